Background: an optimization exercise with open tools, aiming at small area. Do not read the settings as production practice. Where RTL was checked, it was by simulation tests only, not by an equivalence proof against the original. The runs stand in the order in which they began. Some may have run side by side, so a run need not build on the results above it, and the first need not be the original design. The series may have gaps, and a smaller design here may also do less where the tests do not look. Only the layout flow was run in runs 1 to 3, 11 and 13; the RTL was not checked for function there. Power is estimated from default activity; no workload was simulated.

File: flow/config.mk
export PLATFORM = sky130hd
export DESIGN_NAME = sgp41_pl
export DESIGN_NICKNAME = sgp41_pl
export VERILOG_FILES = /design/flow/design.v
export SDC_FILE = /design/flow/constraint.sdc
export NUM_CORES = 4
export LEC_CHECK = 0
export CAP_MARGIN = 20
export CORE_MARGIN = 2
export CORE_UTILIZATION = 40
export SLEW_MARGIN = 20
File: flow/constraint.sdc
create_clock -name core_clock -period 10.0 [get_ports {clk}]
set_input_delay 2.0000 -clock core_clock [delete_from_list [all_inputs] [get_ports {clk}]]
set_output_delay 2.0000 -clock core_clock [all_outputs]
set_load 0.01 [all_outputs]
File: flow/design.v
module sgp41_crc8 (
    input  wire [15:0] data,
    output reg  [7:0]  crc
);
    integer i;
    always @* begin
        crc = 8'hFF;
        for (i = 15; i >= 0; i = i - 1) begin
            if (crc[7] ^ data[i])
                crc = {crc[6:0], 1'b0} ^ 8'h31;
            else
                crc = {crc[6:0], 1'b0};
        end
    end
endmodule
module sgp41_pl (
    input  wire        clk,
    input  wire        rst,
    input  wire        req_valid,
    input  wire [2:0]  req_op,
    input  wire [7:0]  req_addr,
    input  wire [15:0] req_p0,
    input  wire [15:0] req_p1,
    output wire        busy,
    output reg         done,
    output reg  [2:0]  res_status,
    output reg  [2:0]  res_op,
    output reg  [1:0]  res_nwords,
    output reg  [15:0] res_w0,
    output reg  [15:0] res_w1,
    output reg  [15:0] res_w2,
    output reg         res_bound,
    output wire        st_pass,
    output wire        st_voc_fail,
    output wire        st_nox_fail,
    input  wire [15:0] crc_in,
    output wire [7:0]  crc_out,
    output reg         t_valid,
    output reg  [2:0]  t_kind,
    output wire [7:0]  t_addr,
    output wire [7:0]  t_hnd,
    output reg  [3:0]  t_len,
    output wire [63:0] t_wdata,
    input  wire        t_done,
    input  wire        t_ok,
    input  wire [7:0]  t_rhnd,
    input  wire [71:0] t_rdata,
    output wire        z_valid,
    output reg  [8:0]  z_ms,
    input  wire        z_done
);
    localparam [2:0] OP_BEGIN      = 3'd0;
    localparam [2:0] OP_END        = 3'd1;
    localparam [2:0] OP_GET_SERIAL = 3'd2;
    localparam [2:0] OP_CONDITION  = 3'd3;
    localparam [2:0] OP_MEASURE    = 3'd4;
    localparam [2:0] OP_SELF_TEST  = 3'd5;
    localparam [2:0] OP_HEATER_OFF = 3'd6;
    localparam [2:0] OP_SOFT_RESET = 3'd7;
    localparam [2:0] ST_OK        = 3'd0;
    localparam [2:0] ST_E_OPEN    = 3'd1;
    localparam [2:0] ST_E_WRITE   = 3'd2;
    localparam [2:0] ST_E_READ    = 3'd3;
    localparam [2:0] ST_E_CRC     = 3'd4;
    localparam [2:0] ST_E_IDENT   = 3'd5;
    localparam [2:0] ST_E_NOTRDY  = 3'd6;
    localparam [2:0] TK_OPEN    = 3'd1;
    localparam [2:0] TK_RELEASE = 3'd2;
    localparam [2:0] TK_WRITE   = 3'd3;
    localparam [2:0] TK_WRITE_G = 3'd4;
    localparam [2:0] TK_READ    = 3'd5;
    localparam [2:0] PH_IDLE     = 3'd0;
    localparam [2:0] PH_REL_OLD  = 3'd1;
    localparam [2:0] PH_OPEN     = 3'd2;
    localparam [2:0] PH_WRITE    = 3'd3;
    localparam [2:0] PH_DELAY    = 3'd4;
    localparam [2:0] PH_READ     = 3'd5;
    localparam [2:0] PH_CHECK    = 3'd6;
    localparam [2:0] PH_REL_FAIL = 3'd7;
    reg [2:0]  phase;
    reg [7:0]  addr;
    reg [7:0]  hnd;
    reg [63:0] txbuf;
    reg [3:0]  txlen;
    reg [71:0] rxbuf;
    function [15:0] cmd_word(input [2:0] op);
        case (op)
            OP_BEGIN, OP_GET_SERIAL: cmd_word = 16'h3682;
            OP_CONDITION:            cmd_word = 16'h2612;
            OP_MEASURE:              cmd_word = 16'h2619;
            OP_SELF_TEST:            cmd_word = 16'h280E;
            OP_HEATER_OFF:           cmd_word = 16'h3615;
            OP_SOFT_RESET:           cmd_word = 16'h0006;
            default:                 cmd_word = 16'h0000;
        endcase
    endfunction
    function [1:0] resp_words(input [2:0] op);
        case (op)
            OP_BEGIN, OP_GET_SERIAL: resp_words = 2'd3;
            OP_CONDITION:            resp_words = 2'd1;
            OP_MEASURE:              resp_words = 2'd2;
            OP_SELF_TEST:            resp_words = 2'd1;
            default:                 resp_words = 2'd0;
        endcase
    endfunction
    function [8:0] delay_ms(input [2:0] op);
        case (op)
            OP_BEGIN, OP_GET_SERIAL: delay_ms = 9'd1;
            OP_CONDITION:            delay_ms = 9'd50;
            OP_MEASURE:              delay_ms = 9'd50;
            OP_SELF_TEST:            delay_ms = 9'd320;
            OP_HEATER_OFF:           delay_ms = 9'd1;
            OP_SOFT_RESET:           delay_ms = 9'd20;
            default:                 delay_ms = 9'd0;
        endcase
    endfunction
    wire [7:0] crc_req_p0, crc_req_p1;
    wire [7:0] crc_rx0, crc_rx1, crc_rx2;
    sgp41_crc8 u_crc_port (.data(crc_in),             .crc(crc_out));
    sgp41_crc8 u_crc_tx0  (.data(req_p0),             .crc(crc_req_p0));
    sgp41_crc8 u_crc_tx1  (.data(req_p1),             .crc(crc_req_p1));
    sgp41_crc8 u_crc_rx0  (.data(rxbuf[71:56]),       .crc(crc_rx0));
    sgp41_crc8 u_crc_rx1  (.data(rxbuf[47:32]),       .crc(crc_rx1));
    sgp41_crc8 u_crc_rx2  (.data(rxbuf[23:8]),        .crc(crc_rx2));
    wire [15:0] rx_w0 = rxbuf[71:56];
    wire [15:0] rx_w1 = rxbuf[47:32];
    wire [15:0] rx_w2 = rxbuf[23:8];
    wire rx_ok0 = (rxbuf[55:48] == crc_rx0);
    wire rx_ok1 = (rxbuf[31:24] == crc_rx1);
    wire rx_ok2 = (rxbuf[7:0]   == crc_rx2);
    wire [1:0] n_resp = resp_words(res_op);
    wire parse_ok = rx_ok0 &&
                    (n_resp < 2'd2 || rx_ok1) &&
                    (n_resp < 2'd3 || rx_ok2);
    wire ident_bad = (rx_w0 == rx_w1) && (rx_w1 == rx_w2) &&
                     (rx_w0 == 16'h0000 || rx_w0 == 16'hFFFF);
    assign busy    = (phase != PH_IDLE);
    assign z_valid = (phase == PH_DELAY);
    assign t_addr  = addr;
    assign t_hnd   = hnd;
    assign t_wdata = txbuf;
    always @* begin
        t_valid = 1'b0;
        t_kind  = 3'd0;
        t_len   = 4'd0;
        case (phase)
            PH_REL_OLD, PH_REL_FAIL: begin
                t_valid = 1'b1;
                t_kind  = TK_RELEASE;
            end
            PH_OPEN: begin
                t_valid = 1'b1;
                t_kind  = TK_OPEN;
            end
            PH_WRITE: begin
                t_valid = 1'b1;
                t_kind  = (res_op == OP_SOFT_RESET) ? TK_WRITE_G : TK_WRITE;
                t_len   = txlen;
            end
            PH_READ: begin
                t_valid = 1'b1;
                t_kind  = TK_READ;
                t_len   = {n_resp, 1'b0} + {2'b00, n_resp};
            end
            default: ;
        endcase
        z_ms = delay_ms(res_op);
    end
    assign st_pass     = (res_w0 == 16'hD400);
    assign st_voc_fail = res_w0[0];
    assign st_nox_fail = res_w0[1];
    wire fail_to_release = (res_op == OP_BEGIN) && res_bound;
    always @(posedge clk) begin
        if (rst) begin
            phase      <= PH_IDLE;
            done       <= 1'b0;
            res_status <= ST_OK;
            res_op     <= OP_END;
            res_nwords <= 2'd0;
            res_w0     <= 16'h0000;
            res_w1     <= 16'h0000;
            res_w2     <= 16'h0000;
            res_bound  <= 1'b0;
        end else begin
            done <= 1'b0;
            case (phase)
                PH_IDLE: begin
                    if (req_valid) begin
                        res_op     <= req_op;
                        res_status <= ST_OK;
                        res_nwords <= 2'd0;
                        res_w0     <= 16'h0000;
                        res_w1     <= 16'h0000;
                        res_w2     <= 16'h0000;
                        case (req_op)
                            OP_BEGIN: begin
                                addr  <= req_addr;
                                phase <= res_bound ? PH_REL_OLD : PH_OPEN;
                            end
                            OP_END: begin
                                if (res_bound)
                                    phase <= PH_REL_OLD;
                                else
                                    done  <= 1'b1;
                            end
                            default: begin
                                if (!res_bound) begin
                                    res_status <= ST_E_NOTRDY;
                                    done       <= 1'b1;
                                end else begin
                                    if (req_op == OP_CONDITION || req_op == OP_MEASURE) begin
                                        txbuf <= {cmd_word(req_op),
                                                  req_p0, crc_req_p0,
                                                  req_p1, crc_req_p1};
                                        txlen <= 4'd8;
                                    end else begin
                                        txbuf[63:48] <= cmd_word(req_op);
                                        txlen        <= 4'd2;
                                    end
                                    phase <= PH_WRITE;
                                end
                            end
                        endcase
                    end
                end
                PH_REL_OLD: begin
                    if (t_done) begin
                        res_bound <= 1'b0;
                        if (res_op == OP_BEGIN) begin
                            phase <= PH_OPEN;
                        end else begin
                            phase <= PH_IDLE;
                            done  <= 1'b1;
                        end
                    end
                end
                PH_OPEN: begin
                    if (t_done) begin
                        if (t_ok) begin
                            hnd          <= t_rhnd;
                            res_bound    <= 1'b1;
                            txbuf[63:48] <= cmd_word(OP_GET_SERIAL);
                            txlen        <= 4'd2;
                            phase        <= PH_WRITE;
                        end else begin
                            res_status <= ST_E_OPEN;
                            phase      <= PH_IDLE;
                            done       <= 1'b1;
                        end
                    end
                end
                PH_WRITE: begin
                    if (t_done) begin
                        if (t_ok || res_op == OP_SOFT_RESET) begin
                            phase <= PH_DELAY;
                        end else begin
                            res_status <= ST_E_WRITE;
                            if (fail_to_release) begin
                                phase <= PH_REL_FAIL;
                            end else begin
                                phase <= PH_IDLE;
                                done  <= 1'b1;
                            end
                        end
                    end
                end
                PH_DELAY: begin
                    if (z_done) begin
                        if (n_resp == 2'd0) begin
                            phase <= PH_IDLE;
                            done  <= 1'b1;
                        end else begin
                            phase <= PH_READ;
                        end
                    end
                end
                PH_READ: begin
                    if (t_done) begin
                        if (t_ok) begin
                            rxbuf <= t_rdata;
                            phase <= PH_CHECK;
                        end else begin
                            res_status <= ST_E_READ;
                            if (fail_to_release) begin
                                phase <= PH_REL_FAIL;
                            end else begin
                                phase <= PH_IDLE;
                                done  <= 1'b1;
                            end
                        end
                    end
                end
                PH_CHECK: begin
                    if (!parse_ok || (res_op == OP_BEGIN && ident_bad)) begin
                        res_status <= parse_ok ? ST_E_IDENT : ST_E_CRC;
                        if (fail_to_release) begin
                            phase <= PH_REL_FAIL;
                        end else begin
                            phase <= PH_IDLE;
                            done  <= 1'b1;
                        end
                    end else begin
                        res_w0     <= rx_w0;
                        res_w1     <= (n_resp >= 2'd2) ? rx_w1 : 16'h0000;
                        res_w2     <= (n_resp >= 2'd3) ? rx_w2 : 16'h0000;
                        res_nwords <= n_resp;
                        phase      <= PH_IDLE;
                        done       <= 1'b1;
                    end
                end
                PH_REL_FAIL: begin
                    if (t_done) begin
                        res_bound <= 1'b0;
                        phase     <= PH_IDLE;
                        done      <= 1'b1;
                    end
                end
                default: phase <= PH_IDLE;
            endcase
        end
    end
endmodule
File: flow/run.sh
#!/bin/bash
# synth_recipe.tcl (not shown) runs the flow's synth.tcl, then flattens the netlist and writes it again
# the make line also repeats each setting of config.mk as NAME=value (left out here)
make -C /OpenROAD-flow-scripts/flow DESIGN_CONFIG=/design/flow/config.mk WORK_HOME=/design/flow/orfs CLKGATE_MAP_FILE= SYNTH_SCRIPT=/design/flow/synth_recipe.tcl finish
==> summary.txt, run 1 <==
Hold Path Class - reg2reg
# H-tree levels - 1
most frequent cells in the layout - clkdlybuf4s50_1 (304), edfxtp_1 (148), xnor2_1 (126)
cts bufs inserted - 24
most frequent CP cell - xnor2_1
First DRT Iteration DRCs - 337
Clock Sinks - 209
CP Class - in2out
Synth Area per Inst - 12.0 um^2
Worst path slowest cell - clkdlybuf4s50_1
area grow syn2layout - 38.8%
maximum vdd drop - 0.171 mV
vias in the first global route - 7730
worst slew pin tran - 1.03 ns
initial antenna violation count - 1
core footprint - 26100 um^2
Post-DRT Antenna Nets - 0
Tot GR Track Use - 20.2%
Initial Util - 40.7%
CTS resizes - 0
Seq cells post-synth - 209
Sw Ratio - 27.2%
commonest register cell after synthesis - edfxtp_1
clock power share - 35.3%
status - finished clean
CTS tree - done
Die W - 167 um
share of cells above drive strength 1 - 4.97%
asr flop ratio synth - 0%
Placer Congestion - 0.849
fin crit period - 6.73 ns
row cnt - 59
Post-Syn Area - 10600 um^2
Leak Pwr - 5.27 nW
Worst EP arrival - 4.73 ns
NumNets Final - 1318
unrepaired setup endpoints after global routing - no
CP required - 8.00 ns
Pwr Density - 172 nW/um^2
TritonRoute pass-1 iters - 5
final period utilization - 67.3%
Sum Neg Setup Slack - 0 ns
Logic pwr share - 25.0%
metal3 WL - 1900 um
Fill cells - 2258
Flop pwr share - 39.7%
first-pass GRT wire length - 44400 um
Syn Inst Count - 883
uppermost layer routed - met4
most common cell after layout, fill and taps aside - clkdlybuf4s50_1
final setup violation count - 0
CP Capture Type - primary output
WL met2 - 13900 um
Worst path max stage delay - 0.57 ns
io pins - 313
IO Port Bufs - 305
Synth cell types - 62
Peak Freq - 149 MHz
# DRC - 0
vias - 7682
clock latency (worst-skew pair) - 0.52 ns
routed length per placed instance - 18.9 um
Die ar. - 27800 um^2
critical path fanouts, max - 3
Max-Cap Viols - 0
Post-DP HPWL - 21200 um
sw power - 0.686 mW
Seq/Total Area, Yosys - 53.5%
crit-path cells - clkdlybuf4s50_1 -> xor2_1 -> xnor2_1 -> xnor2_1 -> xnor2_1 -> xnor2_1 -> xnor2_1 -> xor2_1 -> clkdlybuf4s50_1
Core Util, Final - 56.4%
# Post-CTS Setup Buffers - 0
cts hold-fix bufs - 0
slew margin rel. - 31.1%
Int Power - 1.84 mW
final wirelength - 28800 um
die height - 167 um
Root Buffer - clkbuf_16
nature of the critical path startpoint - input pin
grt ovf - 0
clock-pin slew on the worst setup and hold paths - 0.06 ns
worst-case clock buffer depth - 3
Fin. Hold Viols - 0
Via density - 5.04
Post-synth EDFFs - 148
Final Skew - 0.0204 ns
Ys Warns - 2
Met1 Wirelength - 12600 um
largest net degree at the start of global routing - 73
Max Slew Vio Count - 0
## state kept, by name, summed over array words and instances, names as in the netlist, 3 cells and up
| register | flops |
|---|---|
| res_w0 | 16 |
| addr | 8 |
| rxbuf | 72 |
| res_w1 | 16 |
| res_w2 | 16 |
| txbuf | 58 |
| phase | 3 |
| hnd | 8 |
| res_status | 3 |
| res_op | 3 |
## path summary, 6_finish.rpt
path	startpoint	to	slack, ns	cells past startpoint
setup / recovery	crc_in[14]	crc_out[5]	3.27	9
hold / removal	res_w2[3]	res_w2[3]	0.47	2
setup reg to reg	rxbuf[44]	res_w2[11]	5.45	10
hold reg to reg	res_w2[3]	res_w2[3]	0.47	2
## per-layer routing
metal	global-route usage, %	vias to the layer above
met5	0	-
met2	33.4	279
met4	4.87	0
li1	-	3715
met3	4.16	36
met1	27.4	3652
## stage by stage
stage | setup slack, ns | power (mW) | cell area (um^2) | hold slack (ns) | std cells
floorplan | 2.10 | 1.39 | 10600 | 0.496 | 889
global placement | 3.30 | 1.65 | 13900 | 0.463 | 1478
detailed placement | 3.28 | 1.65 | 13900 | 0.469 | 1478
CTS | 3.26 | 2.55 | 14700 | 0.479 | 1522
global route | 3.06 | 2.64 | 14700 | 0.502 | 1523
finish | 3.27 | 2.52 | 14700 | 0.471 | 1523
## worst max-delay path, delay by kind of cell
family,cells,cell delay (ns)
xor+xnor,7,1.60
buf+inv,2,1.12
## area by class of cell
class / count / area [um^2] / share of cell area (%)
tap: 335 / 419 / 2.85
inverter: 15 / 56.3 / 0.383
antenna: 1 / 2.50 / 0.0170
multi-input combinational: 608 / 4660 / 31.7
clock buffer: 35 / 716 / 4.87
clock inverter: 9 / 95.1 / 0.646
sequential: 209 / 5670 / 38.5
timing repair buffer: 311 / 3090 / 21.0
## kinds of logic after synthesis
group                    after synthesis  share of synthesized area (%)
other                                  1                         0.0354
XOR/XNOR                             196                           19.5
AO/OA/AOI/OAI                         90                           5.86
adder cells (fa/ha/maj)                4                          0.472
AND/OR/NAND/NOR                      271                           13.6
buffers and inverters                 72                           3.29
multiplexers                          40                           3.79
flip-flops                           209                           53.5
## Yosys cell counts (19+ instances only)
cell	n	area share, %
clkbuf_1	38	1.3
nand2_1	63	2.2
nor2_1	45	1.6
and3_1	22	1.3
edfxtp_1	148	42
nor3_1	32	1.5
dfxtp_1	61	12
xnor2_1	126	10
nand2b_1	40	2.4
a31oi_1	19	1.1
mux2i_1	39	3.7
xor2_1	45	3.7
## power groups by stage
stage / Combinational (mW) / Clock (mW) / Sequential [mW]
2_1_floorplan: 0.387 / 0 / 1.01
3_3_place_gp: 0.628 / 0 / 1.02
3_5_place_dp: 0.632 / 0 / 1.02
4_1_cts: 0.634 / 0.917 / 1.00
5_1_grt: 0.688 / 0.946 / 1.01
6_report: 0.631 / 0.891 / 1.00
==> run 2, diff against run 1 <==
==> flow/design.v (replaced) <==
module sgp41_crc8 (
    input  wire [15:0] data,
    output reg  [7:0]  crc
);
    integer i;
    always @* begin
        crc = 8'hFF;
        for (i = 15; i >= 0; i = i - 1) begin
            if (crc[7] ^ data[i])
                crc = {crc[6:0], 1'b0} ^ 8'h31;
            else
                crc = {crc[6:0], 1'b0};
        end
    end
endmodule
module sgp41_pl (
    input  wire        clk,
    input  wire        rst,
    input  wire        req_valid,
    input  wire [2:0]  req_op,
    input  wire [7:0]  req_addr,
    input  wire [15:0] req_p0,
    input  wire [15:0] req_p1,
    output wire        busy,
    output reg         done,
    output reg  [2:0]  res_status,
    output reg  [2:0]  res_op,
    output wire [1:0]  res_nwords,
    output wire [15:0] res_w0,
    output wire [15:0] res_w1,
    output wire [15:0] res_w2,
    output reg         res_bound,
    output wire        st_pass,
    output wire        st_voc_fail,
    output wire        st_nox_fail,
    input  wire [15:0] crc_in,
    output wire [7:0]  crc_out,
    output wire        t_valid,
    output wire [2:0]  t_kind,
    output wire [7:0]  t_addr,
    output wire [7:0]  t_hnd,
    output reg  [3:0]  t_len,
    output wire [63:0] t_wdata,
    input  wire        t_done,
    input  wire        t_ok,
    input  wire [7:0]  t_rhnd,
    input  wire [71:0] t_rdata,
    output wire        z_valid,
    output reg  [8:0]  z_ms,
    input  wire        z_done
);
    localparam [2:0] OP_BEGIN      = 3'd0;
    localparam [2:0] OP_END        = 3'd1;
    localparam [2:0] OP_GET_SERIAL = 3'd2;
    localparam [2:0] OP_CONDITION  = 3'd3;
    localparam [2:0] OP_MEASURE    = 3'd4;
    localparam [2:0] OP_SELF_TEST  = 3'd5;
    localparam [2:0] OP_HEATER_OFF = 3'd6;
    localparam [2:0] OP_SOFT_RESET = 3'd7;
    localparam [2:0] ST_OK        = 3'd0;
    localparam [2:0] ST_E_OPEN    = 3'd1;
    localparam [2:0] ST_E_WRITE   = 3'd2;
    localparam [2:0] ST_E_READ    = 3'd3;
    localparam [2:0] ST_E_CRC     = 3'd4;
    localparam [2:0] ST_E_IDENT   = 3'd5;
    localparam [2:0] ST_E_NOTRDY  = 3'd6;
    localparam [2:0] PH_IDLE   = 3'd0;
    localparam [2:0] PH_OPEN   = 3'd1;    
    localparam [2:0] PH_REL    = 3'd2;    
    localparam [2:0] PH_WRITE  = 3'd3;    
    localparam [2:0] PH_WRITEG = 3'd4;    
    localparam [2:0] PH_READ   = 3'd5;    
    localparam [2:0] PH_DELAY  = 3'd6;    
    localparam [2:0] PH_ROT    = 3'd7;    
    reg [2:0]  phase;
    reg        chk;       
    reg [7:0]  hnd;
    reg [71:0] ring;
    reg [7:0]  lf;        
    reg [4:0]  bitc;      
    reg [1:0]  trip;      
    reg        bad;       
    reg        nz;        
    reg        no;        
    function [15:0] cmd_word(input [2:0] op);
        case (op)
            OP_BEGIN, OP_GET_SERIAL: cmd_word = 16'h3682;
            OP_CONDITION:            cmd_word = 16'h2612;
            OP_MEASURE:              cmd_word = 16'h2619;
            OP_SELF_TEST:            cmd_word = 16'h280E;
            OP_HEATER_OFF:           cmd_word = 16'h3615;
            OP_SOFT_RESET:           cmd_word = 16'h0006;
            default:                 cmd_word = 16'h0000;
        endcase
    endfunction
    function [1:0] resp_words(input [2:0] op);
        case (op)
            OP_BEGIN, OP_GET_SERIAL: resp_words = 2'd3;
            OP_CONDITION:            resp_words = 2'd1;
            OP_MEASURE:              resp_words = 2'd2;
            OP_SELF_TEST:            resp_words = 2'd1;
            default:                 resp_words = 2'd0;
        endcase
    endfunction
    function [8:0] delay_ms(input [2:0] op);
        case (op)
            OP_BEGIN, OP_GET_SERIAL: delay_ms = 9'd1;
            OP_CONDITION:            delay_ms = 9'd50;
            OP_MEASURE:              delay_ms = 9'd50;
            OP_SELF_TEST:            delay_ms = 9'd320;
            OP_HEATER_OFF:           delay_ms = 9'd1;
            OP_SOFT_RESET:           delay_ms = 9'd20;
            default:                 delay_ms = 9'd0;
        endcase
    endfunction
    sgp41_crc8 u_crc_port (.data(crc_in), .crc(crc_out));
    wire [1:0] n_resp = resp_words(res_op);
    assign busy     = (phase != PH_IDLE);
    assign t_valid  = (phase != PH_IDLE) && (phase != PH_DELAY) && (phase != PH_ROT);
    assign t_kind   = phase;
    assign z_valid  = (phase == PH_DELAY);
    assign t_addr   = ring[23:16];
    assign t_hnd    = hnd;
    assign t_wdata  = {cmd_word(res_op), ring[71:24]};
    assign res_w0     = ring[71:56];
    assign res_w1     = ring[47:32];
    assign res_w2     = ring[23:8];
    assign res_nwords = (res_status == ST_OK) ? n_resp : 2'd0;
    always @* begin
        if (phase == PH_READ)
            t_len = {n_resp, 1'b0} + {2'b00, n_resp};
        else if (res_op == OP_CONDITION || res_op == OP_MEASURE)
            t_len = 4'd8;
        else
            t_len = 4'd2;
        z_ms = delay_ms(res_op);
    end
    assign st_pass     = (res_w0 == 16'hD400);
    assign st_voc_fail = res_w0[0];
    assign st_nox_fail = res_w0[1];
    wire rot      = (phase == PH_ROT);
    wire in_word  = !bitc[4];                         
    wire trip_end = bitc[4] & bitc[2] & bitc[1] & bitc[0];    
    wire last     = trip_end & trip[1];
    wire keep     = (trip < n_resp);
    wire d        = ring[71];
    wire fb       = lf[7] ^ d;
    wire ring_in  = in_word ? (d & (keep | !chk)) : (lf[7] & !chk);
    wire mism     = chk & !in_word & keep & (d ^ lf[7]);
    wire bad_now  = bad | mism;
    wire ident    = !nz | !no;
    wire accept  = (phase == PH_IDLE) && req_valid;
    wire answer  = t_valid && t_done;
    wire ld_rd   = (phase == PH_READ) && t_done && t_ok;
    reg [2:0] phase_n;
    reg [2:0] status_n;
    reg       fin;        
    reg       clr;        
    reg       bound_n;
    always @* begin
        phase_n  = phase;
        status_n = res_status;
        fin      = 1'b0;
        clr      = 1'b0;
        bound_n  = res_bound;
        case (phase)
            PH_IDLE: if (req_valid) begin
                status_n = ST_OK;
                case (req_op)
                    OP_BEGIN: phase_n = res_bound ? PH_REL : PH_OPEN;
                    OP_END: begin
                        if (res_bound) phase_n = PH_REL;
                        else begin fin = 1'b1; clr = 1'b1; end
                    end
                    default: begin
                        if (!res_bound) begin
                            status_n = ST_E_NOTRDY;
                            fin = 1'b1; clr = 1'b1;
                        end else if (req_op == OP_CONDITION || req_op == OP_MEASURE)
                            phase_n = PH_ROT;
                        else if (req_op == OP_SOFT_RESET)
                            phase_n = PH_WRITEG;
                        else
                            phase_n = PH_WRITE;
                    end
                endcase
            end
            PH_REL: if (t_done) begin
                bound_n = 1'b0;
                if (res_op == OP_BEGIN && res_status == ST_OK)
                    phase_n = PH_OPEN;
                else begin fin = 1'b1; clr = 1'b1; end
            end
            PH_OPEN: if (t_done) begin
                if (t_ok) begin
                    bound_n = 1'b1;
                    phase_n = PH_WRITE;
                end else begin
                    status_n = ST_E_OPEN;
                    fin = 1'b1; clr = 1'b1;
                end
            end
            PH_WRITE: if (t_done) begin
                if (t_ok) phase_n = PH_DELAY;
                else begin
                    status_n = ST_E_WRITE;
                    if (res_op == OP_BEGIN) phase_n = PH_REL;
                    else begin fin = 1'b1; clr = 1'b1; end
                end
            end
            PH_WRITEG: if (t_done) phase_n = PH_DELAY;
            PH_DELAY: if (z_done) begin
                if (n_resp == 2'd0) begin fin = 1'b1; clr = 1'b1; end
                else phase_n = PH_READ;
            end
            PH_READ: if (t_done) begin
                if (t_ok) phase_n = PH_ROT;
                else begin
                    status_n = ST_E_READ;
                    if (res_op == OP_BEGIN) phase_n = PH_REL;
                    else begin fin = 1'b1; clr = 1'b1; end
                end
            end
            PH_ROT: if (last) begin
                if (!chk) phase_n = PH_WRITE;
                else if (bad_now || (res_op == OP_BEGIN && ident)) begin
                    status_n = bad_now ? ST_E_CRC : ST_E_IDENT;
                    if (res_op == OP_BEGIN) phase_n = PH_REL;
                    else begin fin = 1'b1; clr = 1'b1; end
                end else
                    fin = 1'b1;
            end
            default: ;
        endcase
        if (fin) phase_n = PH_IDLE;
    end
    always @(posedge clk) begin
        if (rst) begin
            phase      <= PH_IDLE;
            done       <= 1'b0;
            res_status <= ST_OK;
            res_op     <= OP_END;
            res_bound  <= 1'b0;
        end else begin
            phase      <= phase_n;
            done       <= fin;
            res_status <= status_n;
            res_bound  <= bound_n;
            if (accept) res_op <= req_op;
        end
    end
    always @(posedge clk) begin
        if (phase == PH_OPEN && t_done && t_ok) hnd <= t_rhnd;
        if (ld_rd) chk <= 1'b1;
        else if (accept) chk <= 1'b0;
    end
    always @(posedge clk) begin
        if (!rot || trip_end) lf <= 8'hFF;
        else if (in_word)     lf <= {lf[6:0], 1'b0} ^ (fb ? 8'h31 : 8'h00);
        else                  lf <= {lf[6:0], 1'b0};
        if (!rot) begin
            bitc <= 5'd0;
            trip <= 2'd0;
        end else if (trip_end) begin
            bitc <= 5'd0;
            trip <= trip + 2'd1;
        end else
            bitc <= bitc + 5'd1;
        bad <= rot & bad_now;
        nz  <= rot & (nz | (in_word & d));
        no  <= rot & (no | (in_word & !d));
    end
    always @(posedge clk) begin
        if (rst || clr) begin
            ring[71:56] <= 16'h0000;
            ring[47:32] <= 16'h0000;
            ring[23:8]  <= 16'h0000;
        end else if (ld_rd)
            ring <= t_rdata;
        else if (accept) begin
            ring[71:56] <= req_p0;
            ring[47:32] <= req_p1;
            ring[23:16] <= req_addr;
        end else if (rot)
            ring <= {ring[70:0], ring_in};
    end
endmodule
==> summary.txt, run 2 <==
status - finished clean
Post-synth top cells - nand2_1 (162), buf_4 (115), nor2_1 (79), dfxtp_1 (78), a21oi_1 (51)
cts bufs inserted - 9
vias - 6245
Max Slew Vio Count - 0
fin crit period - 6.25 ns
Initial Util - 40.4%
hold depth - 1
worst slew pin tran - 0.893 ns
area grow syn2layout - 38.4%
CTS resizes - 0
Die W - 135 um
worst reg2reg path startpoint - res_op[0]
Ys Warns - 2
Max-Cap Viols - 0
Synth Area per Inst - 8.38 um^2
worst reg2reg endpoint - ring[30]
worst-case clock buffer depth - 2
first-pass GRT wire length - 32400 um
max reg flops - 72
Final Skew - 0.00554 ns
maximum vdd drop - 0.125 mV
Pwr Density - 123 nW/um^2
final period utilization - 62.5%
Leak Pwr - 3.27 nW
critical path fanouts, max - 3
vias in the first global route - 5949
asr flop ratio synth - 0%
Syn Inst Count - 823
largest cells by area after synthesis - dfxtp_1 (23%), edfxtp_1 (14%), buf_4 (13%), nand2_1 (8.8%), a311o_1 (5.8%)
Via density - 5.14
Fin. Hold Viols - 0
clock latency (worst-skew pair) - 0.35 ns
die height - 135 um
reg-to-reg slack, setup - 6.25 ns
Tot GR Track Use - 22.6%
Post-Syn Area - 6900 um^2
nature of the critical path startpoint - input pin
# H-tree levels - 3
Post-DRT Antenna Nets - 0
First DRT Iteration DRCs - 347
most common cell after layout, fill and taps aside - clkdlybuf4s50_1
registers with the most flip-flops - ring (72), hnd (8), lf (8)
io pins - 313
row cnt - 48
Seq cells post-synth - 110
Min-Delay Startpoint - lf[2]
unrepaired setup endpoints after global routing - no
largest net degree at the start of global routing - 83
Synth cell types - 63
hold endpoint - lf[3]
grt ovf - 0
Hold Path Class - reg2reg
Root Buffer - clkbuf_16
cts hold-fix bufs - 0
CP required - 8.00 ns
slew margin rel. - 40.5%
Die ar. - 18300 um^2
IO Port Bufs - 305
# DRC - 0
NumNets Final - 1134
Placer Congestion - 0.875
Worst R2R Path Depth - 11
leading area contributor after synthesis - dfxtp_1
final wirelength - 21300 um
cell area after layout - 9550 um^2
count leader, synth - nand2_1
most frequent cells in the layout - clkdlybuf4s50_1 (305), nand2_1 (162), nor2_1 (79)
CP Class - in2out
Peak Freq - 160 MHz
top cell type's share of synthesized area - 22.6%
Worst EP arrival - 4.25 ns
core footprint - 17100 um^2
share of cells above drive strength 1 - 6.77%
initial antenna violation count - 0
final setup violation count - 0
commonest register cell after synthesis - dfxtp_1
CP Capture Type - primary output
Area after DPL - 9240 um^2
CTS tree - done
routed length per placed instance - 17.6 um
Top reg by flops - ring
# Post-CTS Setup Buffers - 0
Clock Sinks - 110
clock-pin slew on the worst setup and hold paths - 0.07 ns
Seq/Total Area, Yosys - 36.6%
Post-synth EDFFs - 32
Sum Neg Setup Slack - 0 ns
Post-DP HPWL - 15700 um
TritonRoute pass-1 iters - 5
[run 2: cell types whose count changed after synthesis, moves of 22 or more]
cell and delta:
a21oi_1 +35, a311o_1 +39, buf_4 +103, edfxtp_1 -116, mux2_2 +22, mux2i_1 -37, nand2_1 +99, nand2b_1 -27
nor2_1 +34, nor3_1 -26, xnor2_1 -94, xor2_1 -30
[run 2: area by class of cell]
cell class / count / area [um^2]
timing repair buffer: 312 / 3110
tap: 225 / 282
fill: 1583 / 7510
clock buffer: 12 / 278
multi-input combinational: 542 / 3300
antenna: 1 / 2.50
sequential: 110 / 2520
clock inverter: 4 / 26.3
inverter: 9 / 33.8
[run 2: power breakdown]
group          switching (mW)  leakage (nW)  total (mW)  internal, mW
clock network           0.166         0.150       0.364         0.198
registers              0.0194         0.917       0.486         0.467
logic                   0.144          2.21       0.329         0.184
total                   0.329          3.27        1.18         0.849
[run 2: worst max-delay path by stage]
stage / startpoint / endpoint / slack (ns) / cells past startpoint
3_5_place_dp: crc_in[12] / crc_out[5] / 3.77 / 7
5_1_grt: crc_in[12] / crc_out[5] / 3.61 / 7
4_1_cts: crc_in[12] / crc_out[5] / 3.74 / 7
3_3_place_gp: crc_in[12] / crc_out[5] / 3.85 / 7
2_1_floorplan: crc_in[12] / crc_out[5] / 4.73 / 5
6_report: crc_in[12] / crc_out[5] / 3.75 / 7
[run 2: worst max-delay path, stage by stage]
cell             delay, ns
clkdlybuf4s50_1       0.52
xor2_1                0.36
xnor2_1               0.19
xnor2_1               0.27
xnor2_1               0.19
xnor2_1               0.16
clkdlybuf4s50_1       0.56
[run 2: metrics by stage]
step	instances	power (mW)	hold slack [ns]	utilization, %	worst slack, ns
after floorplan	829	0.666	0.386	-	4.73
after global placement	1198	0.823	0.391	54.2	3.85
after detailed placement	1198	0.825	0.403	54.2	3.77
after CTS	1214	1.19	0.419	55.9	3.74
after global routing	1214	1.24	0.436	55.9	3.61
final	1215	1.18	0.415	56.0	3.75
[run 2: layer usage]
metal  global-route usage, %  vias up  routed length (um)
met2                    39.1      247               10500
met4                    6.83        0                 407
met1                    28.4     2944                8950
met3                    4.71       22                1470
li1                        -     3032                   -
met5                       0        -                   0
[run 2: logic make-up after synthesis]
logic type,synth area share [%]
buffers and inverters,16.3
adder cells (fa/ha/maj),0.907
other,0.0544
flip-flops,36.6
XOR/XNOR,5.97
AO/OA/AOI/OAI,16.0
multiplexers,4.05
AND/OR/NAND/NOR,20.2
==> run 3, diff against run 2 <==
==> flow/flow/run.sh (new file) <==
#!/bin/bash
# Standard ORFS layout, with the smallest buffer for the port buffers.
set -euo pipefail
export BUFFER_PORTS_ARGS="-buffer_cell sky130_fd_sc_hd__buf_1"
bash standard.sh > run_standard.log 2>&1
==> flow/standard.sh (new file) <==
#!/bin/bash
# synth_recipe.tcl (not shown) runs the flow's synth.tcl, then flattens the netlist and writes it again
# the make line also repeats each setting of config.mk as NAME=value (left out here)
make -C /OpenROAD-flow-scripts/flow DESIGN_CONFIG=/design/flow/config.mk WORK_HOME=/design/flow/orfs CLKGATE_MAP_FILE= SYNTH_SCRIPT=/design/flow/synth_recipe.tcl "${@:-finish}"
removed: flow/run.sh
==> summary.txt, run 3 <==
worst slew pin tran - 0.783 ns
Logic pwr share - 22.0%
Hold Path Class - reg2reg
CTS resizes - 0
Max-Cap Viols - 0
Top reg by flops - ring
Fill cells - 1814
Initial Util - 40.4%
Flop pwr share - 45.5%
core footprint - 17100 um^2
clock-pin slew on the worst setup and hold paths - 0.08 ns
maximum vdd drop - 0.115 mV
cts bufs inserted - 9
sw power - 0.330 mW
status - finished clean
Via density - 5.07
CP Capture Type - primary output
Worst R2R Path Depth - 11
CP Class - in2out
Leak Pwr - 2.48 nW
Post-DRT Antenna Nets - 0
max reg flops - 72
clock power share - 32.5%
Seq cells post-synth - 110
NumNets Final - 1134
# H-tree levels - 3
hold depth - 1
Tot GR Track Use - 19.3%
clock latency (worst-skew pair) - 0.35 ns
Placer Congestion - 0.830
worst reg2reg endpoint - ring[54]
grt ovf - 0
Clock Sinks - 110
nature of the critical path startpoint - input pin
unrepaired setup endpoints after global routing - no
Sum Neg Setup Slack - 0 ns
count leader, synth - nand2_1
First DRT Iteration DRCs - 322
largest cells by area after synthesis - dfxtp_1 (23%), edfxtp_1 (14%), buf_4 (13%), nand2_1 (8.8%), a311o_1 (5.8%)
leading area contributor after synthesis - dfxtp_1
Sw Ratio - 31.0%
top cell type's share of synthesized area - 22.6%
Syn Inst Count - 823
most common cell after layout, fill and taps aside - buf_1
Post-DP HPWL - 13500 um
first-pass GRT wire length - 27900 um
Int Power - 0.735 mW
row cnt - 48
share of cells above drive strength 1 - 6.77%
Area after DPL - 7330 um^2
area grow syn2layout - 10.4%
hold endpoint - lf[7]
Fin. Hold Viols - 0
largest net degree at the start of global routing - 79
io pins - 313
CP required - 8.00 ns
Ant. Diodes - 0
routed length per placed instance - 15.4 um
Final Skew - 0.00897 ns
initial antenna violation count - 0
Die W - 135 um
final period utilization - 54.8%
CTS tree - done
cell area after layout - 7610 um^2
worst reg2reg path startpoint - res_op[0]
most frequent CP cell - xnor2_1
cts hold-fix bufs - 0
# Post-CTS Setup Buffers - 0
crit-path cells - buf_1 -> xor2_1 -> xnor2_1 -> xnor2_1 -> xnor2_1 -> xor2_1 -> buf_1
Worst path slowest cell - xor2_1
# DRC - 0
TritonRoute pass-1 iters - 5
asr flop ratio synth - 0%
worst-case clock buffer depth - 2
Pwr Density - 140 nW/um^2
registers with the most flip-flops - ring (72), hnd (8), lf (8)
Post-synth top cells - nand2_1 (162), buf_4 (115), nor2_1 (79), dfxtp_1 (78), a21oi_1 (51)
die height - 135 um
final wirelength - 18700 um
fin crit period - 5.48 ns
reg-to-reg slack, setup - 6.43 ns
Post-synth EDFFs - 32
Worst EP arrival - 3.48 ns
Synth cell types - 63
Worst path max stage delay - 0.38 ns
slew margin rel. - 47.7%
most frequent cells in the layout - buf_1 (305), nand2_1 (162), nor2_1 (79)
IO Port Bufs - 305
Peak Freq - 182 MHz
vias in the first global route - 5394
Max Slew Vio Count - 0
Synth Area per Inst - 8.38 um^2
Ys Warns - 2
critical path fanouts, max - 3
Post-Syn Area - 6900 um^2
Seq/Total Area, Yosys - 36.6%
final setup violation count - 0
Die ar. - 18300 um^2
Min-Delay Startpoint - lf[6]
Root Buffer - clkbuf_16
vias - 6157
commonest register cell after synthesis - dfxtp_1
[run 3: layout make-up]
cell class,count,area [um^2],area share (%)
clock buffer,10,239,3.14
clock inverter,6,43.8,0.575
inverter,9,33.8,0.444
multi-input combinational,542,3300,43.3
sequential,110,2520,33.1
tap,225,282,3.70
timing repair buffer,312,1200,15.7
[run 3: critical path: cells and delay by family]
kind                   cells  cell delay, ns
XOR/XNOR                   5            1.15
buffers and inverters      2            0.33
[run 3: power by group through the flow]
stage               clock network [mW]  registers [mW]  logic, mW
global placement                     0           0.495      0.233
global route                     0.373           0.487      0.258
CTS                              0.357           0.485      0.236
finish                           0.346           0.485      0.234
floorplan                            0           0.487      0.179
detailed placement                   0           0.495      0.235
[run 3: cells by family after synthesis]
family | synth area share [%]
AOI/OAI and AO/OA | 16.0
xor gates and xnor gates | 5.97
adders and majority gates | 0.907
buffers and inverters | 16.3
DFF | 36.6
muxes | 4.05
other | 0.0544
and+or+nand+nor | 20.2
[run 3: worst max-delay path by stage]
stage | startpoint | to | slack (ns)
2_1_floorplan | crc_in[12] | crc_out[5] | 4.73
6_report | crc_in[12] | crc_out[7] | 4.52
4_1_cts | crc_in[12] | crc_out[7] | 4.50
3_3_place_gp | crc_in[12] | crc_out[5] | 4.60
5_1_grt | crc_in[12] | crc_out[5] | 4.40
3_5_place_dp | crc_in[12] | crc_out[7] | 4.50
[run 3: per-stage QoR]
step	setup slack, ns	total power, mW	util [%]	instances	hold slack [ns]
4_1_cts	4.50	1.08	44.6	1214	0.413
2_1_floorplan	4.73	0.666	-	829	0.386
5_1_grt	4.40	1.12	44.6	1214	0.421
3_5_place_dp	4.50	0.730	43.0	1198	0.393
3_3_place_gp	4.60	0.729	43.0	1198	0.389
6_report	4.52	1.07	44.6	1214	0.410
[run 3: routing by layer]
| metal | global-route usage, % | part of all wire, % | up-vias |
|---|---|---|---|
| li1 | - | - | 3021 |
| met1 | 24.6 | 43 | 2879 |
| met2 | 33.0 | 49 | 236 |
| met3 | 3.48 | 6.6 | 21 |
| met4 | 6.19 | 1.9 | 0 |
| met5 | 0 | 0 | - |
==> run 4, diff against run 3 <==
--- a/flow/design.v
+++ b/flow/design.v
@@ -270,18 +270,25 @@
         nz  <= rot & (nz | (in_word & d));
         no  <= rot & (no | (in_word & !d));
     end
-    always @(posedge clk) begin
-        if (rst || clr) begin
-            ring[71:56] <= 16'h0000;
-            ring[47:32] <= 16'h0000;
-            ring[23:8]  <= 16'h0000;
-        end else if (ld_rd)
-            ring <= t_rdata;
-        else if (accept) begin
-            ring[71:56] <= req_p0;
-            ring[47:32] <= req_p1;
-            ring[23:16] <= req_addr;
-        end else if (rot)
-            ring <= {ring[70:0], ring_in};
+    wire s_rd   = ld_rd & !rst;
+    wire s_req  = accept & !clr & !rst;
+    wire s_sh   = rot & !clr & !rst;
+    wire s_hold = !(ld_rd | accept | rot | clr | rst);
+    wire [71:0] req_v = {req_p0, 8'h00, req_p1, 8'h00, req_addr, 16'h0000};
+    wire [71:0] ring_prev = {ring[70:0], ring_in};
+    wire [71:0] ring_w = ({72{s_rd}} & t_rdata) | ({72{s_req}} & req_v) |
+                         ({72{s_sh}} & ring_prev) | ({72{s_hold}} & ring);
+    always @(posedge clk) begin
+        ring[71:56] <= ring_w[71:56];
+        ring[47:32] <= ring_w[47:32];
+        ring[23:8]  <= ring_w[23:8];
+        if (ld_rd) begin
+            ring[55:48] <= t_rdata[55:48];
+            ring[31:24] <= t_rdata[31:24];
+        end else if (rot) begin
+            ring[55:48] <= ring[54:47];
+            ring[31:24] <= ring[30:23];
+        end
+        ring[7:0] <= ld_rd ? t_rdata[7:0] : {ring[6:0], ring_in};
     end
 endmodule
==> summary.txt, run 4 <==
grt ovf - 0
Synth cell types - 63
IO Port Bufs - 305
Syn Inst Count - 641
Max Slew Vio Count - 0
cts bufs inserted - 9
area grow syn2layout - 11.9%
routed length per placed instance - 16.3 um
sw power - 0.297 mW
final wirelength - 17000 um
Sum Neg Setup Slack - 0 ns
Sw Ratio - 29.4%
maximum vdd drop - 0.0737 mV
row cnt - 46
Die ar. - 16900 um^2
top cell type's share of synthesized area - 27.1%
# Post-CTS Setup Buffers - 0
Max-Cap Viols - 0
clock power share - 33.0%
hold slack - 0.407 ns
max reg flops - 72
CTS tree - done
Post-Syn Area - 6340 um^2
Placer Congestion - 0.900
Post-synth EDFFs - 24
Seq cells post-synth - 110
Top reg by flops - ring
vias in the first global route - 4664
count leader, synth - buf_4
most common cell after layout, fill and taps aside - buf_1
TritonRoute pass-1 iters - 6
Worst EP arrival - 3.48 ns
Fin. Hold Viols - 0
commonest register cell after synthesis - dfxtp_1
Leak Pwr - 2.45 nW
final period utilization - 54.8%
Flop pwr share - 46.9%
Int Power - 0.711 mW
Pwr Density - 142 nW/um^2
CP Capture Type - primary output
Root Buffer - clkbuf_16
Synth Area per Inst - 9.90 um^2
CTS resizes - 0
reg-to-reg slack, setup - 7.16 ns
final setup violation count - 0
Tot GR Track Use - 18.9%
registers with the most flip-flops - ring (72), hnd (8), lf (8)
io pins - 313
Die W - 130 um
CP Class - in2out
CP required - 8.00 ns
slew margin rel. - 29.9%
status - finished clean
share of cells above drive strength 1 - 8.00%
Post-DP HPWL - 12400 um
asr flop ratio synth - 0%
Ant. Diodes - 0
clock-pin slew on the worst setup and hold paths - 0.07 ns
Peak Freq - 182 MHz
Initial Util - 40.4%
Logic pwr share - 20.1%
first-pass GRT wire length - 24900 um
# DRC - 0
largest net degree at the start of global routing - 49
largest cells by area after synthesis - dfxtp_1 (27%), buf_4 (14%), edfxtp_1 (11%), a221o_1 (7.6%), a22o_1 (5.5%)
Post-synth top cells - buf_4 (120), dfxtp_1 (86), a221o_1 (48), nor2_1 (42), a22o_1 (40)
Via density - 5.10
worst-case clock buffer depth - 2
NumNets Final - 970
core footprint - 15700 um^2
Core Util, Final - 45.2%
Final Skew - 0.0105 ns
most frequent cells in the layout - buf_1 (305), dfxtp_1 (86), a221o_1 (48)
First DRT Iteration DRCs - 310
nature of the critical path startpoint - input pin
critical path fanouts, max - 3
Hold Path Class - reg2reg
Ys Warns - 2
fin crit period - 5.48 ns
# H-tree levels - 3
clock latency (worst-skew pair) - 0.35 ns
die height - 130 um
Seq/Total Area, Yosys - 38.5%
unrepaired setup endpoints after global routing - no
vias - 5310
leading area contributor after synthesis - dfxtp_1
initial antenna violation count - 0
worst slew pin tran - 1.05 ns
Clock Sinks - 110
cts hold-fix bufs - 0
Post-DRT Antenna Nets - 0
-- run 4: cell types whose count changed in the layout (fill, tap and decap cells not counted), sizes merged, moves of 37 or more --
cell	before	now
nand2	162	23
a21oi	61	8
a221o	0	48
a22o	0	40
a311o	40	0
nor2	79	42
-- run 4: cell families (layout without fill, tap and decap cells) --
kind of cell	Yosys count	in the layout	synth area share, %
buf+inv	168	346	17.4
compound gates	145	145	20.1
simple gates	138	138	11.6
flops	110	110	38.5
xor+xnor	46	46	6.35
mux	28	28	4.95
fa+ha+maj	5	5	0.986
other cells	1	7	0.0591
-- run 4: routing by layer --
layer	vias to the layer above	share of wire, %	GRT usage [%]
met5	-	0	0
met4	0	1.5	6.01
met3	16	5.6	3.20
met2	214	50	33.3
met1	2485	43	23.7
li1	2595	-	-
-- run 4: per-stage QoR --
step / std cells / instance area (um^2) / setup slack (ns) / power [mW]
final: 1041 / 7100 / 4.52 / 1.01
after global routing: 1041 / 7100 / 4.35 / 1.06
after CTS: 1041 / 7100 / 4.50 / 1.02
after detailed placement: 1025 / 6830 / 4.51 / 0.685
after global placement: 1025 / 6830 / 4.56 / 0.684
after floorplan: 647 / 6370 / 4.87 / 0.622
-- run 4: layout make-up --
| type | count | area (um^2) |
|---|---|---|
| clock inverter | 6 | 37.5 |
| fill | 1572 | 8620 |
| clock buffer | 10 | 229 |
| timing repair buffer | 312 | 1200 |
| sequential | 110 | 2440 |
| tap | 216 | 270 |
| multi-input combinational | 369 | 2850 |
| inverter | 18 | 67.6 |
-- run 4: path summary, 6_finish.rpt --
| kind | start | endpoint | cells after the start |
|---|---|---|---|
| max | crc_in[14] | crc_out[4] | 7 |
| min | lf[0] | lf[1] | 1 |
| max reg2reg | res_op[0] | ring[63] | 7 |
| min reg2reg | lf[0] | lf[1] | 1 |
-- run 4: worst max-delay path, cell delays in order --
cell and delay, ns:
buf_1 0.17, xor2_1 0.26, xnor2_1 0.17, xnor2_1 0.39, xnor2_1 0.18, xnor2_1 0.15
buf_1 0.17
-- run 4: power by group through the flow --
stage	clock, mW	combinational [mW]	sequential, mW
global route	0.363	0.223	0.475
finish	0.333	0.202	0.473
global placement	0	0.201	0.483
CTS	0.347	0.204	0.473
detailed placement	0	0.202	0.483
floorplan	0	0.142	0.479
==> run 5, diff against run 4 <==
--- a/flow/config.mk
+++ b/flow/config.mk
@@ -8,4 +8,5 @@
 export CAP_MARGIN = 20
 export CORE_MARGIN = 2
 export CORE_UTILIZATION = 40
+export CTS_BUF_LIST = sky130_fd_sc_hd__clkbuf_8
 export SLEW_MARGIN = 20
==> summary.txt, run 5 <==
CP Capture Type - primary output
Sw Ratio - 31.2%
TritonRoute pass-1 iters - 5
area grow syn2layout - 10.3%
count leader, synth - buf_4
io pins - 313
Post-DRT Antenna Nets - 0
Die ar. - 16900 um^2
Seq/Total Area, Yosys - 38.5%
Adder-Cell Fraction of Synth Area - 0.986%
Logic pwr share - 22.0%
Area after DPL - 6830 um^2
Synth cell types - 63
post-synthesis xor/xnor area fraction - 6.35%
CTS tree - done
Synth Area per Inst - 9.90 um^2
Tot GR Track Use - 19.0%
vias in the first global route - 4674
initial antenna violation count - 0
share of cells above drive strength 1 - 8.00%
IO Port Bufs - 305
# Post-CTS Setup Buffers - 0
top cell type's share of synthesized area - 27.1%
Ys Warns - 2
Hold Path Class - reg2reg
First DRT Iteration DRCs - 318
Post-synth top cells - buf_4 (120), dfxtp_1 (86), a221o_1 (48), nor2_1 (42), a22o_1 (40)
worst slew pin tran - 1.05 ns
area share of and/or/nand/nor cells after synthesis - 11.6%
status - finished clean
Pwr Density - 131 nW/um^2
Via density - 5.06
maximum vdd drop - 0.0710 mV
Final Total Pwr - 0.919 mW
cell area after layout - 7000 um^2
Post-DP HPWL - 12400 um
Initial Util - 40.4%
first-pass GRT wire length - 24900 um
Placer Congestion - 0.900
cts hold-fix bufs - 0
worst-case clock buffer depth - 2
mux share of post-synthesis cell area - 4.95%
cts bufs inserted - 9
Peak Freq - 182 MHz
core footprint - 15700 um^2
Root Buffer - clkbuf_8
final period utilization - 54.9%
die height - 130 um
grt ovf - 0
clock latency (worst-skew pair) - 0.38 ns
Fin. Hold Viols - 0
nature of the critical path startpoint - input pin
post-route insts no fill - 1041
commonest register cell after synthesis - dfxtp_1
Fill cells - 1591
# H-tree levels - 3
Top reg by flops - ring
most common cell after layout, fill and taps aside - buf_1
Sum Neg Setup Slack - 0 ns
CP Class - in2out
CP required - 8.00 ns
Flop pwr share - 51.5%
Clock Sinks - 110
leading area contributor after synthesis - dfxtp_1
Final Skew - 0.0163 ns
Syn Inst Count - 641
slew margin rel. - 30.2%
asr flop ratio synth - 0%
Leak Pwr - 2.41 nW
compound-gate portion of the synthesized area - 20.1%
Post-synth EDFFs - 24
max reg flops - 72
final setup violation count - 0
# DRC - 0
critical path fanouts, max - 3
sw power - 0.287 mW
largest net degree at the start of global routing - 49
Max-Cap Viols - 0
largest family of logic cells by synthesized area - compound AO/OA/AOI/OAI gates
unrepaired setup endpoints after global routing - no
Int Power - 0.632 mW
placed cells - 1025
CTS resizes - 0
final wirelength - 16900 um
most frequent cells in the layout - buf_1 (305), dfxtp_1 (86), a221o_1 (48)
Worst EP arrival - 3.49 ns
Seq cells post-synth - 110
Die W - 130 um
Max Slew Vio Count - 0
row cnt - 46
fin crit period - 5.49 ns
Post-Syn Area - 6340 um^2
clock-pin slew on the worst setup and hold paths - 0.10 ns
Ant. Diodes - 0
routed length per placed instance - 16.2 um
vias - 5272
largest cells by area after synthesis - dfxtp_1 (27%), buf_4 (14%), edfxtp_1 (11%), a221o_1 (7.6%), a22o_1 (5.5%)
NumNets Final - 970
clock power share - 26.5%
registers with the most flip-flops - ring (72), hnd (8), lf (8)
## run 5: cell counts after synthesis
Identical to the previous run, type by type.
## run 5: final timing paths
check              from  slack, ns         end  cells past startpoint
max          crc_in[14]       4.51  crc_out[4]                      7
min               lf[0]       0.41       lf[1]                      1
max reg2reg    phase[0]       7.15    ring[63]                      5
min reg2reg       lf[0]       0.41       lf[1]                      1
## run 5: routing by layer
layer,GRT usage [%],vias to the layer above,routed length (um)
met5,0,-,0
met4,7.08,0,318
met3,3.24,18,963
met2,33.2,215,8350
met1,23.4,2451,7270
li1,-,2588,-
## run 5: worst max-delay path, cell delays in order
cell	delay, ns
buf_1	0.17
xor2_1	0.26
xnor2_1	0.17
xnor2_1	0.39
xnor2_1	0.18
xnor2_1	0.15
buf_1	0.17
## run 5: final cells by class
class | count | area, um^2 | area share [%]
flip-flops and latches | 110 | 2440 | 34.9
clock inverters | 7 | 41.3 | 0.590
inverters | 18 | 67.6 | 0.966
multi-input cells | 369 | 2850 | 40.8
well taps | 216 | 270 | 3.86
clock buffers | 9 | 124 | 1.77
repair buffers | 312 | 1200 | 17.1
## run 5: cell families after synthesis
family / after synthesis
adder cells (fa/ha/maj): 5
other: 1
XOR/XNOR: 46
buffers and inverters: 168
AND/OR/NAND/NOR: 138
flip-flops: 110
multiplexers: 28
AO/OA/AOI/OAI: 145
## run 5: power groups by stage
stage / combinational, mW / sequential, mW / clock, mW
2_1_floorplan: 0.142 / 0.479 / 0
3_3_place_gp: 0.201 / 0.483 / 0
3_5_place_dp: 0.202 / 0.483 / 0
4_1_cts: 0.204 / 0.473 / 0.257
5_1_grt: 0.223 / 0.476 / 0.272
6_report: 0.202 / 0.473 / 0.243
## run 5: through the flow
stage	hold WS (ns)	util, %	setup WS, ns
2_1_floorplan	0.391	-	4.87
3_3_place_gp	0.394	43.5	4.56
3_5_place_dp	0.397	43.5	4.51
4_1_cts	0.413	44.5	4.50
5_1_grt	0.434	44.5	4.35
6_report	0.407	44.5	4.51
==> run 6, diff against run 5 <==
--- a/flow/design.v
+++ b/flow/design.v
@@ -77,7 +77,8 @@
     reg [7:0]  hnd;
     reg [71:0] ring;
     reg [7:0]  lf;        
-    reg [4:0]  bitc;      
+    reg [2:0]  bitn;      
+    reg [1:0]  byten;     
     reg [1:0]  trip;      
     reg        bad;       
     reg        nz;        
@@ -119,9 +120,9 @@
     assign t_valid  = (phase != PH_IDLE) && (phase != PH_DELAY) && (phase != PH_ROT);
     assign t_kind   = phase;
     assign z_valid  = (phase == PH_DELAY);
-    assign t_addr   = ring[23:16];
+    assign t_addr   = ring[47:40];
     assign t_hnd    = hnd;
-    assign t_wdata  = {cmd_word(res_op), ring[71:24]};
+    assign t_wdata  = {cmd_word(res_op), ring[71:56], ring[47:32], ring[23:8]};
     assign res_w0     = ring[71:56];
     assign res_w1     = ring[47:32];
     assign res_w2     = ring[23:8];
@@ -139,14 +140,19 @@
     assign st_voc_fail = res_w0[0];
     assign st_nox_fail = res_w0[1];
     wire rot      = (phase == PH_ROT);
-    wire in_word  = !bitc[4];                         
-    wire trip_end = bitc[4] & bitc[2] & bitc[1] & bitc[0];    
-    wire last     = trip_end & trip[1];
+    wire last_bit = &bitn;
+    wire last     = last_bit & byten[1] & trip[1];
     wire keep     = (trip < n_resp);
+    wire fr_p     = (trip == 2'd0) ? !byten[1] :
+                    (trip == 2'd1) ? (byten == 2'd1) : (byten == 2'd0);
+    wire fr_s     = (trip == 2'd1) ? (byten == 2'd0) :
+                    (trip == 2'd2) && (byten == 2'd1);
+    wire is_p     = chk ? !byten[1] : fr_p;
+    wire is_s     = chk ? byten[1]  : fr_s;
     wire d        = ring[71];
-    wire fb       = lf[7] ^ d;
-    wire ring_in  = in_word ? (d & (keep | !chk)) : (lf[7] & !chk);
-    wire mism     = chk & !in_word & keep & (d ^ lf[7]);
+    wire fb       = is_p & (lf[7] ^ d);
+    wire ring_in  = (!chk && fr_s) ? lf[7] : (d & (keep | !chk));
+    wire mism     = chk & byten[1] & keep & (d ^ lf[7]);
     wire bad_now  = bad | mism;
     wire ident    = !nz | !no;
     wire accept  = (phase == PH_IDLE) && req_valid;
@@ -255,26 +261,31 @@
         else if (accept) chk <= 1'b0;
     end
     always @(posedge clk) begin
-        if (!rot || trip_end) lf <= 8'hFF;
-        else if (in_word)     lf <= {lf[6:0], 1'b0} ^ (fb ? 8'h31 : 8'h00);
-        else                  lf <= {lf[6:0], 1'b0};
+        if (!rot)
+            lf <= 8'hFF;
+        else
+            lf <= {lf[6:0], is_p ? fb : (is_s | lf[7])} ^ {2'b00, fb, fb, 3'b000, 1'b0};
         if (!rot) begin
-            bitc <= 5'd0;
-            trip <= 2'd0;
-        end else if (trip_end) begin
-            bitc <= 5'd0;
-            trip <= trip + 2'd1;
-        end else
-            bitc <= bitc + 5'd1;
+            bitn  <= 3'd0;
+            byten <= 2'd0;
+            trip  <= 2'd0;
+        end else begin
+            bitn <= bitn + 3'd1;
+            if (last_bit) begin
+                byten <= byten[1] ? 2'd0 : byten + 2'd1;
+                if (byten[1]) trip <= trip + 2'd1;
+            end
+        end
         bad <= rot & bad_now;
-        nz  <= rot & (nz | (in_word & d));
-        no  <= rot & (no | (in_word & !d));
+        nz  <= rot & (nz | (!byten[1] & d));
+        no  <= rot & (no | (!byten[1] & !d));
     end
     wire s_rd   = ld_rd & !rst;
     wire s_req  = accept & !clr & !rst;
     wire s_sh   = rot & !clr & !rst;
     wire s_hold = !(ld_rd | accept | rot | clr | rst);
-    wire [71:0] req_v = {req_p0, 8'h00, req_p1, 8'h00, req_addr, 16'h0000};
+    wire [71:0] req_v = {req_p0, 8'h00, req_addr, req_p1[15:8], 8'h00,
+                         req_p1[7:0], 16'h0000};
     wire [71:0] ring_prev = {ring[70:0], ring_in};
     wire [71:0] ring_w = ({72{s_rd}} & t_rdata) | ({72{s_req}} & req_v) |
                          ({72{s_sh}} & ring_prev) | ({72{s_hold}} & ring);
@@ -282,13 +293,8 @@
         ring[71:56] <= ring_w[71:56];
         ring[47:32] <= ring_w[47:32];
         ring[23:8]  <= ring_w[23:8];
-        if (ld_rd) begin
-            ring[55:48] <= t_rdata[55:48];
-            ring[31:24] <= t_rdata[31:24];
-        end else if (rot) begin
-            ring[55:48] <= ring[54:47];
-            ring[31:24] <= ring[30:23];
-        end
-        ring[7:0] <= ld_rd ? t_rdata[7:0] : {ring[6:0], ring_in};
+        ring[55:48] <= ld_rd ? t_rdata[55:48] : ring[54:47];
+        ring[31:24] <= ld_rd ? t_rdata[31:24] : ring[30:23];
+        ring[7:0]   <= ld_rd ? t_rdata[7:0]   : {ring[6:0], ring_in};
     end
 endmodule
--- a/flow/config.mk
+++ b/flow/config.mk
@@ -8,5 +8,7 @@
 export CAP_MARGIN = 20
 export CORE_MARGIN = 2
 export CORE_UTILIZATION = 40
-export CTS_BUF_LIST = sky130_fd_sc_hd__clkbuf_8
+export CTS_BUF_LIST = sky130_fd_sc_hd__clkbuf_16
+export CTS_CLUSTER_DIAMETER = 200
+export CTS_CLUSTER_SIZE = 50
 export SLEW_MARGIN = 20
==> summary.txt, run 6 <==
status - finished clean
Tot GR Track Use - 18.8%
pre-CTS setup slack - 4.21 ns
TritonRoute pass-1 iters - 5
nature of the critical path startpoint - input pin
unrepaired setup endpoints after global routing - no
# H-tree levels - 3
Seq/Total Area, Yosys - 36.9%
Ys Warns - 2
Worst EP arrival - 3.77 ns
initial antenna violation count - 0
Via density - 5.15
worst slew pin tran - 1.01 ns
Post-DRT Antenna Nets - 0
area grow syn2layout - 10.4%
CTS tree - done
cts bufs inserted - 9
Post-synth top cells - buf_4 (122), dfxtp_1 (102), a22o_1 (49), a221o_1 (40), xnor2_1 (37)
registers with the most flip-flops - ring (72), hnd (8), lf (8)
Root Buffer - clkbuf_16
Die W - 128 um
asr flop ratio synth - 0%
Post-synth EDFFs - 8
Pwr Density - 143 nW/um^2
commonest register cell after synthesis - dfxtp_1
critical path fanouts, max - 3
Placer Congestion - 0.809
setup slack after layout - 4.23 ns
# DRC - 0
CTS resizes - 0
Synth Area per Inst - 9.66 um^2
grt ovf - 0
largest cells by area after synthesis - dfxtp_1 (33%), buf_4 (15%), a22o_1 (6.9%), a221o_1 (6.5%), xnor2_1 (5.2%)
io pins - 313
row cnt - 45
Max-Cap Viols - 0
First DRT Iteration DRCs - 264
clock-pin slew on the worst setup and hold paths - 0.08 ns
Max Slew Vio Count - 0
Ant. Diodes - 0
Hold Path Class - reg2reg
reg-to-reg slack, setup - 7.00 ns
Clock Sinks - 110
worst-case clock buffer depth - 2
vias in the first global route - 4550
final wirelength - 16400 um
slew margin rel. - 32.9%
# Post-CTS Setup Buffers - 0
Die ar. - 16500 um^2
leading area contributor after synthesis - dfxtp_1
fin crit period - 5.77 ns
Initial Util - 40.9%
Syn Inst Count - 641
die height - 128 um
most frequent cells in the layout - buf_1 (305), dfxtp_1 (102), a22o_1 (49)
Sum Neg Setup Slack - 0 ns
final setup violation count - 0
NumNets Final - 967
clock latency (worst-skew pair) - 0.36 ns
vias - 5182
max reg flops - 72
Final Total Pwr - 0.980 mW
core footprint - 15100 um^2
IO Port Bufs - 305
Fin. Hold Viols - 0
cts hold-fix bufs - 0
Seq cells post-synth - 110
top cell type's share of synthesized area - 33.0%
share of cells above drive strength 1 - 7.69%
Final Skew - 0.0148 ns
final period utilization - 57.7%
most common cell after layout, fill and taps aside - buf_1
CP required - 8.00 ns
first-pass GRT wire length - 24300 um
CP Capture Type - primary output
maximum vdd drop - 0.0964 mV
Top reg by flops - ring
count leader, synth - buf_4
Peak Freq - 173 MHz
CP Class - in2out
Post-Syn Area - 6190 um^2
Leak Pwr - 2.54 nW
Post-DP HPWL - 12200 um
largest net degree at the start of global routing - 49
routed length per placed instance - 16.3 um
Synth cell types - 59
run 6: cell count changes after synthesis, moves of 6 or more:
cell / previous run / this run
a221o_1: 48 / 40
inv_1: 18 / 10
a22o_1: 40 / 49
xor2_1: 12 / 6
nor2_1: 42 / 36
a21o_1: 2 / 12
or3_1: 8 / 1
a21oi_1: 8 / 16
edfxtp_1: 24 / 8
dfxtp_1: 86 / 102
run 6: cell families (layout without fill, tap and decap cells):
logic type | after synthesis | after routing | share of synthesized area (%)
buffers and inverters | 168 | 340 | 18.5
AOI/OAI and AO/OA | 159 | 159 | 21.1
and+or+nand+nor | 124 | 124 | 10.8
DFF | 110 | 110 | 36.9
xor gates and xnor gates | 43 | 43 | 6.08
muxes | 27 | 27 | 4.83
adders and majority gates | 9 | 9 | 1.78
other | 1 | 7 | 0.0606
run 6: final timing paths:
path / from / endpoint / cells after the start
setup / recovery: crc_in[15] / crc_out[4] / 7
hold / removal: lf[2] / lf[3] / 1
setup reg to reg: res_op[2] / ring[14] / 8
hold reg to reg: lf[2] / lf[3] / 1
run 6: cell type report:
class                   count  area, um^2
clock buffers               9         225
well taps                 188         235
fillers                  1539        8310
inverters                  15        56.3
multi-input cells         369        2790
clock inverters             7        65.1
flip-flops and latches    110        2280
repair buffers            309        1170
run 6: through the flow:
step                instances  area (um^2)  hold WS, ns  util [%]
floorplan                 647         6210        0.393         -
global placement          991         6540        0.397      43.2
detailed placement        991         6540        0.401      43.2
CTS                      1007         6830        0.422      45.1
global route             1007         6830        0.431      45.1
finish                   1007         6830        0.417      45.1
run 6: critical path, cell delays in order:
cell     delay [ns]
buf_1          0.15
xnor2_1        0.38
xnor2_1        0.24
xnor2_1        0.16
xnor2_1        0.44
xnor2_1        0.20
buf_1          0.18
run 6: metal layers:
layer / up-vias / wire, um / global-route usage [%]
met5: - / 0 / 0
met4: 0 / 194 / 5.04
met3: 14 / 1150 / 4.66
met2: 232 / 7630 / 30.8
met1: 2397 / 7410 / 25.0
li1: 2539 / - / -
run 6: where the power goes:
part	leakage [nW]	switching, mW	internal [mW]
Combinational	1.51	0.0992	0.0717
Sequential	0.897	0.0111	0.450
Clock	0.137	0.174	0.174
==> run 7, diff against run 6 <==
--- a/flow/config.mk
+++ b/flow/config.mk
@@ -8,7 +8,7 @@
 export CAP_MARGIN = 20
 export CORE_MARGIN = 2
 export CORE_UTILIZATION = 40
-export CTS_BUF_LIST = sky130_fd_sc_hd__clkbuf_16
+export CTS_BUF_LIST = sky130_fd_sc_hd__clkbuf_8
 export CTS_CLUSTER_DIAMETER = 200
-export CTS_CLUSTER_SIZE = 50
+export CTS_CLUSTER_SIZE = 30
 export SLEW_MARGIN = 20
==> summary.txt, run 7 <==
mux share of post-synthesis cell area - 4.83%
IO Port Bufs - 305
CP Capture Type - primary output
vias in the first global route - 4551
Synth cell types - 59
leading area contributor after synthesis - dfxtp_1
core footprint - 15100 um^2
cts bufs inserted - 9
largest cells by area after synthesis - dfxtp_1 (33%), buf_4 (15%), a22o_1 (6.9%), a221o_1 (6.5%), xnor2_1 (5.2%)
CP required - 8.00 ns
Worst R2R Path Depth - 8
CTS resizes - 0
Fin. Hold Viols - 0
cts hold-fix bufs - 0
largest net degree at the start of global routing - 49
clock-pin slew on the worst setup and hold paths - 0.11 ns
initial antenna violation count - 0
reg-to-reg slack, setup - 7.00 ns
Die W - 128 um
asr flop ratio synth - 0%
Tot GR Track Use - 18.9%
final setup violation count - 0
Ys Warns - 2
Post-DRT Antenna Nets - 0
Top reg by flops - ring
most common cell after layout, fill and taps aside - buf_1
Clock Sinks - 110
Via density - 5.12
Post-DP HPWL - 12200 um
Post-Syn Area - 6190 um^2
io pins - 313
Multi-input gate area - 2790 um^2
register area - 2280 um^2
Placer Congestion - 0.809
Post-synth top cells - buf_4 (122), dfxtp_1 (102), a22o_1 (49), a221o_1 (40), xnor2_1 (37)
post-route insts no fill - 1007
worst-case clock buffer depth - 2
grt ovf - 0
Pwr Density - 132 nW/um^2
CTS tree - done
Seq cells post-synth - 110
Max Slew Vio Count - 0
compound-gate portion of the synthesized area - 21.1%
worst slew pin tran - 1.00 ns
placed cells - 991
Leak Pwr - 2.50 nW
Ant. Diodes - 0
max reg flops - 72
worst reg2reg path startpoint - res_op[2]
Final Total Pwr - 0.890 mW
clock latency (worst-skew pair) - 0.39 ns
First DRT Iteration DRCs - 263
Root Buffer - clkbuf_8
maximum vdd drop - 0.107 mV
worst setup path endpoint - crc_out[4]
commonest register cell after synthesis - dfxtp_1
post-synthesis xor/xnor area fraction - 6.08%
# H-tree levels - 3
Fill cells - 1551
fin crit period - 5.77 ns
# Post-CTS Setup Buffers - 0
final wirelength - 16300 um
# DRC - 0
registers with the most flip-flops - ring (72), hnd (8), lf (8)
share of cells above drive strength 1 - 7.69%
Core Util, Final - 44.4%
die height - 128 um
area share of and/or/nand/nor cells after synthesis - 10.8%
Max-Cap Viols - 0
Initial Util - 40.9%
Peak Freq - 173 MHz
Seq/Total Area, Yosys - 36.9%
status - finished clean
unrepaired setup endpoints after global routing - no
Die ar. - 16500 um^2
CP Class - in2out
NumNets Final - 967
critical path fanouts, max - 3
Final Skew - 0.0214 ns
slew margin rel. - 33.2%
count leader, synth - buf_4
routed length per placed instance - 16.2 um
first-pass GRT wire length - 24300 um
Hold Path Class - reg2reg
row cnt - 45
Worst EP arrival - 3.77 ns
nature of the critical path startpoint - input pin
origin of the worst setup path - crc_in[15]
hold slack - 0.425 ns
worst reg2reg endpoint - ring[14]
most frequent cells in the layout - buf_1 (305), dfxtp_1 (102), a22o_1 (49)
Synth Area per Inst - 9.66 um^2
top cell type's share of synthesized area - 33.0%
TritonRoute pass-1 iters - 5
final period utilization - 57.7%
largest family of logic cells by synthesized area - compound AO/OA/AOI/OAI gates
area grow syn2layout - 8.75%
Sum Neg Setup Slack - 0 ns
Syn Inst Count - 641
Post-synth EDFFs - 8
Adder-Cell Fraction of Synth Area - 1.78%
vias - 5151
-- run 7: cell counts after synthesis --
Identical to the previous run, type by type.
-- run 7: how the worst min path moves through the flow --
| stage | startpoint | end | cells after the start |
|---|---|---|---|
| CTS | lf[2] | lf[3] | 1 |
| global placement | lf[5] | lf[6] | 1 |
| floorplan | lf[0] | lf[1] | 1 |
| global route | lf[2] | lf[3] | 1 |
| finish | lf[2] | lf[3] | 1 |
| detailed placement | lf[1] | lf[2] | 1 |
-- run 7: critical path, cell delays in order --
cell     delay [ns]
buf_1          0.15
xnor2_1        0.38
xnor2_1        0.24
xnor2_1        0.16
xnor2_1        0.44
xnor2_1        0.20
buf_1          0.18
-- run 7: kinds of logic (layout without fill, tap and decap cells) --
logic type,after synthesis,in the layout
buf+inv,168,340
compound gates,159,159
simple gates,124,124
flops,110,110
xor+xnor,43,43
mux,27,27
fa+ha+maj,9,9
other cells,1,7
-- run 7: layout make-up --
type / instances / share of cell area [%]
clock buffers: 9 / 1.84
repair buffers: 309 / 17.5
flip-flops and latches: 110 / 33.9
inverters: 15 / 0.836
multi-input cells: 369 / 41.5
well taps: 188 / 3.49
clock inverters: 7 / 0.967
-- run 7: report_power, final --
part	internal (mW)	switching [mW]	leakage, nW
Sequential	0.450	0.0111	0.897
Clock	0.0958	0.162	0.0909
Combinational	0.0717	0.0989	1.51
Total	0.618	0.272	2.50
-- run 7: stage by stage --
stage                     setup WS [ns]  instance area, um^2
after floorplan                    4.81                 6210
after global placement             4.29                 6540
after detailed placement           4.21                 6540
after CTS                          4.20                 6730
after global routing               4.12                 6730
final                              4.23                 6730
-- run 7: layer usage --
metal	global-route usage (%)	part of all wire, %	vias up
li1	-	-	2537
met1	24.9	45	2379
met2	30.9	46	220
met3	4.74	7.3	15
met4	5.24	1.3	0
met5	0	0	-
==> run 8, diff against run 7 <==
==> flow/flow/run.sh (replaced) <==
#!/bin/bash
set -euo pipefail
here=$(pwd)
flowdir=$(cd "$(dirname "${BASH_SOURCE[0]}")" && pwd)

# synthesis script: the standard flow's, with ABC's script swapped for the area script
{
  echo "proc abc {args} {"
  echo "  set i [lsearch -exact \$args -script]"
  echo "  if {\$i >= 0} { lset args [expr {\$i + 1}] {$flowdir/abc_area.script} }"
  echo "  yosys abc {*}\$args"
  echo "}"
  cat synth_recipe.tcl
} > area_synth.tcl
sed "s#SYNTH_SCRIPT=[^ ]*synth_recipe.tcl#SYNTH_SCRIPT=$here/area_synth.tcl#" standard.sh > area_standard.sh
grep -q "SYNTH_SCRIPT=$here/area_synth.tcl" area_standard.sh

export BUFFER_PORTS_ARGS="-buffer_cell sky130_fd_sc_hd__buf_1"
bash area_standard.sh > run_standard.log 2>&1
==> flow/flow/abc_area.script (new file) <==
strash
&get -n
&deepsyn -T 30
&put
strash
dc2
dch -f
amap
topo
--- a/flow/config.mk
+++ b/flow/config.mk
@@ -9,6 +9,4 @@
 export CORE_MARGIN = 2
 export CORE_UTILIZATION = 40
 export CTS_BUF_LIST = sky130_fd_sc_hd__clkbuf_8
-export CTS_CLUSTER_DIAMETER = 200
-export CTS_CLUSTER_SIZE = 30
 export SLEW_MARGIN = 20
==> summary.txt, run 8 <==
CTS resizes - 0
commonest register cell after synthesis - dfxtp_1
crit-path cells - buf_1 -> clkinv_1 -> a21oi_1 -> nor2_1 -> a21oi_1 -> clkinv_1 -> o21ai_0 -> nor2_1 -> a21oi_1 -> nor2_1 -> a21oi_1 -> nor2_1 -> a21oi_1 -> buf_1
vias - 5148
Syn Inst Count - 638
pre-CTS setup slack - 4.01 ns
IO Port Bufs - 305
reg-to-reg slack, setup - 5.12 ns
TritonRoute pass-1 iters - 8
most common cell after layout, fill and taps aside - buf_1
clock-pin slew on the worst setup and hold paths - 0.11 ns
setup slack after layout - 3.99 ns
Die ar. - 14700 um^2
Root Buffer - clkbuf_8
Die W - 121 um
asr flop ratio synth - 0%
Post-synth EDFFs - 8
Ys Warns - 2
grt ovf - 0
Peak Freq - 166 MHz
slew margin rel. - 32.7%
Initial Util - 41.3%
critical path fanouts, max - 5
Post-Syn Area - 5510 um^2
area grow syn2layout - 14.9%
placed cells - 1014
Sum Neg Setup Slack - 0 ns
die height - 121 um
Pwr Density - 221 nW/um^2
largest net degree at the start of global routing - 49
worst slew pin tran - 1.01 ns
most frequent cells in the layout - buf_1 (305), dfxtp_1 (102), nor2_1 (65)
final wirelength - 15500 um
cts hold-fix bufs - 0
row cnt - 42
Post-DP HPWL - 11500 um
nature of the critical path startpoint - input pin
routed length per placed instance - 15.1 um
io pins - 313
Seq cells post-synth - 110
final period utilization - 60.1%
Worst path slowest cell - o21ai_0
most frequent CP cell - a21oi_1
initial antenna violation count - 0
Clock Sinks - 110
Leak Pwr - 2.28 nW
Seq/Total Area, Yosys - 41.4%
leading area contributor after synthesis - dfxtp_1
clock latency (worst-skew pair) - 0.39 ns
count leader, synth - buf_4
Max-Cap Viols - 0
worst-case clock buffer depth - 2
post-synthesis xor/xnor area fraction - 0.159%
share of cells above drive strength 1 - 3.04%
maximum vdd drop - 0.106 mV
cts bufs inserted - 9
Final Skew - 0.0156 ns
CTS tree - done
largest family of logic cells by synthesized area - compound AO/OA/AOI/OAI gates
Crit path max-delay family - compound AO/OA/AOI/OAI gates
Placer Congestion - 0.828
CP Class - in2out
Synth cell types - 38
status - finished clean
Top reg by flops - ring
post-route insts no fill - 1030
Synth Area per Inst - 8.64 um^2
# H-tree levels - 3
hold slack - 0.425 ns
CP required - 8.00 ns
unrepaired setup endpoints after global routing - no
fin crit period - 6.01 ns
max reg flops - 72
final setup violation count - 0
core footprint - 13300 um^2
vias in the first global route - 4351
CP Capture Type - primary output
Adder-Cell Fraction of Synth Area - 1.82%
area share of and/or/nand/nor cells after synthesis - 12.9%
# Post-CTS Setup Buffers - 0
first-pass GRT wire length - 22400 um
Ant. Diodes - 0
mux share of post-synthesis cell area - 0%
# DRC - 0
top cell type's share of synthesized area - 37.1%
Post-DRT Antenna Nets - 0
Via density - 5.00
registers with the most flip-flops - ring (72), hnd (8), lf (8)
largest cells by area after synthesis - dfxtp_1 (37%), buf_4 (16%), a222oi_1 (5.6%), a22o_1 (5.2%), nor2_1 (4.6%)
Hold Path Class - reg2reg
compound-gate portion of the synthesized area - 23.6%
Fin. Hold Viols - 0
Worst path max stage delay - 0.32 ns
First DRT Iteration DRCs - 391
Post-synth top cells - buf_4 (114), dfxtp_1 (102), nor2_1 (68), clkinv_1 (64), nand2_1 (59)
CP Buf/Inv Count - 4
Tot GR Track Use - 19.5%
NumNets Final - 1002
Final Total Pwr - 1.40 mW
Max Slew Vio Count - 0
Worst EP arrival - 4.01 ns
==> run 8: layer usage <==
layer	wire, um	vias to the layer above	GRT usage (%)	part of all wire (%)
met3	1110	14	4.14	7.1
met1	6730	2321	24.7	43
met4	210	0	6.54	1.4
met5	0	-	0	0
met2	7460	203	33.0	48
li1	-	2610	-	-
==> run 8: final cells by class <==
cell class | instances | area (um^2)
fillers | 1391 | 7010
clock buffers | 10 | 138
flip-flops and latches | 110 | 2280
repair buffers | 310 | 1180
well taps | 176 | 220
inverters | 64 | 240
clock inverters | 6 | 92.6
multi-input cells | 354 | 2180
==> run 8: metrics by stage <==
step / util [%] / instance area [um^2]
floorplan: - / 5530
global placement: 45.7 / 6100
detailed placement: 45.7 / 6100
CTS: 47.5 / 6330
global route: 47.5 / 6330
finish: 47.5 / 6330
==> run 8: report_power, final <==
part	switching [mW]	internal, mW	total (mW)
Sequential	0.0782	0.525	0.603
Clock	0.160	0.149	0.310
Combinational	0.314	0.176	0.490
==> run 8: cells by family after synthesis <==
family | after synthesis
buffers and inverters | 180
AO/OA/AOI/OAI | 170
AND/OR/NAND/NOR | 168
flip-flops | 110
adder cells (fa/ha/maj) | 8
XOR/XNOR | 1
other | 1
==> run 8: final timing paths <==
kind,start,end,cells after the start
min reg2reg,lf[1],lf[2],1
min,lf[1],lf[2],1
max reg2reg,phase[1],ring[71],15
max,crc_in[12],crc_out[0],14
==> run 8: worst reg2reg max path: cells and delay by family (launching register included) <==
family | cells | cell delay (ns)
flip-flops | 1 | 0.48
AO/OA/AOI/OAI | 6 | 1.37
buffers and inverters | 6 | 1.82
AND/OR/NAND/NOR | 3 | 1.14
==> run 9, diff against run 8 <==
--- a/flow/config.mk
+++ b/flow/config.mk
@@ -5,8 +5,8 @@
 export SDC_FILE = /design/flow/constraint.sdc
 export NUM_CORES = 4
 export LEC_CHECK = 0
-export CAP_MARGIN = 20
+export CAP_MARGIN = 0
 export CORE_MARGIN = 2
 export CORE_UTILIZATION = 40
 export CTS_BUF_LIST = sky130_fd_sc_hd__clkbuf_8
-export SLEW_MARGIN = 20
+export SLEW_MARGIN = 0
==> summary.txt, run 9 <==
CTS tree - done
worst reg2reg endpoint - ring[71]
largest cells by area after synthesis - dfxtp_1 (37%), buf_4 (16%), a222oi_1 (5.6%), a22o_1 (5.2%), nor2_1 (4.6%)
reg-to-reg slack, setup - 5.12 ns
CP Capture Type - primary output
unrepaired setup endpoints after global routing - no
# DRC - 0
Max-Cap Viols - 0
core footprint - 13300 um^2
Post-DRT Antenna Nets - 0
Post-Syn Area - 5510 um^2
Root Buffer - clkbuf_8
placed cells - 1014
vias in the first global route - 4351
Fin. Hold Viols - 0
critical path fanouts, max - 5
first-pass GRT wire length - 22400 um
io pins - 313
Seq/Total Area, Yosys - 41.4%
Sum Neg Setup Slack - 0 ns
sw power - 0.553 mW
nature of the critical path startpoint - input pin
initial antenna violation count - 0
Die W - 121 um
final setup violation count - 0
Int Power - 0.850 mW
Synth Area per Inst - 8.64 um^2
IO Port Bufs - 305
Via density - 5.00
Peak Freq - 166 MHz
most frequent cells in the layout - buf_1 (305), dfxtp_1 (102), nor2_1 (65)
Worst R2R Path Depth - 15
share of cells above drive strength 1 - 3.04%
Sw Ratio - 39.4%
Logic pwr share - 34.9%
Fill cells - 1391
commonest register cell after synthesis - dfxtp_1
Die ar. - 14700 um^2
largest net degree at the start of global routing - 49
cell area after layout - 6330 um^2
slew margin rel. - 32.7%
clock power share - 22.1%
Seq cells post-synth - 110
maximum vdd drop - 0.106 mV
NumNets Final - 1002
Max Slew Vio Count - 0
worst-case clock buffer depth - 2
Worst EP arrival - 4.01 ns
area grow syn2layout - 14.9%
Pwr Density - 221 nW/um^2
TritonRoute pass-1 iters - 8
Area after DPL - 6100 um^2
Met1 Wirelength - 6730 um
post-route insts no fill - 1030
CP required - 8.00 ns
leading area contributor after synthesis - dfxtp_1
# Post-CTS Setup Buffers - 0
Min-Delay Startpoint - lf[1]
Leak Pwr - 2.28 nW
Flop pwr share - 43.0%
Multi-input gate area - 2180 um^2
Placer Congestion - 0.828
hold endpoint - lf[2]
Synth cell types - 38
Initial Util - 41.3%
Tot GR Track Use - 19.5%
count leader, synth - buf_4
metal3 WL - 1110 um
CTS resizes - 0
uppermost layer routed - met4
row cnt - 42
Clock Sinks - 110
Ant. Diodes - 0
routed length per placed instance - 15.1 um
top cell type's share of synthesized area - 37.1%
Final Skew - 0.0156 ns
Post-synth top cells - buf_4 (114), dfxtp_1 (102), nor2_1 (68), clkinv_1 (64), nand2_1 (59)
worst slew pin tran - 1.01 ns
status - finished clean
cts hold-fix bufs - 0
# H-tree levels - 3
asr flop ratio synth - 0%
die height - 121 um
Syn Inst Count - 638
Top reg by flops - ring
CP Class - in2out
Ys Warns - 2
final wirelength - 15500 um
max reg flops - 72
Post-synth EDFFs - 8
final period utilization - 60.1%
grt ovf - 0
hold depth - 1
registers with the most flip-flops - ring (72), hnd (8), lf (8)
clock latency (worst-skew pair) - 0.39 ns
register area - 2280 um^2
cts bufs inserted - 9
clock-pin slew on the worst setup and hold paths - 0.11 ns
vias - 5148
Hold Path Class - reg2reg
Post-DP HPWL - 11500 um
WL met2 - 7460 um
fin crit period - 6.01 ns
most common cell after layout, fill and taps aside - buf_1
worst reg2reg path startpoint - phase[1]
First DRT Iteration DRCs - 391
run 9: cell counts after synthesis:
Identical to the previous run, type by type.
run 9: worst max path at each step:
stage	depth (start not counted)	endpoint	startpoint	slack, ns
after CTS	14	crc_out[0]	crc_in[12]	3.99
after global placement	14	crc_out[0]	crc_in[12]	4.04
after global routing	14	crc_out[0]	crc_in[12]	3.59
final	14	crc_out[0]	crc_in[12]	3.99
after floorplan	9	ring[71]	t_done	2.63
after detailed placement	14	crc_out[0]	crc_in[12]	4.01
run 9: cells by family (layout without fill, tap and decap cells):
family	Yosys count	after routing	share of synthesized area (%)
AOI/OAI and AO/OA	170	170	23.6
other	1	7	0.0681
xor gates and xnor gates	1	1	0.159
adders and majority gates	8	8	1.82
DFF	110	110	41.4
buffers and inverters	180	390	20.0
and+or+nand+nor	168	168	12.9
run 9: metrics by stage:
step | power, mW | setup WS, ns | hold WS [ns] | utilization (%)
final | 1.40 | 3.99 | 0.425 | 47.5
after global routing | 1.49 | 3.59 | 0.451 | 47.5
after CTS | 1.41 | 3.99 | 0.427 | 47.5
after detailed placement | 1.10 | 4.01 | 0.403 | 45.7
after global placement | 1.10 | 4.04 | 0.397 | 45.7
after floorplan | 1.01 | 2.63 | 0.394 | -
run 9: power by group through the flow:
stage	clock, mW	sequential, mW	combinational [mW]
floorplan	0	0.594	0.413
global placement	0	0.612	0.493
detailed placement	0	0.611	0.492
CTS	0.316	0.602	0.493
global route	0.335	0.613	0.543
finish	0.310	0.603	0.490
run 9: metal layers:
layer  vias to the layer above  track usage, %
met5                         -               0
met4                         0            6.54
met3                        14            4.14
met2                       203            33.0
met1                      2321            24.7
li1                       2610               -
run 9: final cells by class:
| class | count | area share (%) |
|---|---|---|
| clock buffers | 10 | 2.17 |
| clock inverters | 6 | 1.46 |
| inverters | 64 | 3.79 |
| multi-input cells | 354 | 34.4 |
| flip-flops and latches | 110 | 36.0 |
| well taps | 176 | 3.48 |
| repair buffers | 310 | 18.7 |
run 9: critical path: stages:
cell,delay (ns)
buf_1,0.10
clkinv_1,0.10
a21oi_1,0.18
nor2_1,0.06
a21oi_1,0.16
clkinv_1,0.12
o21ai_0,0.32
nor2_1,0.07
a21oi_1,0.20
nor2_1,0.08
a21oi_1,0.27
nor2_1,0.09
a21oi_1,0.11
buf_1,0.16
==> run 10, diff against run 9 <==
--- a/flow/design.v
+++ b/flow/design.v
@@ -129,7 +129,8 @@
     assign res_nwords = (res_status == ST_OK) ? n_resp : 2'd0;
     always @* begin
         if (phase == PH_READ)
-            t_len = {n_resp, 1'b0} + {2'b00, n_resp};
+            t_len = {n_resp[1] & n_resp[0], n_resp[1] & !n_resp[0],
+                     n_resp[1] ^ n_resp[0], n_resp[0]};             
         else if (res_op == OP_CONDITION || res_op == OP_MEASURE)
             t_len = 4'd8;
         else
@@ -270,10 +271,10 @@
             byten <= 2'd0;
             trip  <= 2'd0;
         end else begin
-            bitn <= bitn + 3'd1;
+            bitn <= {bitn[2] ^ (bitn[1] & bitn[0]), bitn[1] ^ bitn[0], !bitn[0]};
             if (last_bit) begin
-                byten <= byten[1] ? 2'd0 : byten + 2'd1;
-                if (byten[1]) trip <= trip + 2'd1;
+                byten <= {byten[0], !(byten[1] | byten[0])};    
+                if (byten[1]) trip <= {trip[0], !(trip[1] | trip[0])};
             end
         end
         bad <= rot & bad_now;
--- a/flow/flow/run.sh
+++ b/flow/flow/run.sh
@@ -1,4 +1,13 @@
 #!/bin/bash
+# Layout flow: the standard ORFS flow (standard.sh) with three changes
+# that only change how the layout is made:
+#  - synthesis maps the logic with an area-oriented ABC script
+#    (flow/abc_area.script) instead of ORFS's speed script; everything else in
+#    the synthesis (synth_recipe.tcl and ORFS synth.tcl) is unchanged, so the
+#    registers keep their standard names and cell types;
+#  - the port buffers are sky130_fd_sc_hd__buf_1 (ORFS picks a larger cell);
+#  - CTS uses clkbuf_8 and adds no dummy loads to balance the leaf nets.
+# Each tool's output goes to a log file here; ORFS's own logs are in orfs/logs.
 set -euo pipefail
 here=$(pwd)
 flowdir=$(cd "$(dirname "${BASH_SOURCE[0]}")" && pwd)
@@ -8,6 +17,7 @@
   echo "proc abc {args} {"
   echo "  set i [lsearch -exact \$args -script]"
   echo "  if {\$i >= 0} { lset args [expr {\$i + 1}] {$flowdir/abc_area.script} }"
+  echo "  puts \"area flow: abc runs with \$args\""
   echo "  yosys abc {*}\$args"
   echo "}"
   cat synth_recipe.tcl
@@ -16,4 +26,5 @@
 grep -q "SYNTH_SCRIPT=$here/area_synth.tcl" area_standard.sh
 
 export BUFFER_PORTS_ARGS="-buffer_cell sky130_fd_sc_hd__buf_1"
+export CTS_ARGS="-sink_clustering_enable -repair_clock_nets -buf_list sky130_fd_sc_hd__clkbuf_8 -dont_use_dummy_load"
 bash area_standard.sh > run_standard.log 2>&1
==> flow/config.mk (replaced) <==
export PLATFORM = sky130hd
export DESIGN_NAME = sgp41_pl
export DESIGN_NICKNAME = sgp41_pl
export VERILOG_FILES = /design/flow/design.v
export SDC_FILE = /design/flow/constraint.sdc
export NUM_CORES = 4
export LEC_CHECK = 0
export CAP_MARGIN = 20
export CORE_MARGIN = 2
export CORE_UTILIZATION = 40
export SLEW_MARGIN = 20
==> summary.txt, run 10 <==
status - finished clean
cts bufs inserted - 9
register area - 2280 um^2
Worst R2R Path Depth - 18
Min-Delay Startpoint - lf[5]
Pwr Density - 216 nW/um^2
largest net degree at the start of global routing - 43
TritonRoute pass-1 iters - 8
Ant. Diodes - 0
Leak Pwr - 2.11 nW
Adder-Cell Fraction of Synth Area - 1.14%
top cell type's share of synthesized area - 37.3%
vias - 5183
fin crit period - 6.18 ns
largest cells by area after synthesis - dfxtp_1 (37%), buf_4 (16%), a222oi_1 (7.5%), clkinv_1 (5.7%), o21ai_0 (4.8%)
registers with the most flip-flops - ring (72), hnd (8), lf (8)
CP Capture Type - primary output
worst slew pin tran - 1.02 ns
Final Total Pwr - 1.34 mW
slew margin rel. - 32.2%
nature of the critical path startpoint - input pin
critical path fanouts, max - 5
final period utilization - 61.8%
io pins - 313
Clock Sinks - 110
reg-to-reg slack, setup - 5.61 ns
hold endpoint - lf[6]
commonest register cell after synthesis - dfxtp_1
Placer Congestion - 0.904
die height - 121 um
Die W - 121 um
routed length per placed instance - 15.3 um
Ys Warns - 2
Post-DRT Antenna Nets - 0
area share of and/or/nand/nor cells after synthesis - 11.2%
CP required - 8.00 ns
Final Skew - 0.0199 ns
Area after DPL - 6060 um^2
vias in the first global route - 4465
area grow syn2layout - 12.9%
Post-DP HPWL - 12100 um
Peak Freq - 162 MHz
largest family of logic cells by synthesized area - compound AO/OA/AOI/OAI gates
Top reg by flops - ring
Fill cells - 1409
clock-pin slew on the worst setup and hold paths - 0.08 ns
share of cells above drive strength 1 - 2.22%
Syn Inst Count - 645
Synth cell types - 36
Fin. Hold Viols - 0
Sum Neg Setup Slack - 0 ns
cts hold-fix bufs - 0
First DRT Iteration DRCs - 398
Die ar. - 14600 um^2
cell area after layout - 6190 um^2
count leader, synth - buf_4
Tot GR Track Use - 20.4%
initial antenna violation count - 0
Hold Path Class - reg2reg
CTS tree - done
Seq/Total Area, Yosys - 41.7%
grt ovf - 0
Max-Cap Viols - 0
# DRC - 0
Multi-input gate area - 2070 um^2
max reg flops - 72
Post-synth top cells - buf_4 (114), dfxtp_1 (102), clkinv_1 (83), nor2_1 (61), o21ai_0 (53)
row cnt - 42
final setup violation count - 0
# Post-CTS Setup Buffers - 0
maximum vdd drop - 0.0948 mV
IO Port Bufs - 305
core footprint - 13300 um^2
worst reg2reg path startpoint - res_op[1]
CTS resizes - 0
Seq cells post-synth - 110
Via density - 5.03
hold depth - 1
compound-gate portion of the synthesized area - 24.2%
worst reg2reg endpoint - ring[63]
Post-synth EDFFs - 8
# H-tree levels - 3
Root Buffer - clkbuf_8
unrepaired setup endpoints after global routing - no
Worst EP arrival - 4.18 ns
NumNets Final - 1006
leading area contributor after synthesis - dfxtp_1
most common cell after layout, fill and taps aside - buf_1
worst-case clock buffer depth - 2
clock latency (worst-skew pair) - 0.38 ns
post-synthesis xor/xnor area fraction - 0.320%
Post-Syn Area - 5480 um^2
Max Slew Vio Count - 0
Synth Area per Inst - 8.49 um^2
Initial Util - 41.2%
final wirelength - 15700 um
CP Class - in2out
mux share of post-synthesis cell area - 0%
asr flop ratio synth - 0%
most frequent cells in the layout - buf_1 (305), dfxtp_1 (102), clkinv_1 (83)
first-pass GRT wire length - 23200 um
run 10: cell types whose count changed after synthesis, sizes merged, moves of 7 or more:
cell,before,now
o22a,0,23
clkinv,64,83
a222oi,31,41
nor2,68,61
a221o,14,3
nand2,59,45
a22o,33,1
o21ai,20,53
run 10: layout make-up:
cell class	instances	share of cell area, %
Sequential cell	110	36.9
Multi-Input combinational cell	342	33.4
Timing Repair Buffer	310	19.1
Inverter	83	5.03
Tap cell	176	3.56
Clock buffer	9	2.00
run 10: cell families after synthesis:
kind of cell,Yosys count
buffers and inverters,199
adder cells (fa/ha/maj),5
AO/OA/AOI/OAI,185
other,1
XOR/XNOR,2
AND/OR/NAND/NOR,143
flip-flops,110
run 10: metal layers:
layer,vias to the layer above,global-route usage [%],routed length [um]
met1,2383,24.8,6700
met3,14,5.87,1090
met5,-,0,0
met2,189,35.6,7800
li1,2597,-,-
met4,0,4.87,141
run 10: worst max path at each step:
stage,start,to,slack [ns],cells past startpoint
final,crc_in[10],crc_out[0],3.82,16
after global routing,crc_in[10],crc_out[0],3.43,16
after CTS,crc_in[10],crc_out[0],3.82,16
after detailed placement,crc_in[10],crc_out[0],3.84,16
after global placement,crc_in[10],crc_out[0],3.88,16
after floorplan,t_ok,ring[32],2.99,8
run 10: per-stage QoR:
stage	hold WS, ns	worst slack [ns]	std cells	util [%]
6_report	0.423	3.82	1030	46.5
5_1_grt	0.434	3.43	1030	46.5
4_1_cts	0.426	3.82	1030	46.5
3_5_place_dp	0.407	3.84	1021	45.6
3_3_place_gp	0.397	3.88	1021	45.6
2_1_floorplan	0.394	2.99	651	-
run 10: critical path, stage by stage:
cell and delay [ns]:
buf_1 0.14, clkinv_1 0.10, o22ai_1 0.19, nand2_1 0.07, o21ai_0 0.10, nor2_1 0.08, a21oi_1 0.17, clkinv_1 0.12
a21oi_1 0.24, nor2_1 0.06, a21oi_1 0.17, nor2_1 0.06, a21oi_1 0.30, nor2_1 0.09, a21oi_1 0.12, buf_1 0.16
run 10: report_power, final:
group	switching [mW]	internal, mW	leakage, nW
logic	0.327	0.184	1.14
registers	0.0828	0.531	0.902
clock network	0.130	0.0811	0.0647
total	0.541	0.797	2.11
==> run 11, diff against run 10 <==
--- a/flow/design.v
+++ b/flow/design.v
@@ -257,9 +257,9 @@
         end
     end
     always @(posedge clk) begin
-        if (phase == PH_OPEN && t_done && t_ok) hnd <= t_rhnd;
-        if (ld_rd) chk <= 1'b1;
-        else if (accept) chk <= 1'b0;
+        if (phase == PH_OPEN) hnd <= t_rhnd;
+        if (phase == PH_READ) chk <= 1'b1;
+        else if (phase == PH_IDLE) chk <= 1'b0;
     end
     always @(posedge clk) begin
         if (!rot)
==> summary.txt, run 11 <==
die height - 121 um
area grow syn2layout - 13.5%
most frequent CP cell - a21oi_1
Pwr Density - 180 nW/um^2
First DRT Iteration DRCs - 364
clock latency (worst-skew pair) - 0.38 ns
Worst path slowest cell - a21oi_1
Final Skew - 0.0260 ns
row cnt - 42
leading area contributor after synthesis - dfxtp_1
# DRC - 0
CP Class - in2out
most common cell after layout, fill and taps aside - buf_1
Seq/Total Area, Yosys - 41.7%
grt ovf - 0
Tot GR Track Use - 20.1%
critical path fanouts, max - 4
Hold Path Class - reg2reg
fin crit period - 5.57 ns
Root Buffer - clkbuf_8
Max-Cap Viols - 0
maximum vdd drop - 0.124 mV
Sum Neg Setup Slack - 0 ns
io pins - 313
IO Port Bufs - 305
slew margin rel. - 32.2%
count leader, synth - buf_4
final period utilization - 55.7%
worst-case clock buffer depth - 2
largest net degree at the start of global routing - 49
cts hold-fix bufs - 0
Clock Sinks - 110
unrepaired setup endpoints after global routing - no
share of cells above drive strength 1 - 2.11%
max reg flops - 72
Seq cells post-synth - 110
# H-tree levels - 3
Ys Warns - 2
Via density - 5.24
CP Capture Type - primary output
most frequent cells in the layout - buf_1 (305), dfxtp_1 (102), nor2_1 (72)
pre-CTS setup slack - 4.45 ns
clock-pin slew on the worst setup and hold paths - 0.09 ns
top cell type's share of synthesized area - 37.3%
# Post-CTS Setup Buffers - 0
CTS resizes - 0
Post-DRT Antenna Nets - 0
Synth cell types - 41
Die W - 121 um
Peak Freq - 180 MHz
CTS tree - done
cts bufs inserted - 9
Syn Inst Count - 598
initial antenna violation count - 0
Synth Area per Inst - 9.14 um^2
status - finished clean
registers with the most flip-flops - ring (72), hnd (8), lf (8)
Worst EP arrival - 3.57 ns
Leak Pwr - 2.19 nW
Fin. Hold Viols - 0
Placer Congestion - 0.898
commonest register cell after synthesis - dfxtp_1
final wirelength - 15800 um
TritonRoute pass-1 iters - 6
CP required - 8.00 ns
Area after DPL - 6030 um^2
worst slew pin tran - 1.01 ns
vias in the first global route - 4640
NumNets Final - 958
Max Slew Vio Count - 0
Die ar. - 14600 um^2
Ant. Diodes - 0
routed length per placed instance - 16.1 um
nature of the critical path startpoint - input pin
Initial Util - 41.1%
setup slack after layout - 4.43 ns
Fill cells - 1365
Post-Syn Area - 5470 um^2
Top reg by flops - ring
largest cells by area after synthesis - dfxtp_1 (37%), buf_4 (16%), a22o_1 (9.9%), a221o_1 (7.3%), nor2_1 (5.1%)
crit-path cells - buf_1 -> nor2_1 -> a21oi_1 -> nor2_1 -> a21oi_1 -> clkinv_1 -> a21oi_1 -> nor2_1 -> a21oi_1 -> buf_1
cell area after layout - 6210 um^2
Post-synth top cells - buf_4 (114), dfxtp_1 (102), nor2_1 (75), a22o_1 (62), clkinv_1 (44)
core footprint - 13300 um^2
placed cells - 971
final setup violation count - 0
Post-synth EDFFs - 8
Post-DP HPWL - 11800 um
post-route insts no fill - 982
Worst path max stage delay - 0.29 ns
vias - 5149
asr flop ratio synth - 0%
first-pass GRT wire length - 23500 um
[run 11: cell types whose count changed after synthesis, sizes merged, moves of 22 or more]
cell    change
a22o       +61
clkinv     -39
a221o      +37
o21ai      -35
a222oi     -33
nand2      -26
o22a       -22
[run 11: area by class of cell]
type                    instances  area [um^2]  share of cell area (%)
clock buffers                   9          124                    2.00
multi-input cells             334         2210                    35.6
repair buffers                309         1210                    19.5
flip-flops and latches        110         2280                    36.8
inverters                      44          165                    2.66
well taps                     176          220                    3.55
[run 11: through the flow]
stage | hold slack (ns) | utilization (%) | power [mW]
2_1_floorplan | 0.394 | - | 0.830
3_3_place_gp | 0.400 | 45.4 | 0.906
3_5_place_dp | 0.406 | 45.4 | 0.908
4_1_cts | 0.431 | 46.3 | 1.12
5_1_grt | 0.449 | 46.7 | 1.18
6_report | 0.424 | 46.7 | 1.11
[run 11: critical path: cells and delay by family]
family / cells / cell delay (ns)
AOI/OAI and AO/OA: 4 / 0.89
and+or+nand+nor: 3 / 0.25
buffers and inverters: 3 / 0.43
[run 11: kinds of logic (layout without fill, tap and decap cells)]
| family | Yosys count | in the layout | synth area share [%] |
|---|---|---|---|
| flops | 110 | 110 | 41.7 |
| simple gates | 131 | 131 | 10.5 |
| compound gates | 190 | 190 | 27.6 |
| other cells | 1 | 7 | 0.0686 |
| xor+xnor | 1 | 1 | 0.160 |
| buf+inv | 160 | 362 | 18.8 |
| fa+ha+maj | 5 | 5 | 1.14 |
[run 11: worst paths after layout]
kind | from | end | slack [ns] | cells after the start
max | crc_in[6] | crc_out[7] | 4.43 | 10
min | lf[2] | lf[3] | 0.42 | 1
max reg2reg | res_op[1] | ring[34] | 5.92 | 11
min reg2reg | lf[2] | lf[3] | 0.42 | 1
[run 11: where the power goes]
part / switching (mW) / internal (mW) / total [mW]
Clock: 0.135 / 0.0813 / 0.216
Combinational: 0.217 / 0.126 / 0.343
Sequential: 0.0541 / 0.501 / 0.556
Total: 0.406 / 0.709 / 1.11
[run 11: layer usage]
layer  global-route usage [%]  vias up  wire length, um
met4                     3.78        0              102
met1                     24.1     2409             6510
met3                     5.45       13             1160
met2                     36.2      218             8080
met5                        0        -                0
li1                         -     2509                -
==> run 12, diff against run 11 <==
--- a/flow/design.v
+++ b/flow/design.v
@@ -257,9 +257,9 @@
         end
     end
     always @(posedge clk) begin
-        if (phase == PH_OPEN) hnd <= t_rhnd;
-        if (phase == PH_READ) chk <= 1'b1;
-        else if (phase == PH_IDLE) chk <= 1'b0;
+        if (phase == PH_OPEN && t_done && t_ok) hnd <= t_rhnd;
+        if (ld_rd) chk <= 1'b1;
+        else if (accept) chk <= 1'b0;
     end
     always @(posedge clk) begin
         if (!rot)
--- a/flow/config.mk
+++ b/flow/config.mk
@@ -7,5 +7,5 @@
 export LEC_CHECK = 0
 export CAP_MARGIN = 20
 export CORE_MARGIN = 2
-export CORE_UTILIZATION = 40
+export CORE_UTILIZATION = 65
 export SLEW_MARGIN = 20
==> summary.txt, run 12 <==
status - finished clean
clock latency (worst-skew pair) - 0.37 ns
final wirelength - 16500 um
Post-synth EDFFs - 8
pre-CTS setup slack - 3.87 ns
clock power share - 15.7%
Fin. Hold Viols - 0
crit-path cells - buf_1 -> clkinv_1 -> o22ai_1 -> nand2_1 -> o21ai_0 -> nor2_1 -> a21oi_1 -> clkinv_1 -> a21oi_1 -> nor2_1 -> a21oi_1 -> nor2_1 -> a21oi_1 -> nor2_1 -> a21oi_1 -> buf_1
Core Util, Final - 74.6%
Tot GR Track Use - 33.8%
Ys Warns - 2
placed cells - 949
NumNets Final - 1005
maximum vdd drop - 0.136 mV
unrepaired setup endpoints after global routing - no
Seq cells post-synth - 110
sw power - 0.554 mW
Initial Util - 67.0%
largest cells by area after synthesis - dfxtp_1 (37%), buf_4 (16%), a222oi_1 (7.5%), clkinv_1 (5.7%), o21ai_0 (4.8%)
Post-DP HPWL - 12700 um
Logic pwr share - 39.1%
CTS resizes - 0
most frequent cells in the layout - buf_1 (305), dfxtp_1 (102), clkinv_1 (83)
fin crit period - 6.17 ns
TritonRoute pass-1 iters - 8
grt ovf - 0
Worst path slowest cell - a21oi_1
Via density - 5.73
Die W - 95.8 um
Flop pwr share - 45.2%
CTS tree - done
First DRT Iteration DRCs - 521
Top reg by flops - ring
grt met1 use - 41.6%
commonest register cell after synthesis - dfxtp_1
# Post-CTS Setup Buffers - 0
CP Class - in2out
Area after DPL - 5970 um^2
Final Skew - 0.0289 ns
initial antenna violation count - 0
Final Total Pwr - 1.35 mW
most common cell after layout, fill and taps aside - buf_1
Sum Neg Setup Slack - 0 ns
row cnt - 33
Placer Congestion - 0.945
first-pass GRT wire length - 23700 um
Pwr Density - 222 nW/um^2
count leader, synth - buf_4
final period utilization - 61.7%
die height - 95.8 um
Post-Syn Area - 5480 um^2
hold slack - 0.439 ns
nature of the critical path startpoint - input pin
registers with the most flip-flops - ring (72), hnd (8), lf (8)
Sw Ratio - 41.0%
vias in the first global route - 4885
Synth Area per Inst - 8.49 um^2
Worst EP arrival - 4.17 ns
cts bufs inserted - 9
Seq/Total Area, Yosys - 41.7%
worst reg2reg endpoint - ring[60]
Hold Path Class - reg2reg
CP Capture Type - primary output
clock-pin slew on the worst setup and hold paths - 0.09 ns
core footprint - 8180 um^2
most frequent CP cell - a21oi_1
cts hold-fix bufs - 0
met3 usage - 7.20%
post-route insts no fill - 958
Syn Inst Count - 645
setup slack after layout - 3.83 ns
Post-synth top cells - buf_4 (114), dfxtp_1 (102), clkinv_1 (83), nor2_1 (61), o21ai_0 (53)
# DRC - 0
Ant. Diodes - 0
# H-tree levels - 3
Leak Pwr - 2.11 nW
CP required - 8.00 ns
max reg flops - 72
Worst path max stage delay - 0.30 ns
share of cells above drive strength 1 - 2.11%
vias - 5493
Min-Delay Startpoint - lf[2]
Root Buffer - clkbuf_8
final setup violation count - 0
Max-Cap Viols - 0
Die ar. - 9180 um^2
worst-case clock buffer depth - 2
io pins - 313
IO Port Bufs - 305
routed length per placed instance - 17.3 um
Int Power - 0.799 mW
Peak Freq - 162 MHz
Synth cell types - 36
worst slew pin tran - 0.992 ns
largest net degree at the start of global routing - 42
Post-DRT Antenna Nets - 0
Max Slew Vio Count - 0
slew margin rel. - 33.7%
Worst R2R Path Depth - 18
hold depth - 1
hold endpoint - lf[3]
critical path fanouts, max - 5
top cell type's share of synthesized area - 37.3%
Clock Sinks - 110
worst reg2reg path startpoint - res_op[1]
grt met2 use - 56.8%
global routing's busiest layer - met2
cell area after layout - 6100 um^2
reg-to-reg slack, setup - 5.37 ns
leading area contributor after synthesis - dfxtp_1
asr flop ratio synth - 0%
area grow syn2layout - 11.3%
## run 12: cell count changes in the layout (fill, tap and decap cells not counted), moves of 14 or more
cell	before	now
o22a_1	1	23
o21ai_0	18	53
a22o_1	62	1
nor2_1	72	58
nand2_1	19	45
clkinv_1	44	83
a221o_1	40	3
a222oi_1	8	41
## run 12: cell type report
class	instances	area [um^2]
sequential	110	2280
tap	105	131
fill	664	2080
inverter	83	312
multi-input combinational	342	2070
timing repair buffer	309	1170
clock buffer	9	124
## run 12: logic make-up after synthesis
family / synth area share [%]
buffers and inverters: 21.4
AO/OA/AOI/OAI: 24.2
AND/OR/NAND/NOR: 11.2
flip-flops: 41.7
adder cells (fa/ha/maj): 1.14
XOR/XNOR: 0.320
other: 0.0684
## run 12: worst max path at each step
stage | endpoint | cells after the start | slack, ns | startpoint
after floorplan | ring[32] | 8 | 2.99 | t_ok
after global placement | crc_out[0] | 16 | 3.94 | crc_in[10]
after detailed placement | crc_out[0] | 16 | 3.87 | crc_in[10]
after CTS | crc_out[0] | 16 | 3.85 | crc_in[10]
after global routing | crc_out[0] | 16 | 3.60 | crc_in[10]
final | crc_out[0] | 16 | 3.83 | crc_in[10]
## run 12: worst max-delay path, delay by kind of cell
family | cells | cell delay [ns]
AO/OA/AOI/OAI | 7 | 1.30
buffers and inverters | 4 | 0.52
AND/OR/NAND/NOR | 5 | 0.36
## run 12: routing by layer
| metal | share of wire (%) | vias to the layer above |
|---|---|---|
| met1 | 39 | 2567 |
| met4 | 3.6 | 0 |
| li1 | - | 2600 |
| met2 | 49 | 284 |
| met5 | 0 | - |
| met3 | 8.3 | 42 |
## run 12: power groups by stage
stage	clock network, mW	registers, mW	logic, mW
floorplan	0	0.604	0.433
global placement	0	0.615	0.517
detailed placement	0	0.619	0.522
CTS	0.215	0.609	0.524
global route	0.230	0.621	0.583
finish	0.213	0.611	0.529
==> run 13, diff against run 12 <==
--- a/flow/design.v
+++ b/flow/design.v
@@ -80,7 +80,6 @@
     reg [2:0]  bitn;      
     reg [1:0]  byten;     
     reg [1:0]  trip;      
-    reg        bad;       
     reg        nz;        
     reg        no;        
     function [15:0] cmd_word(input [2:0] op);
@@ -91,7 +90,7 @@
             OP_SELF_TEST:            cmd_word = 16'h280E;
             OP_HEATER_OFF:           cmd_word = 16'h3615;
             OP_SOFT_RESET:           cmd_word = 16'h0006;
-            default:                 cmd_word = 16'h0000;
+            default:                 cmd_word = 16'h2E12;    
         endcase
     endfunction
     function [1:0] resp_words(input [2:0] op);
@@ -111,7 +110,7 @@
             OP_SELF_TEST:            delay_ms = 9'd320;
             OP_HEATER_OFF:           delay_ms = 9'd1;
             OP_SOFT_RESET:           delay_ms = 9'd20;
-            default:                 delay_ms = 9'd0;
+            default:                 delay_ms = 9'd320;      
         endcase
     endfunction
     sgp41_crc8 u_crc_port (.data(crc_in), .crc(crc_out));
@@ -154,7 +153,7 @@
     wire fb       = is_p & (lf[7] ^ d);
     wire ring_in  = (!chk && fr_s) ? lf[7] : (d & (keep | !chk));
     wire mism     = chk & byten[1] & keep & (d ^ lf[7]);
-    wire bad_now  = bad | mism;
+    wire bad_now  = (res_status == ST_E_CRC) | mism;
     wire ident    = !nz | !no;
     wire accept  = (phase == PH_IDLE) && req_valid;
     wire answer  = t_valid && t_done;
@@ -228,14 +227,17 @@
                     else begin fin = 1'b1; clr = 1'b1; end
                 end
             end
-            PH_ROT: if (last) begin
-                if (!chk) phase_n = PH_WRITE;
-                else if (bad_now || (res_op == OP_BEGIN && ident)) begin
-                    status_n = bad_now ? ST_E_CRC : ST_E_IDENT;
-                    if (res_op == OP_BEGIN) phase_n = PH_REL;
-                    else begin fin = 1'b1; clr = 1'b1; end
-                end else
-                    fin = 1'b1;
+            PH_ROT: begin
+                if (mism) status_n = ST_E_CRC;
+                if (last) begin
+                    if (!chk) phase_n = PH_WRITE;
+                    else if (bad_now || (res_op == OP_BEGIN && ident)) begin
+                        status_n = bad_now ? ST_E_CRC : ST_E_IDENT;
+                        if (res_op == OP_BEGIN) phase_n = PH_REL;
+                        else begin fin = 1'b1; clr = 1'b1; end
+                    end else
+                        fin = 1'b1;
+                end
             end
             default: ;
         endcase
@@ -257,9 +259,9 @@
         end
     end
     always @(posedge clk) begin
-        if (phase == PH_OPEN && t_done && t_ok) hnd <= t_rhnd;
-        if (ld_rd) chk <= 1'b1;
-        else if (accept) chk <= 1'b0;
+        if (phase == PH_OPEN) hnd <= t_rhnd;
+        if (phase == PH_READ) chk <= 1'b1;
+        else if (phase == PH_IDLE) chk <= 1'b0;
     end
     always @(posedge clk) begin
         if (!rot)
@@ -277,7 +279,6 @@
                 if (byten[1]) trip <= {trip[0], !(trip[1] | trip[0])};
             end
         end
-        bad <= rot & bad_now;
         nz  <= rot & (nz | (!byten[1] & d));
         no  <= rot & (no | (!byten[1] & !d));
     end
--- a/flow/config.mk
+++ b/flow/config.mk
@@ -7,5 +7,5 @@
 export LEC_CHECK = 0
 export CAP_MARGIN = 20
 export CORE_MARGIN = 2
-export CORE_UTILIZATION = 65
+export CORE_UTILIZATION = 40
 export SLEW_MARGIN = 20
==> summary.txt, run 13 <==
CP Buf/Inv Count - 3
leading area contributor after synthesis - dfxtp_1
Worst EP arrival - 3.66 ns
slew margin rel. - 52.1%
Max-Cap Viols - 0
Peak Freq - 177 MHz
CP Class - in2out
CP required - 8.00 ns
maximum vdd drop - 0.107 mV
Root Buffer - clkbuf_8
Pwr Density - 163 nW/um^2
Worst R2R Path Depth - 19
vias in the first global route - 4658
grt met2 use - 36.4%
hold endpoint - lf[1]
Worst path max stage delay - 0.28 ns
Worst path slowest cell - o21ai_0
hold depth - 1
IO Port Bufs - 305
grt met1 use - 24.6%
Ys Warns - 2
area grow syn2layout - 13.5%
share of cells above drive strength 1 - 2.19%
Hold Path Class - reg2reg
Sum Neg Setup Slack - 0 ns
global routing's busiest layer - met2
register area - 2260 um^2
grt ovf - 0
vias - 5277
Seq cells post-synth - 109
CTS resizes - 0
initial antenna violation count - 0
Tot GR Track Use - 20.6%
Ant. Diodes - 0
Seq/Total Area, Yosys - 41.1%
met3 usage - 6.11%
die height - 121 um
clock-pin slew on the worst setup and hold paths - 0.08 ns
Fill cells - 1379
hold slack - 0.426 ns
# Post-CTS Setup Buffers - 0
max reg flops - 72
nature of the critical path startpoint - input pin
Via density - 5.28
clock latency (worst-skew pair) - 0.38 ns
cts hold-fix bufs - 0
unrepaired setup endpoints after global routing - no
core footprint - 13300 um^2
Multi-input gate area - 2190 um^2
Crit path max-delay family - compound AO/OA/AOI/OAI gates
Post-DP HPWL - 12300 um
worst reg2reg endpoint - ring[60]
registers with the most flip-flops - ring (72), hnd (8), lf (8)
Die W - 121 um
final period utilization - 56.6%
Synth Area per Inst - 8.94 um^2
count leader, synth - buf_4
Final Skew - 0.0241 ns
Post-synth top cells - buf_4 (114), dfxtp_1 (101), nor2_1 (65), clkinv_1 (63), a22o_1 (55)
largest cells by area after synthesis - dfxtp_1 (37%), buf_4 (16%), a22o_1 (8.8%), a221o_1 (6.7%), nor2_1 (4.4%)
most common cell after layout, fill and taps aside - buf_1
# DRC - 0
worst-case clock buffer depth - 2
most frequent CP cell - o21ai_0
crit-path cells - buf_1 -> clkinv_1 -> o22ai_1 -> nor2_1 -> a21oi_1 -> o21ai_0 -> o21ai_0 -> nand2_1 -> o21ai_0 -> buf_1
Synth cell types - 35
asr flop ratio synth - 0%
Initial Util - 41.2%
First DRT Iteration DRCs - 362
first-pass GRT wire length - 23800 um
status - finished clean
# H-tree levels - 3
Syn Inst Count - 615
Post-synth EDFFs - 8
top cell type's share of synthesized area - 36.8%
NumNets Final - 976
Die ar. - 14700 um^2
worst reg2reg path startpoint - res_op[2]
Max Slew Vio Count - 0
row cnt - 42
commonest register cell after synthesis - dfxtp_1
Placer Congestion - 0.938
Clock Sinks - 109
Top reg by flops - ring
fin crit period - 5.66 ns
cts bufs inserted - 9
CTS tree - done
Fin. Hold Viols - 0
critical path fanouts, max - 4
reg-to-reg slack, setup - 5.10 ns
most frequent cells in the layout - buf_1 (305), dfxtp_1 (101), clkinv_1 (63)
Leak Pwr - 2.18 nW
TritonRoute pass-1 iters - 5
CP Capture Type - primary output
routed length per placed instance - 16.3 um
Min-Delay Startpoint - lf[0]
final wirelength - 16300 um
largest net degree at the start of global routing - 49
worst slew pin tran - 0.717 ns
Final Total Pwr - 1.02 mW
final setup violation count - 0
Post-Syn Area - 5500 um^2
Post-DRT Antenna Nets - 0
io pins - 313
-- run 13: changes by cell type in the layout (fill, tap and decap cells not counted), moves of 4 or more --
cell	delta
a22oi_1	-5
a22o_1	+54
nand2_1	-17
nor3_1	+4
clkinv_1	-20
a222oi_1	-29
a221o_1	+34
or4_1	+4
o21ai_0	-35
o22a_1	-21
-- run 13: logic make-up (layout without fill, tap and decap cells) --
group,count (synthesis),in the layout,share of synthesized area (%)
AO/OA/AOI/OAI,185,185,26.5
buffers and inverters,179,381,20.0
AND/OR/NAND/NOR,135,135,10.9
flip-flops,109,109,41.1
adder cells (fa/ha/maj),6,6,1.36
other,1,7,0.0682
-- run 13: final cells by class --
class                   instances  share of cell area, %
clock buffers                   9                   1.98
inverters                      63                   3.79
multi-input cells             333                   35.1
flip-flops and latches        109                   36.2
well taps                     176                   3.53
repair buffers                309                   19.3
-- run 13: stage by stage --
step	util (%)	cells	area (um^2)	worst slack, ns
3_5_place_dp	45.4	988	6070	4.28
4_1_cts	46.4	997	6190	4.36
3_3_place_gp	45.4	988	6070	4.37
2_1_floorplan	-	621	5520	2.43
6_report	46.8	999	6240	4.34
5_1_grt	46.8	999	6240	4.11
-- run 13: how the worst max path moves through the flow --
stage,start,to,depth (start not counted)
finish,crc_in[8],crc_out[0],10
global placement,t_ok,ring[69],7
CTS,crc_in[11],crc_out[0],10
floorplan,res_op[2],ring[47],19
global route,crc_in[11],crc_out[0],10
detailed placement,t_ok,ring[16],7
-- run 13: metal layers --
metal,vias to the layer above,wire [um]
met2,210,8310
li1,2557,-
met1,2492,6560
met4,0,231
met3,18,1180
met5,-,0
-- run 13: worst register-to-register path, cell delays in order, from the launching register on --
cell and delay (ns):
dfxtp_1 0.43, clkinv_1 0.19, nor2_1 0.19, nor2_1 0.10, nor4_1 0.56, nor2_1 0.13
nor2_1 0.23, clkinv_1 0.20, ha_1 0.31, o21a_1 0.10, or2_0 0.22, nor4_1 0.30
a21oi_1 0.13, or3_1 0.34, a31oi_1 0.17, a211o_1 0.17, a31o_1 0.26, nor2_4 0.17
buf_16 0.22, a221o_1 0.36
-- run 13: where the power goes --
group	leakage [nW]	internal (mW)	switching, mW	total, mW
clock	0.0647	0.0812	0.132	0.214
combinational	1.22	0.104	0.172	0.276
sequential	0.896	0.485	0.0447	0.530
==> run 14, diff against run 13 <==
==> flow/design.v: back to that of run 10 <==
--- a/flow/flow/run.sh
+++ b/flow/flow/run.sh
@@ -26,5 +26,5 @@
 grep -q "SYNTH_SCRIPT=$here/area_synth.tcl" area_standard.sh
 
 export BUFFER_PORTS_ARGS="-buffer_cell sky130_fd_sc_hd__buf_1"
-export CTS_ARGS="-sink_clustering_enable -repair_clock_nets -buf_list sky130_fd_sc_hd__clkbuf_8 -dont_use_dummy_load"
+export CTS_ARGS="-sink_clustering_enable -repair_clock_nets -buf_list sky130_fd_sc_hd__clkbuf_16 -sink_clustering_size 40 -sink_clustering_max_diameter 400 -dont_use_dummy_load"
 bash area_standard.sh > run_standard.log 2>&1
==> summary.txt, run 14 <==
status - finished clean
crit-path cells - buf_1 -> clkinv_1 -> o22ai_1 -> nand2_1 -> o21ai_0 -> nor2_1 -> a21oi_1 -> clkinv_1 -> a21oi_1 -> nor2_1 -> a21oi_1 -> nor2_1 -> a21oi_1 -> nor2_1 -> a21oi_1 -> buf_1
CP Capture Type - primary output
final wirelength - 15800 um
Synth cell types - 36
leading area contributor after synthesis - dfxtp_1
grt ovf - 0
NumNets Final - 1006
Area after DPL - 6060 um^2
area grow syn2layout - 14.8%
Flop pwr share - 43.0%
top cell type's share of synthesized area - 37.3%
CP Class - in2out
initial antenna violation count - 0
Pwr Density - 227 nW/um^2
hold depth - 1
Die ar. - 14600 um^2
clock latency (worst-skew pair) - 0.35 ns
TritonRoute pass-1 iters - 5
io pins - 313
IO Port Bufs - 305
# Post-CTS Setup Buffers - 0
largest net degree at the start of global routing - 43
Int Power - 0.875 mW
Post-DP HPWL - 12100 um
vias - 5243
Leak Pwr - 2.16 nW
# H-tree levels - 3
Sum Neg Setup Slack - 0 ns
# DRC - 0
worst-case clock buffer depth - 2
max reg flops - 72
Sw Ratio - 38.7%
core footprint - 13300 um^2
Worst R2R Path Depth - 18
maximum vdd drop - 0.112 mV
largest cells by area after synthesis - dfxtp_1 (37%), buf_4 (16%), a222oi_1 (7.5%), clkinv_1 (5.7%), o21ai_0 (4.8%)
cts bufs inserted - 9
Min-Delay Startpoint - lf[5]
first-pass GRT wire length - 23300 um
Worst EP arrival - 4.18 ns
row cnt - 42
CP Buf/Inv Count - 4
Top reg by flops - ring
Initial Util - 41.2%
Seq cells post-synth - 110
CTS tree - done
Die W - 121 um
First DRT Iteration DRCs - 483
Synth Area per Inst - 8.49 um^2
worst reg2reg endpoint - ring[45]
most common cell after layout, fill and taps aside - buf_1
critical path fanouts, max - 5
Max Slew Vio Count - 0
Logic pwr share - 35.9%
Via density - 5.09
Post-DRT Antenna Nets - 0
Ant. Diodes - 0
Placer Congestion - 0.904
Max-Cap Viols - 0
cts hold-fix bufs - 0
nature of the critical path startpoint - input pin
most frequent cells in the layout - buf_1 (305), dfxtp_1 (102), clkinv_1 (83)
hold endpoint - lf[6]
die height - 121 um
registers with the most flip-flops - ring (72), hnd (8), lf (8)
reg-to-reg slack, setup - 5.61 ns
Fin. Hold Viols - 0
Tot GR Track Use - 20.5%
Peak Freq - 162 MHz
worst reg2reg path startpoint - res_op[1]
Syn Inst Count - 645
Final Total Pwr - 1.43 mW
clock power share - 21.1%
commonest register cell after synthesis - dfxtp_1
share of cells above drive strength 1 - 2.22%
Post-Syn Area - 5480 um^2
Seq/Total Area, Yosys - 41.7%
most frequent CP cell - a21oi_1
final period utilization - 61.8%
Post-synth top cells - buf_4 (114), dfxtp_1 (102), clkinv_1 (83), nor2_1 (61), o21ai_0 (53)
count leader, synth - buf_4
Worst path max stage delay - 0.30 ns
CP required - 8.00 ns
clock-pin slew on the worst setup and hold paths - 0.06 ns
Clock Sinks - 110
Crit path max-delay family - compound AO/OA/AOI/OAI gates
Root Buffer - clkbuf_16
Post-synth EDFFs - 8
worst slew pin tran - 1.04 ns
unrepaired setup endpoints after global routing - no
vias in the first global route - 4485
fin crit period - 6.18 ns
Worst path slowest cell - a21oi_1
cell area after layout - 6290 um^2
Final Skew - 0.0115 ns
sw power - 0.552 mW
final setup violation count - 0
Hold Path Class - reg2reg
Ys Warns - 2
slew margin rel. - 30.5%
CTS resizes - 0
routed length per placed instance - 15.3 um
asr flop ratio synth - 0%
run 14: cell types whose count changed after synthesis, sizes merged, moves of 4 or more:
cell	previous run	this run
a221o	37	3
a222oi	12	41
a22o	55	1
a22oi	0	5
clkinv	63	83
nand2	28	45
nor2	65	61
o21ai	18	53
o22a	2	23
or4	5	1
run 14: worst max-delay path by stage:
stage / startpoint / end / cells after the start
6_report: crc_in[10] / crc_out[0] / 16
5_1_grt: crc_in[10] / crc_out[0] / 16
4_1_cts: crc_in[10] / crc_out[0] / 16
3_5_place_dp: crc_in[10] / crc_out[0] / 16
3_3_place_gp: crc_in[10] / crc_out[0] / 16
2_1_floorplan: t_ok / ring[32] / 8
run 14: cell type report:
cell class                 count  area, um^2
fill                        1393        7010
timing repair buffer         310        1180
inverter                      83         312
multi-input combinational    342        2070
clock buffer                   9         225
sequential                   110        2280
tap                          176         220
run 14: cell families after synthesis:
family / after synthesis / share of synthesized area, %
flip-flops: 110 / 41.7
AND/OR/NAND/NOR: 143 / 11.2
adder cells (fa/ha/maj): 5 / 1.14
XOR/XNOR: 2 / 0.320
AO/OA/AOI/OAI: 185 / 24.2
other: 1 / 0.0684
buffers and inverters: 199 / 21.4
run 14: routing by layer:
layer  part of all wire [%]  wire length, um  global-route usage (%)  vias to the layer above
met3                    7.1             1120                    5.22                       12
li1                       -                -                       -                     2594
met1                     42             6620                    24.8                     2421
met5                      0                0                       0                        -
met4                    1.2              194                    5.31                        0
met2                     50             7870                    36.0                      216
run 14: stage by stage:
step / cells / hold slack (ns) / worst slack [ns] / util [%]
4_1_cts: 1030 / 0.420 / 3.82 / 47.3
3_5_place_dp: 1021 / 0.407 / 3.84 / 45.6
6_report: 1030 / 0.418 / 3.82 / 47.3
5_1_grt: 1030 / 0.428 / 3.43 / 47.3
2_1_floorplan: 651 / 0.394 / 2.99 / -
3_3_place_gp: 1021 / 0.397 / 3.88 / 45.6
run 14: power by group through the flow:
stage	clock network, mW	registers (mW)	logic (mW)
finish	0.301	0.614	0.512
global route	0.328	0.625	0.567
CTS	0.311	0.613	0.516
detailed placement	0	0.623	0.514
global placement	0	0.623	0.517
floorplan	0	0.604	0.433
==> run 15, diff against run 14 <==
--- a/flow/design.v
+++ b/flow/design.v
@@ -68,19 +68,17 @@
     localparam [2:0] PH_OPEN   = 3'd1;    
     localparam [2:0] PH_REL    = 3'd2;    
     localparam [2:0] PH_WRITE  = 3'd3;    
-    localparam [2:0] PH_WRITEG = 3'd4;    
+    localparam [2:0] PH_ROTC   = 3'd4;    
     localparam [2:0] PH_READ   = 3'd5;    
     localparam [2:0] PH_DELAY  = 3'd6;    
-    localparam [2:0] PH_ROT    = 3'd7;    
+    localparam [2:0] PH_ROTF   = 3'd7;    
     reg [2:0]  phase;
-    reg        chk;       
     reg [7:0]  hnd;
     reg [71:0] ring;
     reg [7:0]  lf;        
     reg [2:0]  bitn;      
     reg [1:0]  byten;     
     reg [1:0]  trip;      
-    reg        bad;       
     reg        nz;        
     reg        no;        
     function [15:0] cmd_word(input [2:0] op);
@@ -91,7 +89,7 @@
             OP_SELF_TEST:            cmd_word = 16'h280E;
             OP_HEATER_OFF:           cmd_word = 16'h3615;
             OP_SOFT_RESET:           cmd_word = 16'h0006;
-            default:                 cmd_word = 16'h0000;
+            default:                 cmd_word = 16'h2E12;    
         endcase
     endfunction
     function [1:0] resp_words(input [2:0] op);
@@ -111,14 +109,15 @@
             OP_SELF_TEST:            delay_ms = 9'd320;
             OP_HEATER_OFF:           delay_ms = 9'd1;
             OP_SOFT_RESET:           delay_ms = 9'd20;
-            default:                 delay_ms = 9'd0;
+            default:                 delay_ms = 9'd320;      
         endcase
     endfunction
     sgp41_crc8 u_crc_port (.data(crc_in), .crc(crc_out));
     wire [1:0] n_resp = resp_words(res_op);
     assign busy     = (phase != PH_IDLE);
-    assign t_valid  = (phase != PH_IDLE) && (phase != PH_DELAY) && (phase != PH_ROT);
-    assign t_kind   = phase;
+    assign t_valid  = (phase == PH_OPEN) || (phase == PH_REL) ||
+                      (phase == PH_WRITE) || (phase == PH_READ);
+    assign t_kind   = (phase == PH_WRITE && res_op == OP_SOFT_RESET) ? 3'd4 : phase;
     assign z_valid  = (phase == PH_DELAY);
     assign t_addr   = ring[47:40];
     assign t_hnd    = hnd;
@@ -140,7 +139,8 @@
     assign st_pass     = (res_w0 == 16'hD400);
     assign st_voc_fail = res_w0[0];
     assign st_nox_fail = res_w0[1];
-    wire rot      = (phase == PH_ROT);
+    wire chk      = (phase == PH_ROTC);
+    wire rot      = chk || (phase == PH_ROTF);
     wire last_bit = &bitn;
     wire last     = last_bit & byten[1] & trip[1];
     wire keep     = (trip < n_resp);
@@ -154,10 +154,9 @@
     wire fb       = is_p & (lf[7] ^ d);
     wire ring_in  = (!chk && fr_s) ? lf[7] : (d & (keep | !chk));
     wire mism     = chk & byten[1] & keep & (d ^ lf[7]);
-    wire bad_now  = bad | mism;
+    wire bad_now  = (res_status == ST_E_CRC) | mism;
     wire ident    = !nz | !no;
     wire accept  = (phase == PH_IDLE) && req_valid;
-    wire answer  = t_valid && t_done;
     wire ld_rd   = (phase == PH_READ) && t_done && t_ok;
     reg [2:0] phase_n;
     reg [2:0] status_n;
@@ -184,9 +183,7 @@
                             status_n = ST_E_NOTRDY;
                             fin = 1'b1; clr = 1'b1;
                         end else if (req_op == OP_CONDITION || req_op == OP_MEASURE)
-                            phase_n = PH_ROT;
-                        else if (req_op == OP_SOFT_RESET)
-                            phase_n = PH_WRITEG;
+                            phase_n = PH_ROTF;
                         else
                             phase_n = PH_WRITE;
                     end
@@ -208,34 +205,36 @@
                 end
             end
             PH_WRITE: if (t_done) begin
-                if (t_ok) phase_n = PH_DELAY;
+                if (t_ok || res_op == OP_SOFT_RESET) phase_n = PH_DELAY;
                 else begin
                     status_n = ST_E_WRITE;
                     if (res_op == OP_BEGIN) phase_n = PH_REL;
                     else begin fin = 1'b1; clr = 1'b1; end
                 end
             end
-            PH_WRITEG: if (t_done) phase_n = PH_DELAY;
             PH_DELAY: if (z_done) begin
                 if (n_resp == 2'd0) begin fin = 1'b1; clr = 1'b1; end
                 else phase_n = PH_READ;
             end
             PH_READ: if (t_done) begin
-                if (t_ok) phase_n = PH_ROT;
+                if (t_ok) phase_n = PH_ROTC;
                 else begin
                     status_n = ST_E_READ;
                     if (res_op == OP_BEGIN) phase_n = PH_REL;
                     else begin fin = 1'b1; clr = 1'b1; end
                 end
             end
-            PH_ROT: if (last) begin
-                if (!chk) phase_n = PH_WRITE;
-                else if (bad_now || (res_op == OP_BEGIN && ident)) begin
-                    status_n = bad_now ? ST_E_CRC : ST_E_IDENT;
-                    if (res_op == OP_BEGIN) phase_n = PH_REL;
-                    else begin fin = 1'b1; clr = 1'b1; end
-                end else
-                    fin = 1'b1;
+            PH_ROTF: if (last) phase_n = PH_WRITE;
+            PH_ROTC: begin
+                if (mism) status_n = ST_E_CRC;
+                if (last) begin
+                    if (bad_now || (res_op == OP_BEGIN && ident)) begin
+                        status_n = bad_now ? ST_E_CRC : ST_E_IDENT;
+                        if (res_op == OP_BEGIN) phase_n = PH_REL;
+                        else begin fin = 1'b1; clr = 1'b1; end
+                    end else
+                        fin = 1'b1;
+                end
             end
             default: ;
         endcase
@@ -257,9 +256,7 @@
         end
     end
     always @(posedge clk) begin
-        if (phase == PH_OPEN && t_done && t_ok) hnd <= t_rhnd;
-        if (ld_rd) chk <= 1'b1;
-        else if (accept) chk <= 1'b0;
+        if (phase == PH_OPEN) hnd <= t_rhnd;
     end
     always @(posedge clk) begin
         if (!rot)
@@ -277,7 +274,6 @@
                 if (byten[1]) trip <= {trip[0], !(trip[1] | trip[0])};
             end
         end
-        bad <= rot & bad_now;
         nz  <= rot & (nz | (!byten[1] & d));
         no  <= rot & (no | (!byten[1] & !d));
     end
--- a/flow/flow/run.sh
+++ b/flow/flow/run.sh
@@ -26,5 +26,5 @@
 grep -q "SYNTH_SCRIPT=$here/area_synth.tcl" area_standard.sh
 
 export BUFFER_PORTS_ARGS="-buffer_cell sky130_fd_sc_hd__buf_1"
-export CTS_ARGS="-sink_clustering_enable -repair_clock_nets -buf_list sky130_fd_sc_hd__clkbuf_16 -sink_clustering_size 40 -sink_clustering_max_diameter 400 -dont_use_dummy_load"
+export CTS_ARGS="-sink_clustering_enable -repair_clock_nets -buf_list sky130_fd_sc_hd__clkbuf_8 -dont_use_dummy_load"
 bash area_standard.sh > run_standard.log 2>&1
==> summary.txt, run 15 <==
unrepaired setup endpoints after global routing - no
fin crit period - 5.49 ns
Leak Pwr - 2.18 nW
Post-DP HPWL - 11800 um
mux share of post-synthesis cell area - 0%
die height - 121 um
nature of the critical path startpoint - input pin
Synth cell types - 36
area share of and/or/nand/nor cells after synthesis - 10.2%
CP Buf/Inv Count - 3
core footprint - 13300 um^2
Area after DPL - 6030 um^2
cell area after layout - 6200 um^2
Die ar. - 14600 um^2
critical path fanouts, max - 4
Via density - 5.26
largest family of logic cells by synthesized area - compound AO/OA/AOI/OAI gates
Hold Path Class - reg2reg
Flop pwr share - 52.3%
clock power share - 21.4%
cts hold-fix bufs - 0
io pins - 313
Seq/Total Area, Yosys - 41.1%
asr flop ratio synth - 0%
first-pass GRT wire length - 23700 um
max reg flops - 72
CTS tree - done
routed length per placed instance - 16.1 um
Final Skew - 0.0352 ns
# DRC - 0
status - finished clean
registers with the most flip-flops - ring (72), hnd (8), lf (8)
Post-Syn Area - 5450 um^2
Die W - 121 um
Post-synth top cells - buf_4 (114), dfxtp_1 (100), a22o_1 (61), nor2_1 (61), clkinv_1 (56)
IO Port Bufs - 305
commonest register cell after synthesis - dfxtp_1
area grow syn2layout - 13.6%
CP Class - in2out
Crit path max-delay family - compound AO/OA/AOI/OAI gates
Max Slew Vio Count - 0
largest net degree at the start of global routing - 49
Post-synth EDFFs - 8
grt ovf - 0
Clock Sinks - 108
Peak Freq - 182 MHz
CP Capture Type - primary output
crit-path cells - buf_1 -> clkinv_1 -> o22ai_1 -> o21ai_0 -> o21ai_0 -> nor2_1 -> a21oi_1 -> buf_1
most frequent cells in the layout - buf_1 (305), dfxtp_1 (100), a22o_1 (61)
initial antenna violation count - 1
Pwr Density - 159 nW/um^2
top cell type's share of synthesized area - 36.7%
vias - 5204
CTS resizes - 0
final setup violation count - 0
most common cell after layout, fill and taps aside - buf_1
largest cells by area after synthesis - dfxtp_1 (37%), buf_4 (16%), a22o_1 (9.8%), a221o_1 (7.0%), edfxtp_1 (4.4%)
Sw Ratio - 33.4%
Placer Congestion - 0.906
vias in the first global route - 4745
# Post-CTS Setup Buffers - 0
Tot GR Track Use - 20.6%
count leader, synth - buf_4
NumNets Final - 966
Initial Util - 41.0%
Final Total Pwr - 0.988 mW
post-route insts no fill - 989
worst-case clock buffer depth - 2
Worst path slowest cell - o21ai_0
Core Util, Final - 46.6%
Syn Inst Count - 605
clock-pin slew on the worst setup and hold paths - 0.11 ns
final period utilization - 54.9%
slew margin rel. - 30.5%
Ant. Diodes - 0
cts bufs inserted - 9
Post-DRT Antenna Nets - 0
placed cells - 978
Ys Warns - 2
CP required - 8.00 ns
Fill cells - 1377
compound-gate portion of the synthesized area - 27.6%
worst slew pin tran - 1.04 ns
Max-Cap Viols - 0
row cnt - 42
Adder-Cell Fraction of Synth Area - 1.38%
Root Buffer - clkbuf_8
final wirelength - 15900 um
First DRT Iteration DRCs - 352
Logic pwr share - 26.3%
Synth Area per Inst - 9.01 um^2
Top reg by flops - ring
# H-tree levels - 3
post-synthesis xor/xnor area fraction - 0%
Worst path max stage delay - 0.40 ns
Sum Neg Setup Slack - 0 ns
maximum vdd drop - 0.157 mV
Seq cells post-synth - 108
Worst EP arrival - 3.49 ns
share of cells above drive strength 1 - 2.21%
TritonRoute pass-1 iters - 6
Fin. Hold Viols - 0
clock latency (worst-skew pair) - 0.37 ns
sw power - 0.330 mW
leading area contributor after synthesis - dfxtp_1
Int Power - 0.658 mW
==> run 15: changes by cell type after synthesis, moves of 3 or more <==
| cell | previous run | this run |
|---|---|---|
| a22o_1 | 1 | 61 |
| o21ai_0 | 53 | 17 |
| a221o_1 | 3 | 38 |
| a222oi_1 | 41 | 10 |
| clkinv_1 | 83 | 56 |
| o22a_1 | 23 | 3 |
| nand2_1 | 45 | 31 |
| a22oi_1 | 5 | 0 |
| nand4_1 | 3 | 0 |
==> run 15: cell type report <==
cell class | count | area [um^2] | area share [%]
Sequential cell | 108 | 2240 | 36.2
Multi-Input combinational cell | 331 | 2190 | 35.4
Timing Repair Buffer | 309 | 1210 | 19.5
Tap cell | 176 | 220 | 3.55
Inverter | 56 | 210 | 3.39
Clock buffer | 9 | 124 | 2.00
==> run 15: path summary, 6_finish.rpt <==
| kind | from | endpoint | slack, ns | cells past startpoint |
|---|---|---|---|---|
| setup / recovery | crc_in[6] | crc_out[5] | 4.51 | 8 |
| hold / removal | bitn[0] | bitn[0] | 0.42 | 1 |
| setup reg to reg | res_op[2] | ring[19] | 5.37 | 18 |
| hold reg to reg | bitn[0] | bitn[0] | 0.42 | 1 |
==> run 15: routing by layer <==
layer,track usage (%),share of wire (%),vias to the layer above
li1,-,-,2524
met4,7.05,1.8,2
met2,35.1,50,238
met5,0,0.082,-
met3,6.46,7.3,28
met1,24.4,41,2412
==> run 15: per-stage QoR <==
step                      setup slack, ns  hold slack [ns]
after CTS                            4.52            0.429
after global placement               4.60            0.400
after floorplan                      2.62            0.394
after global routing                 4.22            0.463
after detailed placement             4.53            0.405
final                                4.51            0.422
==> run 15: kinds of logic (layout without fill, tap and decap cells) <==
kind of cell,after synthesis,after routing
AOI/OAI and AO/OA,190,190
adders and majority gates,6,6
buffers and inverters,172,374
DFF,108,108
other,1,7
and+or+nand+nor,128,128
==> run 15: power by group through the flow <==
stage          sequential, mW  clock, mW  combinational (mW)
2_1_floorplan           0.518          0               0.209
3_3_place_gp            0.524          0               0.259
3_5_place_dp            0.526          0               0.258
4_1_cts                 0.517      0.224               0.260
5_1_grt                 0.522      0.239               0.287
6_report                0.517      0.212               0.259

==> static timing again, ports no longer ideal <==
The results above use ideal ports. As a check the final layouts listed here were re-extracted and re-timed, cells and wires unchanged.
Step 1 sets driving cells, clkbuf_16 on the clock port and buf_2 on the other inputs (assumed; they add their load-dependent delay and slew).
Step 2 adds t to the input delays and takes it off the output delays; t is the mean of the earliest and latest rising clock arrival at the registers after step 1. Input paths then give back, and output paths get back, about the clock's delay inside the block.
Three values: ideal ports, drivers, drivers and shift; two values: the first two.
run	t, ns	setup slack, ns	latest minus earliest clock arrival (ns)
run 1	0.558	3.274 / 3.248 / 3.248	0.022 / 0.022
run 2	0.393	3.751 / 3.725 / 3.725	0.006 / 0.006
run 3	0.387	4.519 / 4.498 / 4.498	0.010 / 0.009
run 4	0.388	4.515 / 4.494 / 4.494	0.011 / 0.010
run 5	0.413	4.515 / 4.493 / 4.493	0.017 / 0.017
run 6	0.388	4.234 / 4.210 / 4.210	0.015 / 0.015
run 7	0.411	4.234 / 4.211 / 4.211	0.022 / 0.021
run 8	0.418	3.989 / 3.964 / 3.964	0.016 / 0.016
run 9	0.418	3.989 / 3.964 / 3.964	0.016 / 0.016
run 10	0.402	3.824 / 3.802 / 3.802	0.020 / 0.020
run 11	0.397	4.433 / 4.410 / 4.410	0.026 / 0.026
run 12	0.389	3.830 / 3.807 / 3.807	0.029 / 0.029
run 13	0.399	4.340 / 4.317 / 4.317	0.024 / 0.024
run 14	0.387	3.824 / 3.801 / 3.801	0.012 / 0.012
run 15	0.394	4.507 / 4.485 / 4.485	0.036 / 0.035
After both steps setup and hold are still met in every run listed.
